From an optimization exercise on the open Yosys and OpenROAD flow, aimed at a short achievable clock period and few clock cycles; shortcuts taken in it are not production practice. RTL that was checked went through simulation tests only; none was proved equivalent to the original. Order is by start time. A run may have started before the one above it ended, and the first run may already hold edits. Some runs may be left out. An edit can pass the tests and still lose a function that they never use. Function not checked in runs 3 to 5 and 10: the RTL went through the layout flow alone. In runs 8 to 12 the design's own scripts or RTL, not TritonCTS, make the clock network. The clock input has no modelled driver; a real chip could not lean on it and would need a root buffer or a full tree.

==> flow/design.v <==
module lsxgt_response_parser (
    input  wire        clk,
    input  wire        rst,           
    input  wire [7:0]  count,         
    input  wire        in_valid,
    output wire        in_ready,
    input  wire [7:0]  in_data,       
    input  wire        in_last,       
    output wire        out_valid,
    input  wire        out_ready,
    output wire [63:0] out_value,     
    output wire        out_end,       
    output wire        out_err,       
    output wire [7:0]  out_err_i,     
    output wire [7:0]  out_err_j,     
    output wire [16:0] out_err_idx    
);
    localparam [7:0] RX_MAX_LEN = 8'd128;
    localparam [2:0] S_RX    = 3'd0,   
                     S_START = 3'd1,   
                     S_STEP  = 3'd2,   
                     S_VAL   = 3'd3,   
                     S_END   = 3'd4;   
    reg [2:0]  state;
    reg [7:0]  rbuf [0:RX_MAX_LEN-1];
    reg [7:0]  len;           
    reg [7:0]  cnt;           
    reg [7:0]  num;           
    reg [7:0]  i;             
    reg [7:0]  j;             
    reg [63:0] acc;
    reg        err;
    reg [7:0]  err_i;
    reg [7:0]  err_j;
    reg [16:0] err_idx;
    wire beat_in  = in_valid && in_ready;
    wire beat_out = out_valid && out_ready;
    wire signed [19:0] idx = $signed({12'd0, len}) - $signed({12'd0, j})
                           - $signed({4'd0, ({8'd0, i - 8'd1} * ({8'd0, num} + 16'd2))});
    wire [7:0]  byte_at   = rbuf[idx[6:0]];
    wire [8:0]  shift     = {1'b0, num} - {1'b0, j};       
    wire [63:0] term      = (shift >= 9'd8) ? 64'd0 : ({56'd0, byte_at} << {shift[2:0], 3'b000});
    always @(posedge clk) begin
        if (beat_in && len < RX_MAX_LEN)
            rbuf[len[6:0]] <= in_data;
    end
    always @(posedge clk) begin
        if (rst) begin
            state   <= S_RX;
            len     <= 8'd0;
            cnt     <= 8'd0;
            num     <= 8'd0;
            i       <= 8'd0;
            j       <= 8'd0;
            acc     <= 64'd0;
            err     <= 1'b0;
            err_i   <= 8'd0;
            err_j   <= 8'd0;
            err_idx <= 17'd0;
        end else begin
            case (state)
                S_RX: if (beat_in) begin
                    if (len < RX_MAX_LEN)
                        len <= len + 8'd1;
                    if (in_last) begin
                        cnt   <= count;
                        state <= S_START;
                    end
                end
                S_START: begin
                    num <= rbuf[30];
                    i   <= cnt;
                    j   <= 8'd1;
                    acc <= 64'd0;
                    if (len <= 8'd30 || rbuf[30] == 8'd0)
                        state <= S_END;          
                    else
                        state <= S_STEP;
                end
                S_STEP: begin
                    if (idx < 0) begin
                        err     <= 1'b1;
                        err_i   <= i;
                        err_j   <= j;
                        err_idx <= idx[16:0];
                        state   <= S_END;
                    end else begin
                        acc <= acc + term;
                        if (j == num)
                            state <= S_VAL;
                        else
                            j <= j + 8'd1;
                    end
                end
                S_VAL: if (beat_out) begin
                    acc <= 64'd0;
                    j   <= 8'd1;
                    i   <= i - 8'd1;
                    state <= (i == 8'd1) ? S_END : S_STEP;
                end
                S_END: if (beat_out) begin
                    len     <= 8'd0;
                    err     <= 1'b0;
                    err_i   <= 8'd0;
                    err_j   <= 8'd0;
                    err_idx <= 17'd0;
                    state   <= S_RX;
                end
                default: state <= S_RX;
            endcase
        end
    end
    assign in_ready    = (state == S_RX);
    assign out_valid   = (state == S_VAL) || (state == S_END);
    assign out_end     = (state == S_END);
    assign out_value   = (state == S_VAL) ? acc : 64'd0;
    assign out_err     = (state == S_END) && err;
    assign out_err_i   = (state == S_END) ? err_i : 8'd0;
    assign out_err_j   = (state == S_END) ? err_j : 8'd0;
    assign out_err_idx = (state == S_END) ? err_idx : 17'd0;
endmodule
==> flow/run.sh <==
#!/bin/bash
# synth_recipe.tcl (not shown) runs the flow's synth.tcl, then flattens the netlist and writes it again
# the make line also repeats each setting of config.mk as NAME=value (left out here)
make -C /OpenROAD-flow-scripts/flow DESIGN_CONFIG=/design/flow/config.mk WORK_HOME=/design/flow/orfs CLKGATE_MAP_FILE= SYNTH_SCRIPT=/design/flow/synth_recipe.tcl finish
==> flow/config.mk <==
export PLATFORM = sky130hd
export DESIGN_NAME = lsxgt_response_parser
export DESIGN_NICKNAME = lsxgt_response_parser
export VERILOG_FILES = /design/flow/design.v
export SDC_FILE = /design/flow/constraint.sdc
export NUM_CORES = 4
export LEC_CHECK = 0
export CAP_MARGIN = 20
export CORE_MARGIN = 2
export CORE_UTILIZATION = 40
export SLEW_MARGIN = 20
==> flow/constraint.sdc <==
create_clock -name core_clock -period 10.0 [get_ports {clk}]
set_input_delay 2.0000 -clock core_clock [delete_from_list [all_inputs] [get_ports {clk}]]
set_output_delay 2.0000 -clock core_clock [all_outputs]
set_load 0.01 [all_outputs]
==> results of run 1 <==
layout make-up:
| type | count | area share, % |
|---|---|---|
| clock buffers | 148 | 5.19 |
| clock inverters | 71 | 1.07 |
| inverters | 117 | 0.724 |
| multi-input cells | 2044 | 31.0 |
| flip-flops and latches | 1165 | 55.3 |
| well taps | 1768 | 3.65 |
| repair buffers | 190 | 3.07 |
worst max-delay path: cells and delay by family, from the launching register on:
kind,cells,cell delay (ns)
AOI/OAI and AO/OA,14,3.07
xor gates and xnor gates,2,0.37
adders and majority gates,8,2.61
buffers and inverters,9,0.86
DFF,1,0.31
muxes,2,0.54
and+or+nand+nor,6,1.55
sequential cells by signal (all words and copies together), names as in the netlist:
register  count
num           8
rbuf       1024
j             8
state         3
cnt           8
err_i         8
err_j         8
i             8
err_idx      17
len           8
err           1
acc          64
worst max-delay path by stage:
stage | from | to | slack (ns) | cells past startpoint
floorplan | i[0]$_SDFFE_PP0P_ | acc[56]$_SDFFE_PP0P_ | 1.27 | 43
global placement | i[0]$_SDFFE_PP0P_ | acc[56]$_SDFFE_PP0P_ | 0.29 | 36
detailed placement | i[0]$_SDFFE_PP0P_ | acc[58]$_SDFFE_PP0P_ | 0.31 | 39
CTS | i[0]$_SDFFE_PP0P_ | acc[58]$_SDFFE_PP0P_ | 0.26 | 39
global route | i[0]$_SDFFE_PP0P_ | acc[58]$_SDFFE_PP0P_ | 0.08 | 40
finish | i[0]$_SDFFE_PP0P_ | acc[47]$_SDFFE_PP0P_ | 0.57 | 41
through the flow:
step | area (µm²) | std cells
after floorplan | 53500 | 3517
after global placement | 56800 | 5277
final | 60700 | 5503
after CTS | 60600 | 5496
after detailed placement | 56800 | 5277
after global routing | 60700 | 5503
cell usage after synthesis (65+ instances only):
| cell type | count | share of area (%) |
|---|---|---|
| a21oi_1 | 166 | 1.6 |
| dfxtp_1 | 141 | 5.3 |
| edfxtp_1 | 1024 | 58 |
| o21ai_0 | 66 | 0.62 |
| nand2_1 | 177 | 1.2 |
| xnor2_1 | 65 | 1.1 |
| inv_1 | 115 | 0.81 |
| clkbuf_1 | 125 | 0.88 |
| nor2_1 | 308 | 2.2 |
| and3_1 | 106 | 1.2 |
| mux4_2 | 310 | 13 |
| nand3_1 | 84 | 0.79 |
| and2_1 | 72 | 0.84 |
| ha_1 | 136 | 3.2 |
what timing repair did:
item	in CTS	in global routing
hold buffers	0	0
endpoints found under the setup margin	0	22
gates resized for setup	0	6
hold endpoints to repair	0	0
setup buffers	0	5
cell usage in the layout (no fill, tap or decap), types with 52 or more instances in the layout:
cell / count
a21o_1: 62
a21oi_1: 163
and2_1: 72
and3_1: 106
buf_4: 64
clkbuf_16: 121
clkdlybuf4s50_1: 112
dfxtp_1: 139
edfxtp_1: 1024
ha_1: 135
inv_1: 115
mux2i_1: 52
mux4_2: 310
nand2_1: 177
nand3_1: 82
nor2_1: 306
o21ai_0: 64
xnor2_1: 64
logic make-up after synthesis:
kind of cell	Yosys count
mux	380
buf+inv	309
fa+ha+maj	181
flops	1165
xor+xnor	111
simple gates	896
compound gates	475
layer usage:
| layer | track usage (%) | part of all wire [%] | up-vias | wire (µm) |
|---|---|---|---|---|
| li1 | - | - | 13869 | - |
| met1 | 28.0 | 44 | 15810 | 59100 |
| met2 | 30.9 | 47 | 1011 | 63000 |
| met3 | 3.15 | 6.4 | 189 | 8550 |
| met4 | 5.32 | 2.5 | 4 | 3370 |
| met5 | 0 | 0.022 | - | 30 |
==> impl_metrics.json, run 1 <==
{
  "status": "finished clean",
  "viasPerCell": 5.61,
  "rr_startpoint": "i[0]$_SDFFE_PP0P_",
  "clock.fmax_mhz": 106,
  "clk_latency_ns": 0.72,
  "drc_errors": 0,
  "clock-sinks": 1165,
  "whs_ns": 0.469,
  "synth.area.mux_share_pct": 14.5,
  "min_from": "err_idx[12]$_SDFFE_PP0P_",
  "first_pass_iters": 6,
  "slowest_stage": "or3_1",
  "ff2ff_path_depth": 41,
  "final_core_util_pct": 45.6,
  "yosys_warnings": 1,
  "endpoint_kind": "register",
  "synth.avg_cell_area_um2": 15.2,
  "min_path_type": "register to register",
  "critPathMostFrequentCell": "inv_1",
  "cts_tree": "built",
  "cts-root-buf": "clkbuf_16",
  "synth_nets": 3719,
  "layout.nets": 3839,
  "synth_simple_gate_area_share_pct": 7.99,
  "cts_buffers": 119,
  "synthCells": 3517,
  "synth_comb_area_leader": "multiplexers",
  "cpPeakStageDelay_ns": 0.51,
  "hold_viol_final": 0,
  "synth_cell_types": 79,
  "clk_path_buf_depth": 3,
  "io_pins": 122,
  "cp_max_fo": 12,
  "synth_edf_count": 1024,
  "yosysSeqAreaShare_pct": 62.8,
  "r2r-end": "acc[47]$_SDFFE_PP0P_",
  "r2r_slack_ns": 0.57,
  "multi_input_area_um2": 18800,
  "critPathRequiredTime_ns": 10.63,
  "drv_slew": 0,
  "synth_compound_area_share_pct": 5.68,
  "synth_area_um2": 53500,
  "setup_viol": 0,
  "port_buffers": 121,
  "preCtsSetupSlack_ns": 0.311,
  "grt_antenna_before_repair": 5,
  "fillerInstances": 11639,
  "fin_crit_sh_pct": 94.3,
  "seqCellArea_um2": 33600,
  "min_to": "err_idx[12]$_SDFFE_PP0P_",
  "grt_pass1_wl_um": 202000,
  "grt_usage_pct": 19.5,
  "grt_max_degree": 105,
  "core_um2": 133000,
  "grt_pass1_vias": 30832,
  "critPathLaunchType": "register",
  "relSlewSlack_pct": 28.4,
  "rsz0062_at_grt": "no",
  "diodes": 0,
  "critPathKind": "register to register",
  "area_delta_synth_final_pct": 13.5,
  "dp_hpwl_um": 87300,
  "die_area_um2": 137000,
  "post-route-min-period_ns": 9.43,
  "grt_overflow": 0,
  "row_count": 134,
  "htreeDepth": 3,
  "die_h_um": 370,
  "setup_tns_ns": 0,
  "synthXorXnorAreaFrac_pct": 1.82,
  "drv_cap": 0,
  "initial_core_util_pct": 40.2,
  "drt_wl_total_um": 134000,
  "dieWidth_um": 370,
  "min_path_cells": 2,
  "tightest_slew_ns": 1.07,
  "wl_per_cell_um": 24.4,
  "synthAdderAreaFrac_pct": 4.87,
  "ant_nets": 0,
  "setup_slack_ns": 0.572,
  "drive_gt1_share_pct": 16.2,
  "gp_congestion": 0.913,
  "skew_ns": 0.0619,
  "drt_iter0_drc": 2852,
  "ys_ff_latch": 1165,
  "arrival_ns": 10.05,
  "vias": 30883,
  "ys.flop_type": "edfxtp_1",
  "async_flop_share_pct": 0,
  "clkTransAtPathRegs_ns": 0.06
}
Testbench counts, summed over its fixed seeds: cycles 80,410.
Power of run 1 is left out: the tool's default activity adds up to more than one toggle a clock period on the data nets, which glitch-free logic cannot reach.
==> inputs of run 2 (changes only) <==
==> flow/design.v (replaced) <==
module lsxgt_response_parser (
    input  wire        clk,
    input  wire        rst,           
    input  wire [7:0]  count,         
    input  wire        in_valid,
    output wire        in_ready,
    input  wire [7:0]  in_data,       
    input  wire        in_last,       
    output wire        out_valid,
    input  wire        out_ready,
    output wire [63:0] out_value,     
    output wire        out_end,       
    output wire        out_err,       
    output wire [7:0]  out_err_i,     
    output wire [7:0]  out_err_j,     
    output wire [16:0] out_err_idx    
);
    reg        rdy;
    reg        s_valid;
    reg        s_last;
    reg [7:0]  s_data;
    reg [7:0]  s_count;
    reg [1023:0] rx;        
    reg [7:0]  rx_len;      
    reg [7:0]  rx_num;      
    reg [1023:0] pb;        
    reg        busy;        
    wire consume = s_valid & (~s_last | ~busy);
    wire snap    = s_valid & s_last & ~busy;
    localparam [2:0] E_LOAD = 3'd0,
                     E_MUL  = 3'd1,
                     E_CHK1 = 3'd2,
                     E_CHK2 = 3'd3,
                     E_EMIT = 3'd4,
                     E_END  = 3'd5;
    reg [2:0]  est;
    reg [7:0]  eL, eN, eC;
    reg [8:0]  step;        
    reg [15:0] mcand;
    reg [7:0]  mplier;
    reg [15:0] prod;        
    reg [15:0] pn;          
    reg [16:0] t;           
    reg [7:0]  d;
    reg [7:0]  vi;          
    reg [7:0]  mask;
    reg        e_err;
    reg [7:0]  e_j;
    reg [16:0] e_idx;
    reg [2:0]  cred;        
    wire issue    = busy & ((est == E_EMIT) | (est == E_END)) & (cred != 3'd0);
    wire eng_done = issue & (est == E_END);
    wire busy_nx  = snap | (busy & ~eng_done);
    reg         v1, e1;
    reg [3:0]   q1;
    reg [2:0]   r1;
    reg [7:0]   m1;
    reg [33:0]  p1;
    reg         v2, e2;
    reg [119:0] blk2;
    reg [2:0]   r2;
    reg [7:0]   m2;
    reg [33:0]  p2;
    wire [1079:0] ext = {pb, 56'd0};
    wire [119:0] blk_nx = ext[{q1, 6'd0} +: 120];
    reg [63:0] val2;
    integer k;
    always @(*) begin
        for (k = 0; k < 8; k = k + 1)
            val2[8*k +: 8] = m2[k] ? blk2[{{1'b0, r2} + 4'd7 - k[3:0], 3'd0} +: 8] : 8'd0;
    end
    reg [64:0] fq [0:3];
    reg [1:0]  fw, fr;
    reg [2:0]  fcnt;
    reg        o_valid;
    reg [63:0] o_value;
    reg        o_end, o_err;
    reg [7:0]  o_i, o_j;
    reg [16:0] o_idx;
    wire pop = (fcnt != 3'd0) & (~o_valid | out_ready);
    wire [64:0] fh = fq[fr];
    always @(posedge clk) begin
        if (rdy) begin
            s_data  <= in_data;
            s_last  <= in_last;
            s_count <= count;
        end
        if (consume)
            rx <= {rx[1015:0], s_data};
        if (snap)
            pb <= {rx[1015:0], s_data};
        if (consume & (rx_len == 8'd30))
            rx_num <= s_data;
        if (snap) begin
            eL <= rx_len + 8'd1;
            eN <= (rx_len == 8'd30) ? s_data : rx_num;
            eC <= s_count;
        end
        if (rst) begin
            rdy     <= 1'b1;
            s_valid <= 1'b0;
            rx_len  <= 8'd0;
            busy    <= 1'b0;
        end else begin
            s_valid <= (in_valid & rdy) | (s_valid & ~consume);
            rdy     <= ~((((in_valid & rdy & in_last) | (s_valid & s_last & ~consume))) & busy_nx);
            if (snap)
                rx_len <= 8'd0;
            else if (consume)
                rx_len <= rx_len + 8'd1;
            busy <= busy_nx;
        end
    end
    always @(posedge clk) begin
        if (snap)
            est <= E_LOAD;
        else case (est)
            E_LOAD: begin
                step   <= {1'b0, eN} + 9'd2;
                mcand  <= {8'd0, eN} + 16'd2;
                mplier <= eC - 8'd1;
                prod   <= 16'd0;
                e_err  <= 1'b0;
                if (eL <= 8'd30 || eN == 8'd0)
                    est <= E_END;
                else
                    est <= E_MUL;
            end
            E_MUL: begin
                if (mplier[0])
                    prod <= prod + mcand;
                mcand  <= {mcand[14:0], 1'b0};
                mplier <= {1'b0, mplier[7:1]};
                if (mplier[7:1] == 7'd0)
                    est <= E_CHK1;
            end
            E_CHK1: begin
                pn  <= prod + {8'd0, eN};
                t   <= {9'd0, eL} - {1'b0, prod};
                est <= E_CHK2;
            end
            E_CHK2: begin
                d    <= pn[7:0] - 8'd1;
                vi   <= eC;
                for (k = 0; k < 8; k = k + 1)
                    mask[k] <= (eN > k);
                e_j   <= (t[16] ? 8'd0 : t[7:0]) + 8'd1;
                e_idx <= (t[16] ? t : 17'd0) - 17'd1;
                if ({8'd0, eL} < pn) begin
                    e_err <= 1'b1;
                    est   <= E_END;
                end else
                    est <= E_EMIT;
            end
            E_EMIT: if (issue) begin
                d  <= d - step[7:0];
                vi <= vi - 8'd1;
                if (vi == 8'd1)
                    est <= E_END;
            end
            default: ;
        endcase
    end
    always @(posedge clk) begin
        q1 <= d[6:3];
        r1 <= d[2:0];
        m1 <= mask;
        e1 <= (est == E_END);
        p1 <= {e_err, eC, e_j, e_idx};
        blk2 <= blk_nx;
        r2   <= r1;
        m2   <= m1;
        e2   <= e1;
        p2   <= p1;
        if (v2)
            fq[fw] <= e2 ? {1'b1, 30'd0, p2} : {1'b0, val2};
        if (pop) begin
            o_value <= fh[63:0];
            o_end   <= fh[64];
            o_err   <= fh[33];
            o_i     <= fh[32:25];
            o_j     <= fh[24:17];
            o_idx   <= fh[16:0];
        end
        if (rst) begin
            v1 <= 1'b0;
            v2 <= 1'b0;
            fw <= 2'd0;
            fr <= 2'd0;
            fcnt <= 3'd0;
            cred <= 3'd4;
            o_valid <= 1'b0;
        end else begin
            v1 <= issue;
            v2 <= v1;
            if (v2)
                fw <= fw + 2'd1;
            if (pop)
                fr <= fr + 2'd1;
            fcnt <= fcnt + {2'd0, v2} - {2'd0, pop};
            cred <= cred - {2'd0, issue} + {2'd0, pop};
            o_valid <= pop | (o_valid & ~out_ready);
        end
    end
    assign in_ready    = rdy;
    assign out_valid   = o_valid;
    assign out_value   = o_value;
    assign out_end     = o_end;
    assign out_err     = o_err;
    assign out_err_i   = o_i;
    assign out_err_j   = o_j;
    assign out_err_idx = o_idx;
endmodule
==> run 2 against run 1 <==
Register-to-register slack better by 4.3 ns. Clock skew shrank 0.011 ns. Wire length grew 71%. Area after synthesis increased by 100%. Global-route usage down 2.8 points. Critical path type unchanged. Largest cell class unchanged. Highest routed layer is now met4.
==> impl_metrics.json, run 2 <==
{
  "endpoint_kind": "register",
  "hold_viol_final": 0,
  "yosysMostFrequentCell": "edfxtp_1",
  "grt_antenna_before_repair": 17,
  "wl_per_cell_um": 24.9,
  "yosysSeqAreaShare_pct": 76.1,
  "cts_tree": "built",
  "min_from": "p1[7]$_DFF_P_",
  "final_common_cell": "edfxtp_1",
  "synth_edf_count": 2543,
  "synthTopCellsByCount": "edfxtp_1, mux4_2, dfxtp_1",
  "die_area_um2": 271000,
  "relSlewSlack_pct": 24.5,
  "dp_hpwl_um": 149000,
  "initial_core_util_pct": 40.3,
  "crit_family": "buffers and inverters",
  "layout.nets": 5515,
  "post_cts_buffers": 0,
  "critPathLaunchType": "register",
  "synthCells": 5217,
  "min_path_cells": 0,
  "first_pass_iters": 5,
  "path_cells": "clkinv_2 -> ha_4 -> inv_1 -> ha_1 -> xnor2_2 -> buf_4 -> nor2_1 -> buf_4 -> a211oi_1 -> a211oi_1",
  "postCtsHoldBufs": 0,
  "clock-sinks": 2788,
  "htreeDepth": 5,
  "grt_max_degree": 177,
  "ant_nets": 0,
  "slowest_stage": "ha_4",
  "port_buffers": 121,
  "synth.avg_cell_area_um2": 20.5,
  "cp_max_fo": 62,
  "cp_num_buf_inv": 4,
  "synth_area_um2": 107000,
  "grt_pass1_wl_um": 338000,
  "final_core_util_pct": 45.7,
  "min_path_type": "register to register",
  "yosysTopAreaCell": "edfxtp_1",
  "drive_gt1_share_pct": 22.2,
  "drv_slew": 0,
  "largest_reg_flops": 1024,
  "synth_nets": 5313,
  "layout_common_cells": "edfxtp_1, mux4_2, clkbuf_16",
  "viasPerCell": 5.40,
  "cts_buffers": 291,
  "arrival_ns": 5.73,
  "drv_cap": 0,
  "die_h_um": 521,
  "vias": 49515,
  "dieWidth_um": 521,
  "cts-root-buf": "clkbuf_16",
  "area_delta_synth_final_pct": 13.5,
  "synth_top_area_share_pct": 71.5,
  "min_to": "p2[7]$_DFF_P_",
  "r2r_slack_ns": 4.92,
  "io_pins": 122,
  "whs_ns": 0.325,
  "critPathKind": "register to register",
  "skew_ns": 0.0509,
  "drt_wl_total_um": 229000,
  "r2r-end": "fq[0][63]$_DFFE_PP_",
  "setup_tns_ns": 0,
  "clk_path_buf_depth": 4,
  "grt_overflow": 0,
  "drc_errors": 0,
  "setup_viol": 0,
  "clock.fmax_mhz": 197,
  "post-route-min-period_ns": 5.08,
  "clk_latency_ns": 0.93,
  "critPathRequiredTime_ns": 10.64,
  "synth_cell_types": 65,
  "ff2ff_path_depth": 10,
  "rr_startpoint": "r2[0]$_DFF_P_",
  "grt_usage_pct": 16.7,
  "row_count": 189,
  "rsz0062_at_grt": "no",
  "drt_iter0_drc": 5121,
  "fin_crit_sh_pct": 50.8,
  "gp_congestion": 0.818,
  "yosys_warnings": 1,
  "ctsResizeCount": 0,
  "status": "finished clean",
  "tightest_slew_ns": 1.13,
  "synth_area_leaders": "edfxtp_1, mux4_2, dfxtp_1",
  "ys.flop_type": "edfxtp_1",
  "grt_pass1_vias": 49736,
  "core_um2": 265000,
  "cpPeakStageDelay_ns": 0.95,
  "clkTransAtPathRegs_ns": 0.06,
  "async_flop_share_pct": 0,
  "ys_ff_latch": 2788
}
[run 2: cell types whose count changed after synthesis, moves of 67 or more]
cell	delta
nor2_1	-68
nand2_1	-75
ha_1	-67
mux4_2	+292
edfxtp_1	+1519
mux2_2	+97
mux2i_1	+123
dfxtp_1	+104
and3_1	-100
[run 2: per-layer routing]
layer  up-vias  track usage [%]  share of wire, %
met5         -                0                 0
li1      21584                -                 -
met2      1336             26.8                48
met4         0             4.63               2.4
met3       320             2.53               4.8
met1     26275             23.8                45
[run 2: cell families after synthesis]
group	share of synthesized area, %
flip-flops	76.1
multiplexers	15.5
AND/OR/NAND/NOR	2.43
AO/OA/AOI/OAI	2.77
buffers and inverters	1.45
XOR/XNOR	0.795
adder cells (fa/ha/maj)	0.930
[run 2: final cells by class]
class	count	area [µm²]
diodes	7	17.5
well taps	3533	4420
clock inverters	121	1160
fillers	22007	144000
repair buffers	196	1920
multi-input cells	2079	24100
flip-flops and latches	2788	81300
inverters	63	241
clock buffers	379	8110
[run 2: per-stage QoR]
stage	setup slack [ns]	instance area, µm²	instances
after CTS	5.02	121000	9158
after global placement	5.04	112000	8657
after global routing	4.64	121000	9161
after floorplan	-6.25	107000	5217
after detailed placement	5.04	112000	8658
final	4.92	121000	9166
[run 2: worst max path at each step]
stage | from | endpoint | slack (ns) | cells after the start
6_report | r2[0]$_DFF_P_ | fq[0][63]$_DFFE_PP_ | 4.92 | 10
5_1_grt | r2[0]$_DFF_P_ | fq[2][22]$_DFFE_PP_ | 4.64 | 6
3_3_place_gp | out_ready | cred[2]$_SDFF_PP1_ | 5.04 | 12
2_1_floorplan | busy$_SDFF_PP0_ | rx[0]$_DFFE_PP_ | -6.25 | 3
3_5_place_dp | r2[0]$_DFF_P_ | fq[0][63]$_DFFE_PP_ | 5.04 | 10
4_1_cts | r2[0]$_DFF_P_ | fq[0][63]$_DFFE_PP_ | 5.02 | 10
[run 2: worst reg2reg max path: stages (launching register included)]
cell and delay [ns]:
dfxtp_4 0.78, clkinv_2 0.45, ha_4 0.95, inv_1 0.54, ha_1 0.41, xnor2_2 0.15
buf_4 0.24, nor2_1 0.41, buf_4 0.30, a211oi_1 0.07, a211oi_1 0.52
Testbench counts for the RTL of run 2, summed over its fixed seeds: cycles 54,772.
Power of run 2 is not shown: the default activity estimate is doubtful for this run.
==> inputs of run 3 (changes only) <==
--- a/flow/design.v
+++ b/flow/design.v
@@ -17,2 +17,5 @@
 );
+    localparam integer XTRA  = 8;              
+    localparam integer NBYTE = 128 + XTRA;
+    localparam integer NBLK  = (NBYTE + 7) / 8 + 1;    
     reg        rdy;
@@ -22,9 +25,6 @@
     reg [7:0]  s_count;
-    reg [1023:0] rx;        
+    reg [8*NBYTE-1:0] rx;   
     reg [7:0]  rx_len;      
     reg [7:0]  rx_num;      
-    reg [1023:0] pb;        
-    reg        busy;        
-    wire consume = s_valid & (~s_last | ~busy);
-    wire snap    = s_valid & s_last & ~busy;
+    reg [3:0]  sh;          
     localparam [2:0] E_LOAD = 3'd0,
@@ -35,5 +35,6 @@
                      E_END  = 3'd5;
+    reg        busy;
     reg [2:0]  est;
     reg [7:0]  eL, eN, eC;
-    reg [8:0]  step;        
+    reg [7:0]  step;        
     reg [15:0] mcand;
@@ -43,3 +44,2 @@
     reg [16:0] t;           
-    reg [7:0]  d;
     reg [7:0]  vi;          
@@ -50,7 +50,18 @@
     reg [2:0]  cred;        
+    reg [7:0]  a;           
+    wire rd_pend  = busy & (est != E_END);
+    wire blocked  = rd_pend & ((est == E_EMIT) ? (a == NBYTE - 1) : (sh == XTRA));
+    wire consume  = s_valid & ~(s_last & busy) & ~blocked;
+    wire snap     = consume & s_last;
     wire issue    = busy & ((est == E_EMIT) | (est == E_END)) & (cred != 3'd0);
     wire eng_done = issue & (est == E_END);
-    wire busy_nx  = snap | (busy & ~eng_done);
+    reg        k_valid;
+    reg        k_last;
+    reg [7:0]  k_data;
+    reg [7:0]  k_count;
+    wire       take   = in_valid & rdy;
+    wire       s_free = ~s_valid | consume;
+    wire [7:0] addr = a + {7'd0, consume};
     reg         v1, e1;
-    reg [3:0]   q1;
+    reg [4:0]   q1;
     reg [2:0]   r1;
@@ -63,3 +74,3 @@
     reg [33:0]  p2;
-    wire [1079:0] ext = {pb, 56'd0};
+    wire [64*NBLK-1:0] ext = {{(64*NBLK-8*NBYTE-56){1'b0}}, rx, 56'd0};
     wire [119:0] blk_nx = ext[{q1, 6'd0} +: 120];
@@ -82,11 +93,14 @@
     always @(posedge clk) begin
+        if (s_free) begin
+            s_data  <= k_valid ? k_data  : in_data;
+            s_last  <= k_valid ? k_last  : in_last;
+            s_count <= k_valid ? k_count : count;
+        end
         if (rdy) begin
-            s_data  <= in_data;
-            s_last  <= in_last;
-            s_count <= count;
+            k_data  <= in_data;
+            k_last  <= in_last;
+            k_count <= count;
         end
         if (consume)
-            rx <= {rx[1015:0], s_data};
-        if (snap)
-            pb <= {rx[1015:0], s_data};
+            rx <= {rx[8*NBYTE-9:0], s_data};
         if (consume & (rx_len == 8'd30))
@@ -101,7 +115,15 @@
             s_valid <= 1'b0;
+            k_valid <= 1'b0;
             rx_len  <= 8'd0;
+            sh      <= 4'd0;
             busy    <= 1'b0;
         end else begin
-            s_valid <= (in_valid & rdy) | (s_valid & ~consume);
-            rdy     <= ~((((in_valid & rdy & in_last) | (s_valid & s_last & ~consume))) & busy_nx);
+            if (s_free) begin
+                s_valid <= k_valid | take;
+                k_valid <= 1'b0;
+                rdy     <= 1'b1;
+            end else if (take) begin
+                k_valid <= 1'b1;
+                rdy     <= 1'b0;
+            end
             if (snap)
@@ -110,3 +132,7 @@
                 rx_len <= rx_len + 8'd1;
-            busy <= busy_nx;
+            if (snap)
+                sh <= 4'd0;
+            else if (consume & (sh != XTRA))
+                sh <= sh + 4'd1;
+            busy <= snap | (busy & ~eng_done);
         end
@@ -118,3 +144,3 @@
             E_LOAD: begin
-                step   <= {1'b0, eN} + 9'd2;
+                step   <= eN + 8'd2;
                 mcand  <= {8'd0, eN} + 16'd2;
@@ -142,3 +168,3 @@
             E_CHK2: begin
-                d    <= pn[7:0] - 8'd1;
+                a    <= pn[7:0] - 8'd1 + {4'd0, sh} + {7'd0, consume};
                 vi   <= eC;
@@ -154,4 +180,5 @@
             end
-            E_EMIT: if (issue) begin
-                d  <= d - step[7:0];
+            E_EMIT: begin
+              a <= a + {7'd0, consume} - (issue ? step : 8'd0);
+              if (issue) begin
                 vi <= vi - 8'd1;
@@ -159,2 +186,3 @@
                     est <= E_END;
+              end
             end
@@ -164,4 +192,4 @@
     always @(posedge clk) begin
-        q1 <= d[6:3];
-        r1 <= d[2:0];
+        q1 <= addr[7:3];
+        r1 <= addr[2:0];
         m1 <= mask;
--- a/flow/config.mk
+++ b/flow/config.mk
@@ -7,2 +7,3 @@
 export LEC_CHECK = 0
+export ABC_CLOCK_PERIOD_IN_PS = 3000
 export CAP_MARGIN = 20
@@ -10,2 +11,3 @@
 export CORE_UTILIZATION = 40
+export SETUP_SLACK_MARGIN = 5
 export SLEW_MARGIN = 20
==> run 3 against run 2 <==
Still clean. Clock skew grew 0.014 ns. Wire length down 14%. Setup slack improved by 0.49 ns. Via count is 9.5% lower. Die area decreased by 23%. Count of clock-buffer cells in the layout decreased by 119. Flip-flop and latch count shrank 927. Global-route usage is 2.0 points higher. Critical endpoint is now rx[157]$_DFFE_PP_. Highest routed layer unchanged.
==> impl_metrics.json, run 3 <==
{
  "status": "finished clean",
  "grt_pass1_wl_um": 295000,
  "dieWidth_um": 458,
  "final_common_cell": "edfxtp_1",
  "clk_path_buf_depth": 3,
  "largest_reg_flops": 1088,
  "min_from": "p1[8]$_DFF_P_",
  "clkTransAtPathRegs_ns": 0.06,
  "relSlewSlack_pct": 19.5,
  "grt_usage_pct": 18.6,
  "grt_overflow": 0,
  "postPlaceCellArea_um2": 86000,
  "setup_viol": 0,
  "post-route-min-period_ns": 4.59,
  "drt_iter0_drc": 4731,
  "crit_start": "est[1]$_SDFFE_PP0P_",
  "ys_ff_latch": 1861,
  "drv_cap": 0,
  "setup_tns_ns": 0,
  "cts_buffers": 190,
  "ctsResizeCount": 0,
  "rsz0062_at_grt": "no",
  "gp_congestion": 0.837,
  "first_pass_iters": 6,
  "final_area_um2": 92300,
  "numPlacedInstances": 7554,
  "port_buffers": 121,
  "drt_wl_total_um": 197000,
  "cts-root-buf": "clkbuf_16",
  "endpoint_kind": "register",
  "core_um2": 205000,
  "clock-sinks": 1861,
  "hold_viol_final": 0,
  "synth.avg_cell_area_um2": 16.4,
  "io_pins": 122,
  "dp_hpwl_um": 132000,
  "synth_cell_types": 74,
  "yosys_warnings": 1,
  "r2r-end": "rx[157]$_DFFE_PP_",
  "r2r_slack_ns": 5.41,
  "postCtsHoldBufs": 0,
  "clock.fmax_mhz": 218,
  "row_count": 166,
  "layout_common_cells": "edfxtp_1, mux4_2, nand2_1",
  "synthCells": 5026,
  "post_cts_buffers": 0,
  "ff2ff_path_depth": 7,
  "initial_core_util_pct": 40.3,
  "grt_pass1_vias": 44584,
  "synthTopCellsByCount": "edfxtp_1, mux4_2, nand2_1",
  "crit_path_end": "rx[157]$_DFFE_PP_",
  "layout.nets": 5171,
  "vias": 44823,
  "wl_per_cell_um": 24.9,
  "synth_edf_count": 1610,
  "synth_top_area_share_pct": 58.7,
  "arrival_ns": 5.00,
  "final_core_util_pct": 45.1,
  "grt_max_degree": 181,
  "cts_tree": "built",
  "htreeDepth": 4,
  "grt_antenna_before_repair": 7,
  "drv_slew": 0,
  "yosysTopAreaCell": "edfxtp_1",
  "critPathLaunchType": "register",
  "viasPerCell": 5.67,
  "synth_area_um2": 82400,
  "fin_crit_sh_pct": 45.9,
  "drive_gt1_share_pct": 21.2,
  "die_area_um2": 210000,
  "ant_nets": 0,
  "rr_startpoint": "est[1]$_SDFFE_PP0P_",
  "cp_max_fo": 157,
  "min_path_type": "register to register",
  "area_delta_synth_final_pct": 12.1,
  "clk_latency_ns": 0.85,
  "synth_nets": 5139,
  "yosysSeqAreaShare_pct": 64.8,
  "yosysMostFrequentCell": "edfxtp_1",
  "skew_ns": 0.0650,
  "synth_area_leaders": "edfxtp_1, mux4_2, dfxtp_1",
  "drc_errors": 0,
  "die_h_um": 458,
  "ys.flop_type": "edfxtp_1",
  "critPathRequiredTime_ns": 10.41,
  "async_flop_share_pct": 0,
  "final_cells": 7910,
  "critPathKind": "register to register",
  "tightest_slew_ns": 1.21
}
## run 3: cell count changes after synthesis, moves of 23 or more
cell,before,now
mux2_2,112,162
nand3_1,27,72
mux4_2,602,542
clkinv_1,1,24
buf_2,70,101
o21ai_1,0,127
edfxtp_1,2543,1610
nand2_1,102,344
mux2i_1,175,257
o21ai_0,70,115
o22ai_1,1,57
inv_1,62,107
a21oi_1,181,137
mux2_1,0,24
## run 3: routing by layer
metal | share of wire, % | GRT usage (%) | vias to the layer above
met5 | 0 | 0 | -
met1 | 44 | 26.4 | 23424
li1 | - | - | 19833
met2 | 49 | 30.4 | 1326
met4 | 2.1 | 4.76 | 0
met3 | 5.3 | 2.60 | 240
## run 3: cells by family (layout without fill, tap and decap cells)
family / count (synthesis) / in the layout / share of synthesized area, %
buf+inv: 477 / 671 / 2.56
fa+ha+maj: 92 / 92 / 1.46
flops: 1861 / 1861 / 64.8
simple gates: 862 / 862 / 4.68
mux: 985 / 985 / 20.5
xor+xnor: 112 / 112 / 1.24
other cells: 0 / 2 / 0
compound gates: 637 / 637 / 4.76
## run 3: area by class of cell
type / instances / area [µm²]
clock inverters: 94 / 868
repair buffers: 181 / 1750
inverters: 136 / 537
diodes: 2 / 5.00
flip-flops and latches: 1861 / 53400
fillers: 17564 / 112000
clock buffers: 260 / 5400
multi-input cells: 2688 / 27000
well taps: 2688 / 3360
## run 3: how the worst min path moves through the flow
stage | end | slack (ns) | cells past startpoint
2_1_floorplan | e2$_DFF_P_ | 0.31 | 0
6_report | p2[8]$_DFF_P_ | 0.30 | 0
3_3_place_gp | e2$_DFF_P_ | 0.31 | 0
4_1_cts | p2[8]$_DFF_P_ | 0.30 | 0
3_5_place_dp | e2$_DFF_P_ | 0.31 | 0
5_1_grt | r2[2]$_DFF_P_ | 0.31 | 0
## run 3: critical path: stages, from the launching register on
cell and delay, ns:
dfxtp_1 0.63, nor3b_4 0.20, and3_1 0.25, o31ai_4 0.48, nand2_4 0.20, clkinv_16 0.31, buf_4 0.86, buf_4 0.90
## run 3: through the flow
| step | hold slack (ns) | setup WS [ns] |
|---|---|---|
| final | 0.303 | 5.41 |
| after global routing | 0.306 | 5.05 |
| after CTS | 0.301 | 5.39 |
| after detailed placement | 0.312 | 5.47 |
| after global placement | 0.311 | 5.55 |
| after floorplan | 0.310 | 4.24 |
Power of run 3 is not shown: the default activity estimate is doubtful for this run.
==> inputs of run 4 (changes only) <==
--- a/flow/design.v
+++ b/flow/design.v
@@ -19,12 +19,3 @@
     localparam integer NBYTE = 128 + XTRA;
-    localparam integer NBLK  = (NBYTE + 7) / 8 + 1;    
-    reg        rdy;
-    reg        s_valid;
-    reg        s_last;
-    reg [7:0]  s_data;
-    reg [7:0]  s_count;
-    reg [8*NBYTE-1:0] rx;   
-    reg [7:0]  rx_len;      
-    reg [7:0]  rx_num;      
-    reg [3:0]  sh;          
+    localparam integer NBLK  = (NBYTE + 7) / 8;    
     localparam [2:0] E_LOAD = 3'd0,
@@ -35,2 +26,13 @@
                      E_END  = 3'd5;
+    integer k, m;
+    reg        rdy;         
+    reg        s_valid, s_last;
+    reg [7:0]  s_data, s_count;
+    reg        k_valid, k_last;    
+    reg [7:0]  k_data, k_count;
+    reg        cons;        
+    reg [8*NBYTE-1:0] rx;   
+    reg [7:0]  rx_len;      
+    reg [7:0]  rx_num;      
+    reg [3:0]  sh;          
     reg        busy;
@@ -44,2 +46,3 @@
     reg [16:0] t;           
+    reg [7:0]  a;           
     reg [7:0]  vi;          
@@ -50,33 +53,62 @@
     reg [2:0]  cred;        
-    reg [7:0]  a;           
-    wire rd_pend  = busy & (est != E_END);
-    wire blocked  = rd_pend & ((est == E_EMIT) ? (a == NBYTE - 1) : (sh == XTRA));
-    wire consume  = s_valid & ~(s_last & busy) & ~blocked;
-    wire snap     = consume & s_last;
+    wire take   = in_valid & rdy;
+    wire s_free = ~s_valid | cons;
+    wire snap   = cons & s_last;
+    wire s_valid_n = s_free ? (k_valid | take) : 1'b1;
+    wire s_last_n  = s_free ? (k_valid ? k_last : in_last) : s_last;
+    wire k_valid_n = s_free ? 1'b0 : (k_valid | take);
     wire issue    = busy & ((est == E_EMIT) | (est == E_END)) & (cred != 3'd0);
     wire eng_done = issue & (est == E_END);
-    reg        k_valid;
-    reg        k_last;
-    reg [7:0]  k_data;
-    reg [7:0]  k_count;
-    wire       take   = in_valid & rdy;
-    wire       s_free = ~s_valid | consume;
-    wire [7:0] addr = a + {7'd0, consume};
-    reg         v1, e1;
-    reg [4:0]   q1;
-    reg [2:0]   r1;
-    reg [7:0]   m1;
-    reg [33:0]  p1;
-    reg         v2, e2;
-    reg [119:0] blk2;
-    reg [2:0]   r2;
-    reg [7:0]   m2;
-    reg [33:0]  p2;
-    wire [64*NBLK-1:0] ext = {{(64*NBLK-8*NBYTE-56){1'b0}}, rx, 56'd0};
-    wire [119:0] blk_nx = ext[{q1, 6'd0} +: 120];
+    wire busy_n   = snap | (busy & ~eng_done);
+    wire [3:0] sh_n = snap ? 4'd0 : (cons & (sh != XTRA)) ? sh + 4'd1 : sh;
+    wire [7:0] rd_a = a + {7'd0, cons};           
+    wire err_n    = {8'd0, eL} < pn;
+    reg [2:0]  est_n;
+    reg [7:0]  a_n;
+    always @(*) begin
+        est_n = est;
+        a_n   = a;
+        if (snap)
+            est_n = E_LOAD;
+        else case (est)
+            E_LOAD: est_n = (eL <= 8'd30 || eN == 8'd0) ? E_END : E_MUL;
+            E_MUL:  if (mplier[7:1] == 7'd0) est_n = E_CHK1;
+            E_CHK1: est_n = E_CHK2;
+            E_CHK2: est_n = err_n ? E_END : E_EMIT;
+            E_EMIT: if (issue && vi == 8'd1) est_n = E_END;
+            default: ;
+        endcase
+        if (est == E_CHK2)
+            a_n = pn[7:0] - 8'd1 + {4'd0, sh} + {7'd0, cons};
+        else if (est == E_EMIT)
+            a_n = rd_a - (issue ? step : 8'd0);
+    end
+    wire rd_pend_n = busy_n & (est_n != E_END);
+    wire blocked_n = rd_pend_n & ((est_n == E_EMIT) ? (a_n == NBYTE - 1) : (sh_n == XTRA));
+    wire cons_n    = s_valid_n & ~(s_last_n & busy_n) & ~blocked_n;
+    reg          v1, e1;
+    reg [NBLK-1:0] sel1;    
+    reg [2:0]    r1;
+    reg [7:0]    m1;
+    reg [33:0]   p1;
+    reg          v2, e2;
+    reg [119:0]  blk2;
+    reg [7:0]    rsel2;     
+    reg [7:0]    m2;
+    reg [33:0]   p2;
+    wire [8*NBYTE+55:0] ext = {rx, 56'd0};
+    reg [119:0] blk_nx;
+    always @(*) begin
+        blk_nx = 120'd0;
+        for (m = 0; m < NBLK; m = m + 1)
+            if (sel1[m])
+                blk_nx = blk_nx | ext[64*m +: 120];
+    end
     reg [63:0] val2;
-    integer k;
     always @(*) begin
+        val2 = 64'd0;
         for (k = 0; k < 8; k = k + 1)
-            val2[8*k +: 8] = m2[k] ? blk2[{{1'b0, r2} + 4'd7 - k[3:0], 3'd0} +: 8] : 8'd0;
+            for (m = 0; m < 8; m = m + 1)
+                if (rsel2[m] && m2[k])
+                    val2[8*k +: 8] = val2[8*k +: 8] | blk2[8*(m+7-k) +: 8];
     end
@@ -103,5 +135,5 @@
         end
-        if (consume)
+        if (cons)
             rx <= {rx[8*NBYTE-9:0], s_data};
-        if (consume & (rx_len == 8'd30))
+        if (cons & (rx_len == 8'd30))
             rx_num <= s_data;
@@ -116,2 +148,3 @@
             k_valid <= 1'b0;
+            cons    <= 1'b0;
             rx_len  <= 8'd0;
@@ -120,19 +153,12 @@
         end else begin
-            if (s_free) begin
-                s_valid <= k_valid | take;
-                k_valid <= 1'b0;
-                rdy     <= 1'b1;
-            end else if (take) begin
-                k_valid <= 1'b1;
-                rdy     <= 1'b0;
-            end
+            s_valid <= s_valid_n;
+            k_valid <= k_valid_n;
+            rdy     <= ~k_valid_n;
+            cons    <= cons_n;
             if (snap)
                 rx_len <= 8'd0;
-            else if (consume)
+            else if (cons)
                 rx_len <= rx_len + 8'd1;
-            if (snap)
-                sh <= 4'd0;
-            else if (consume & (sh != XTRA))
-                sh <= sh + 4'd1;
-            busy <= snap | (busy & ~eng_done);
+            sh   <= sh_n;
+            busy <= busy_n;
         end
@@ -140,5 +166,5 @@
     always @(posedge clk) begin
-        if (snap)
-            est <= E_LOAD;
-        else case (est)
+        est <= est_n;
+        a   <= a_n;
+        case (est)
             E_LOAD: begin
@@ -149,6 +175,2 @@
                 e_err  <= 1'b0;
-                if (eL <= 8'd30 || eN == 8'd0)
-                    est <= E_END;
-                else
-                    est <= E_MUL;
             end
@@ -159,13 +181,9 @@
                 mplier <= {1'b0, mplier[7:1]};
-                if (mplier[7:1] == 7'd0)
-                    est <= E_CHK1;
             end
             E_CHK1: begin
-                pn  <= prod + {8'd0, eN};
-                t   <= {9'd0, eL} - {1'b0, prod};
-                est <= E_CHK2;
+                pn <= prod + {8'd0, eN};
+                t  <= {9'd0, eL} - {1'b0, prod};
             end
             E_CHK2: begin
-                a    <= pn[7:0] - 8'd1 + {4'd0, sh} + {7'd0, consume};
-                vi   <= eC;
+                vi <= eC;
                 for (k = 0; k < 8; k = k + 1)
@@ -174,16 +192,6 @@
                 e_idx <= (t[16] ? t : 17'd0) - 17'd1;
-                if ({8'd0, eL} < pn) begin
-                    e_err <= 1'b1;
-                    est   <= E_END;
-                end else
-                    est <= E_EMIT;
-            end
-            E_EMIT: begin
-              a <= a + {7'd0, consume} - (issue ? step : 8'd0);
-              if (issue) begin
+                e_err <= err_n;
+            end
+            E_EMIT: if (issue)
                 vi <= vi - 8'd1;
-                if (vi == 8'd1)
-                    est <= E_END;
-              end
-            end
             default: ;
@@ -192,4 +200,5 @@
     always @(posedge clk) begin
-        q1 <= addr[7:3];
-        r1 <= addr[2:0];
+        for (m = 0; m < NBLK; m = m + 1)
+            sel1[m] <= (rd_a[7:3] == m);
+        r1 <= rd_a[2:0];
         m1 <= mask;
@@ -198,6 +207,7 @@
         blk2 <= blk_nx;
-        r2   <= r1;
-        m2   <= m1;
-        e2   <= e1;
-        p2   <= p1;
+        for (m = 0; m < 8; m = m + 1)
+            rsel2[m] <= (r1 == m);
+        m2 <= m1;
+        e2 <= e1;
+        p2 <= p1;
         if (v2)
==> run 4 against run 3 <==
Synthesized cell count shrank 5.2%. Flip-flop and latch count grew 18. Critical path depth shrank 6.
==> impl_metrics.json, run 4 <==
{
  "dieWidth_um": 435,
  "io_pins": 122,
  "synth_comb_area_leader": "compound AO/OA/AOI/OAI gates",
  "row_count": 158,
  "drc_errors": 0,
  "wl_per_cell_um": 28.3,
  "synth_area_leaders": "edfxtp_1, dfxtp_1, a22oi_1",
  "grt_antenna_before_repair": 6,
  "ctsResizeCount": 0,
  "critPathLaunchType": "register",
  "post-route-min-period_ns": 4.32,
  "cts_buffers": 182,
  "grt_pass1_vias": 45942,
  "whs_ns": 0.326,
  "drive_gt1_share_pct": 10.2,
  "synthXorXnorAreaFrac_pct": 1.22,
  "synth_area_um2": 74400,
  "vias": 46730,
  "grt_max_degree": 207,
  "clock.fmax_mhz": 232,
  "critPathRequiredTime_ns": 8.00,
  "synth_simple_gate_area_share_pct": 4.92,
  "setup_viol": 0,
  "initial_core_util_pct": 40.2,
  "ant_nets": 0,
  "yosysSeqAreaShare_pct": 72.1,
  "clock-sinks": 1879,
  "core_um2": 185000,
  "clk_path_buf_depth": 3,
  "hold_viol_final": 0,
  "setup_tns_ns": 0,
  "layout_common_cells": "edfxtp_1, a22oi_1, a22o_1",
  "path_cells": "clkdlybuf4s50_1",
  "cp_num_buf_inv": 1,
  "diodes": 0,
  "cp_max_fo": 19,
  "grt_pass1_wl_um": 310000,
  "synthTopCellsByCount": "edfxtp_1, a22oi_1, dfxtp_1",
  "crit_family": "flip-flops",
  "drt_iter0_drc": 7147,
  "drv_slew": 0,
  "setup_slack_ns": 5.68,
  "yosys_warnings": 1,
  "drt_wl_total_um": 210000,
  "arrival_ns": 2.32,
  "yosysMostFrequentCell": "edfxtp_1",
  "dp_hpwl_um": 128000,
  "port_buffers": 121,
  "cts-root-buf": "clkbuf_16",
  "skew_ns": 0.0309,
  "slowest_stage": "dfxtp_1",
  "area_delta_synth_final_pct": 12.9,
  "htreeDepth": 4,
  "synth.avg_cell_area_um2": 15.6,
  "preCtsSetupSlack_ns": 4.99,
  "synthCells": 4765,
  "largest_reg_flops": 1088,
  "endpoint_kind": "output pin",
  "ys_ff_latch": 1879,
  "final_common_cell": "edfxtp_1",
  "clkTransAtPathRegs_ns": 0.06,
  "yosysTopAreaCell": "edfxtp_1",
  "synthAdderAreaFrac_pct": 1.48,
  "critPathKind": "register to output pin",
  "status": "finished clean",
  "synth_nets": 4870,
  "synth.area.mux_share_pct": 2.39,
  "synth_compound_area_share_pct": 15.4,
  "relSlewSlack_pct": 17.9,
  "grt_overflow": 0,
  "synth_edf_count": 1601,
  "viasPerCell": 6.31,
  "async_flop_share_pct": 0,
  "ys.flop_type": "edfxtp_1",
  "synth_top_area_share_pct": 64.6,
  "min_path_type": "register to register",
  "gp_congestion": 0.872,
  "postCtsHoldBufs": 0,
  "clk_latency_ns": 0.83,
  "die_area_um2": 189000,
  "cts_tree": "built",
  "fin_crit_sh_pct": 43.2,
  "drv_cap": 0,
  "rsz0062_at_grt": "no",
  "tightest_slew_ns": 1.23,
  "layout.nets": 4874,
  "first_pass_iters": 9,
  "synth_cell_types": 71,
  "cpPeakStageDelay_ns": 0.83,
  "die_h_um": 435,
  "post_cts_buffers": 0,
  "grt_usage_pct": 21.5
}
[run 4: final timing paths]
path | cells after the start | from | slack, ns | endpoint
worst max register to register | 3 | cons$_SDFF_PP0_ | 5.92 | rx[200]$_DFFE_PP_
worst min-delay path | 0 | m1[4]$_DFF_P_ | 0.33 | m2[4]$_DFF_P_
worst min register to register | 0 | m1[4]$_DFF_P_ | 0.33 | m2[4]$_DFF_P_
worst max-delay path | 1 | rdy$_SDFF_PP1_ | 5.68 | in_ready
[run 4: metal layers]
| metal | part of all wire [%] | global-route usage, % | up-vias |
|---|---|---|---|
| met5 | 0.0081 | 0 | - |
| met4 | 4.5 | 10.0 | 4 |
| met3 | 11 | 4.75 | 580 |
| met2 | 45 | 32.6 | 3116 |
| met1 | 40 | 29.6 | 23320 |
| li1 | - | - | 19710 |
[run 4: cell families after synthesis]
group,after synthesis
flops,1879
compound gates,1433
simple gates,727
buf+inv,445
xor+xnor,104
mux,93
fa+ha+maj,84
[run 4: metrics by stage]
stage                     util [%]  instances  cell area [µm²]
after floorplan                  -       4765            74500
after global placement        42.1       7065            77900
after detailed placement      42.1       7065            77900
after CTS                     45.4       7408            83900
after global routing          45.4       7408            83900
final                         45.4       7408            83900
[run 4: layout make-up]
class	count	area (µm²)
Inverter	74	278
Timing Repair Buffer	191	1770
Sequential cell	1879	53700
Tap cell	2480	3100
Clock inverter	95	971
Clock buffer	248	5020
Fill cell	16075	101000
Multi-Input combinational cell	2441	19100
[run 4: worst reg2reg max path, cell delays in order, from the launching register on]
cell and delay [ns]:
dfxtp_4 0.75, buf_12 0.67, buf_12 1.09, buf_4 1.15
Power of run 4 is not shown: the default activity estimate is doubtful for this run.
==> inputs of run 5 (changes only) <==
==> flow/flow/run.sh (new file) <==
#!/bin/bash
set -euo pipefail
export SETUP_SLACK_MARGIN=7
bash standard.sh > standard.log 2>&1
==> flow/standard.sh (new file) <==
#!/bin/bash
# synth_recipe.tcl (not shown) runs the flow's synth.tcl, then flattens the netlist and writes it again
# the make line also repeats each setting of config.mk as NAME=value (left out here)
make -C /OpenROAD-flow-scripts/flow DESIGN_CONFIG=/design/flow/config.mk WORK_HOME=/design/flow/orfs CLKGATE_MAP_FILE= SYNTH_SCRIPT=/design/flow/synth_recipe.tcl "${@:-finish}"
--- a/flow/config.mk
+++ b/flow/config.mk
@@ -11,3 +11,2 @@
 export CORE_UTILIZATION = 40
-export SETUP_SLACK_MARGIN = 5
 export SLEW_MARGIN = 20
removed: flow/run.sh
==> run 5 against run 4 <==
First-iteration DRC count is 0.29% higher. Cell area is 0.20% higher. Highest routed layer unchanged. Non-clock buffer count increased by 28. Still clean on timing, DRC and antenna. Largest cell class unchanged. Maximum frequency up 23%.
==> impl_metrics.json, run 5 <==
{
  "status": "finished clean",
  "drv_cap": 0,
  "vias": 47118,
  "final_core_util_pct": 45.4,
  "use_met3_pct": 4.74,
  "relSlewSlack_pct": 24.4,
  "synthAdderAreaFrac_pct": 1.48,
  "grt_max_degree": 104,
  "synth_cell_types": 71,
  "clock.fmax_mhz": 286,
  "gp_congestion": 0.872,
  "grt_pass1_wl_um": 312000,
  "grt_pass1_vias": 46038,
  "wl_per_cell_um": 28.5,
  "synth_simple_gate_area_share_pct": 4.92,
  "drt_wl_total_um": 212000,
  "drv_slew": 0,
  "die_h_um": 435,
  "critPathLaunchType": "register",
  "layout_common_cells": "edfxtp_1, a22oi_1, a22o_1",
  "rsz0062_at_grt": "yes",
  "yosysMostFrequentCell": "edfxtp_1",
  "ant_nets": 0,
  "setup_slack_ns": 6.50,
  "yosysTopAreaCell": "edfxtp_1",
  "dieWidth_um": 435,
  "top_usage_layer": "met2",
  "synth_compound_area_share_pct": 15.4,
  "critPathRequiredTime_ns": 8.00,
  "clk_latency_ns": 0.83,
  "drive_gt1_share_pct": 13.5,
  "preCtsSetupSlack_ns": 4.99,
  "skew_ns": 0.0269,
  "area_delta_synth_final_pct": 13.1,
  "first_pass_iters": 6,
  "fin_crit_sh_pct": 35.0,
  "cp.depth": 1,
  "drc_errors": 0,
  "dp_hpwl_um": 128000,
  "critPathKind": "register to output pin",
  "synth.avg_cell_area_um2": 15.6,
  "ys_ff_latch": 1879,
  "synthXorXnorAreaFrac_pct": 1.22,
  "path_cells": "buf_6",
  "die_area_um2": 189000,
  "yosysSeqAreaShare_pct": 72.1,
  "cts_buffers": 182,
  "synth_area_um2": 74400,
  "synth.area.mux_share_pct": 2.39,
  "largest_reg_flops": 1088,
  "synth_comb_area_leader": "compound AO/OA/AOI/OAI gates",
  "arrival_ns": 1.50,
  "row_count": 158,
  "post-route-min-period_ns": 3.50,
  "diodes": 0,
  "grt_overflow": 0,
  "hold_viol_final": 0,
  "initial_core_util_pct": 40.2,
  "crit_family": "flip-flops",
  "cts-root-buf": "clkbuf_16",
  "clock-sinks": 1879,
  "cpPeakStageDelay_ns": 0.50,
  "drt_iter0_drc": 7168,
  "grtUsageMet1_pct": 30.0,
  "grt_usage_pct": 21.8,
  "clkTransAtPathRegs_ns": 0.06,
  "final_cells": 7436,
  "postCtsHoldBufs": 0,
  "ys.flop_type": "edfxtp_1",
  "slowest_stage": "edfxtp_1",
  "grt_antenna_before_repair": 4,
  "endpoint_kind": "output pin",
  "numPlacedInstances": 7065,
  "setup_viol": 0,
  "synth_area_leaders": "edfxtp_1, dfxtp_1, a22oi_1",
  "clk_path_buf_depth": 3,
  "synth_nets": 4870,
  "synthTopCellsByCount": "edfxtp_1, a22oi_1, dfxtp_1",
  "cp_num_buf_inv": 1,
  "final_common_cell": "edfxtp_1",
  "gr-usage-met2_pct": 32.8,
  "synth_top_area_share_pct": 64.6,
  "port_buffers": 121,
  "ff2ff_path_depth": 5,
  "min_path_type": "register to register",
  "cp_max_fo": 1,
  "synth_edf_count": 1601,
  "io_pins": 122,
  "yosys_warnings": 1,
  "layout.nets": 4902,
  "viasPerCell": 6.34,
  "async_flop_share_pct": 0,
  "htreeDepth": 4,
  "tightest_slew_ns": 1.13,
  "final_area_um2": 84100,
  "min_path_cells": 0,
  "synthCells": 4765,
  "postPlaceCellArea_um2": 77900,
  "core_um2": 185000,
  "cts_tree": "built"
}
-- run 5: what timing repair did --
item,CTS,global route
setup endpoints to repair,629,116
pin swaps,14,20
cloned,5,0
resized for setup,450,35
setup buffers,13,9
-- run 5: metrics by stage --
stage                     setup TNS (ns)  hold WS [ns]
final                                  0         0.324
after CTS                              0         0.323
after floorplan                   -28.37         0.310
after global routing                   0         0.324
after detailed placement               0         0.312
after global placement                 0         0.310
-- run 5: final cells by class --
type / count / area, µm²
inverter: 74 / 283
clock inverter: 95 / 971
fill: 16078 / 101000
clock buffer: 248 / 5020
tap: 2480 / 3100
sequential: 1879 / 53700
timing repair buffer: 219 / 1760
multi-input combinational: 2441 / 19200
-- run 5: cells by family after synthesis --
group                      count (synthesis)
buffers and inverters                    445
muxes                                     93
AOI/OAI and AO/OA                       1433
adders and majority gates                 84
xor gates and xnor gates                 104
and+or+nand+nor                          727
DFF                                     1879
-- run 5: worst paths after layout --
kind / from / to / slack [ns]
max: o_value[62]$_DFFE_PP_ / out_value[62] / 6.50
min reg2reg: p1[18]$_DFF_P_ / p2[18]$_DFF_P_ / 0.32
max reg2reg: sel1[1]$_DFF_P_ / blk2[75]$_DFF_P_ / 7.02
min: p1[18]$_DFF_P_ / p2[18]$_DFF_P_ / 0.32
-- run 5: layer usage --
layer | vias to the layer above | share of wire [%] | wire length (µm)
met4 | 2 | 4.7 | 9950
met5 | - | 0.0052 | 11
met3 | 583 | 11 | 22400
li1 | 19770 | - | -
met2 | 3278 | 45 | 94800
met1 | 23485 | 40 | 84400
Power of run 5 is not shown: the default activity estimate is doubtful for this run.
==> inputs of run 6 (changes only) <==
--- a/flow/design.v
+++ b/flow/design.v
@@ -115,4 +115,4 @@
     reg [64:0] fq [0:3];
-    reg [1:0]  fw, fr;
-    reg [2:0]  fcnt;
+    reg [1:0]  fw, fh;
+    reg [2:0]  fcnt;        
     reg        o_valid;
@@ -122,4 +122,13 @@
     reg [16:0] o_idx;
-    wire pop = (fcnt != 3'd0) & (~o_valid | out_ready);
-    wire [64:0] fh = fq[fr];
+    wire deliver = o_valid & out_ready;
+    wire [1:0]  fh_n = fh + {1'b0, deliver};
+    wire [64:0] cur = fq[fh];
+    wire [64:0] nxt = fq[fh + 2'd1];
+    wire [99:0] cur_o = {cur[64], cur[64] & cur[33],
+                         cur[64] ? cur[32:0] : 33'd0,
+                         cur[64] ? 64'd0 : cur[63:0]};
+    wire [99:0] nxt_o = {nxt[64], nxt[64] & nxt[33],
+                         nxt[64] ? nxt[32:0] : 33'd0,
+                         nxt[64] ? 64'd0 : nxt[63:0]};
+    wire [99:0] head_o = deliver ? nxt_o : cur_o;
     always @(posedge clk) begin
@@ -214,10 +223,3 @@
             fq[fw] <= e2 ? {1'b1, 30'd0, p2} : {1'b0, val2};
-        if (pop) begin
-            o_value <= fh[63:0];
-            o_end   <= fh[64];
-            o_err   <= fh[33];
-            o_i     <= fh[32:25];
-            o_j     <= fh[24:17];
-            o_idx   <= fh[16:0];
-        end
+        {o_end, o_err, o_i, o_j, o_idx, o_value} <= head_o;
         if (rst) begin
@@ -226,3 +228,3 @@
             fw <= 2'd0;
-            fr <= 2'd0;
+            fh <= 2'd0;
             fcnt <= 3'd0;
@@ -235,7 +237,6 @@
                 fw <= fw + 2'd1;
-            if (pop)
-                fr <= fr + 2'd1;
-            fcnt <= fcnt + {2'd0, v2} - {2'd0, pop};
-            cred <= cred - {2'd0, issue} + {2'd0, pop};
-            o_valid <= pop | (o_valid & ~out_ready);
+            fh <= fh_n;
+            fcnt <= fcnt + {2'd0, v2} - {2'd0, deliver};
+            cred <= cred - {2'd0, issue} + {2'd0, deliver};
+            o_valid <= (fcnt != {2'd0, deliver});
         end
==> flow/flow/run.sh (replaced) <==
#!/bin/bash
set -euo pipefail
export SETUP_SLACK_MARGIN=7
export PRE_DETAIL_PLACE_TCL="$PWD/flow/pre_dpl.tcl"
bash standard.sh > standard.log 2>&1
==> flow/flow/pre_dpl.tcl (new file) <==
# Before detailed placement: put each register that drives an output port's
# buffer on top of that buffer; detailed placement then legalises it next to
# it, so the register drives a short wire and the buffer the wire to the pin.
set block [ord::get_db_block]
set moved 0
foreach bt [$block getBTerms] {
  if {[$bt getIoType] != "OUTPUT"} { continue }
  set net [$bt getNet]
  if {$net == "NULL"} { continue }
  set buf ""
  foreach it [$net getITerms] {
    if {[$it isOutputSignal]} { set buf [$it getInst] }
  }
  if {$buf == ""} { continue }
  set src ""
  foreach it [$buf getITerms] {
    if {[$it isInputSignal]} {
      set inet [$it getNet]
      if {$inet == "NULL"} { continue }
      foreach j [$inet getITerms] {
        if {[$j isOutputSignal]} { set src [$j getInst] }
      }
    }
  }
  if {$src == ""} { continue }
  if {![[$src getMaster] isSequential]} { continue }
  set loc [$buf getLocation]
  $src setLocation [lindex $loc 0] [lindex $loc 1]
  incr moved
}
puts "pre_dpl: moved $moved output registers next to their port buffers"
--- a/flow/config.mk
+++ b/flow/config.mk
@@ -7,6 +7,8 @@
 export LEC_CHECK = 0
-export ABC_CLOCK_PERIOD_IN_PS = 3000
+export ABC_CLOCK_PERIOD_IN_PS = 2500
 export CAP_MARGIN = 20
 export CORE_MARGIN = 2
-export CORE_UTILIZATION = 40
+export CORE_UTILIZATION = 55
+export CTS_CLUSTER_DIAMETER = 150
+export CTS_CLUSTER_SIZE = 25
 export SLEW_MARGIN = 20
==> run 6 against run 5 <==
Still clean. Maximum frequency increased by 9.4%. Setup slack improved by 0.30 ns. Die area decreased by 25%. Via count increased by 3.2%. Critical path type unchanged.
==> impl_metrics.json, run 6 <==
{
  "status": "finished clean",
  "yosys_warnings": 1,
  "drt_iter0_drc": 6925,
  "grt_pass1_vias": 46724,
  "skew_ns": 0.0266,
  "grt_overflow": 0,
  "wl_per_cell_um": 31.9,
  "drv_cap": 0,
  "clkTransAtPathRegs_ns": 0.10,
  "min_path_type": "register to register",
  "layout.nets": 5009,
  "wl_met1_um": 88100,
  "rsz0062_at_grt": "yes",
  "synthTopCellsByCount": "edfxtp_1, a22oi_1, dfxtp_1",
  "critPathLaunchType": "register",
  "clock-sinks": 1911,
  "synth_nets": 5076,
  "crit_family": "flip-flops",
  "drt_wl_total_um": 218000,
  "grt_pass1_wl_um": 319000,
  "rr_startpoint": "cred[2]$_SDFF_PP1_",
  "ys.flop_type": "edfxtp_1",
  "die_h_um": 377,
  "cpPeakStageDelay_ns": 0.34,
  "crit_path_end": "out_value[56]",
  "synth.avg_cell_area_um2": 15.4,
  "vias": 48648,
  "synthCells": 4970,
  "synth_cell_types": 76,
  "dp_hpwl_um": 134000,
  "drc_errors": 0,
  "diodes": 0,
  "cp_max_fo": 1,
  "first_pass_iters": 9,
  "setup_viol": 0,
  "dieWidth_um": 377,
  "synth_top_area_share_pct": 60.2,
  "grt_max_degree": 203,
  "largest_reg_flops": 1088,
  "cts_buffers": 86,
  "final_common_cell": "edfxtp_1",
  "slowest_stage": "dfxtp_2",
  "synth_edf_count": 1536,
  "io_pins": 122,
  "drv_slew": 0,
  "synth_area_um2": 76700,
  "cts_tree": "built",
  "gp_congestion": 0.892,
  "ys_ff_latch": 1911,
  "arrival_ns": 1.20,
  "row_count": 137,
  "async_flop_share_pct": 0,
  "yosysSeqAreaShare_pct": 69.9,
  "whs_ns": 0.321,
  "ant_nets": 0,
  "yosysTopAreaCell": "edfxtp_1",
  "viasPerCell": 7.10,
  "drive_gt1_share_pct": 12.1,
  "endpoint_kind": "output pin",
  "post-route-min-period_ns": 3.20,
  "grt_usage_pct": 30.2,
  "fillerInstances": 10566,
  "tightest_slew_ns": 1.23,
  "cp.depth": 1,
  "wl_met2_um": 99600,
  "htreeDepth": 3,
  "synth_area_leaders": "edfxtp_1, dfxtp_1, a22oi_1",
  "cts-root-buf": "clkbuf_16",
  "relSlewSlack_pct": 17.7,
  "critPathKind": "register to output pin",
  "ff2ff_path_depth": 12,
  "fin_crit_sh_pct": 32.0,
  "path_cells": "buf_6",
  "yosysMostFrequentCell": "edfxtp_1",
  "grt_antenna_before_repair": 7,
  "r2r_slack_ns": 7.02,
  "initial_core_util_pct": 55.2,
  "hold_viol_final": 0,
  "layout_common_cells": "edfxtp_1, a22oi_1, a22o_1",
  "clk_latency_ns": 0.74,
  "die_area_um2": 142000,
  "crit_start": "o_value[56]$_DFF_P_",
  "clk_path_buf_depth": 3,
  "area_delta_synth_final_pct": 7.51,
  "dr_wl_met3_um": 21100,
  "clock.fmax_mhz": 313,
  "r2r-end": "cons$_SDFF_PP0_",
  "routed.top_layer": "met5",
  "core_um2": 139000,
  "critPathRequiredTime_ns": 8.00,
  "cp_num_buf_inv": 1,
  "port_buffers": 121
}
-- run 6: logic make-up after synthesis --
group / share of synthesized area (%)
AO/OA/AOI/OAI: 16.2
XOR/XNOR: 1.15
adder cells (fa/ha/maj): 1.46
buffers and inverters: 2.31
flip-flops: 69.9
multiplexers: 4.22
AND/OR/NAND/NOR: 4.68
-- run 6: routing by layer --
layer / track usage [%] / vias up
met2: 46.0 / 3151
li1: - / 20428
met1: 42.9 / 24554
met3: 5.79 / 511
met5: 0 / -
met4: 12.5 / 4
-- run 6: final cells by class --
cell class	count	area (µm²)	share of cell area, %
Sequential cell	1911	53800	65.3
Multi-Input combinational cell	2606	21500	26.1
Clock buffer	157	2500	3.04
Tap cell	1876	2350	2.85
Timing Repair Buffer	218	1920	2.33
Inverter	80	303	0.367
Clock inverter	4	50.0	0.0607
-- run 6: worst min-delay path by stage --
| stage | startpoint | endpoint | slack [ns] | cells after the start |
|---|---|---|---|---|
| after floorplan | e1$_DFF_P_ | e2$_DFF_P_ | 0.31 | 0 |
| after global placement | p1[0]$_DFF_P_ | p2[0]$_DFF_P_ | 0.31 | 0 |
| after detailed placement | m1[2]$_DFF_P_ | m2[2]$_DFF_P_ | 0.31 | 0 |
| after CTS | e1$_DFF_P_ | e2$_DFF_P_ | 0.31 | 0 |
| after global routing | e1$_DFF_P_ | e2$_DFF_P_ | 0.33 | 0 |
| final | e1$_DFF_P_ | e2$_DFF_P_ | 0.32 | 0 |
-- run 6: per-stage QoR --
stage	area (µm²)	instances	setup TNS (ns)	setup WS (ns)	utilization (%)
global placement	79500	6663	0	5.67	57.2
CTS	82100	6844	0	6.76	59.1
finish	82400	6852	0	6.80	59.3
global route	82400	6852	0	6.76	59.3
floorplan	76800	4970	-3.71	-0.906	-
detailed placement	79500	6663	0	5.69	57.2
-- run 6: repair_timing --
| item | in CTS | in global routing |
|---|---|---|
| gates resized for setup | 506 | 69 |
| endpoints found under the setup margin | 820 | 131 |
| hold buffers | 0 | 0 |
| pin swaps | 10 | 16 |
| setup buffers | 20 | 8 |
| cloned | 0 | 0 |
Testbench counts for the RTL of run 6, summed over its fixed seeds: cycles 54,781.
Power of run 6 is not shown: the default activity estimate is doubtful for this run.
==> inputs of run 7 (changes only) <==
==> flow/run.sh (new file) <==
#!/bin/bash
# synth_recipe.tcl (not shown) runs the flow's synth.tcl, then flattens the netlist and writes it again
# the make line also repeats each setting of config.mk as NAME=value (left out here)
make -C /OpenROAD-flow-scripts/flow DESIGN_CONFIG=/design/flow/config.mk WORK_HOME=/design/flow/orfs CLKGATE_MAP_FILE= SYNTH_SCRIPT=/design/flow/synth_recipe.tcl finish
--- a/flow/config.mk
+++ b/flow/config.mk
@@ -13,2 +13,3 @@
 export CTS_CLUSTER_SIZE = 25
+export SETUP_SLACK_MARGIN = 5
 export SLEW_MARGIN = 20
removed: flow/flow/run.sh
removed: flow/flow/pre_dpl.tcl
removed: flow/standard.sh
==> run 7 against run 6 <==
Still clean on timing, DRC and antenna. Worst hold slack improved by 0.0051 ns. Via count decreased by 0.46%. Register-to-register slack got worse by 0.71 ns. Cell count decreased by 0.47%. First-iteration DRC count decreased by 3.1%. Maximum frequency decreased by 24%. Critical path depth unchanged. Synthesized cell count unchanged. Clock skew decreased by 0.0011 ns. Non-clock buffer count decreased by 28. Utilization decreased by 0.32 points. Critical path type unchanged. Highest routed layer unchanged.
==> impl_metrics.json, run 7 <==
{
  "crit_family": "flip-flops",
  "synth.avg_cell_area_um2": 15.4,
  "fillerInstances": 10622,
  "path_cells": "clkdlybuf4s50_1",
  "clk_path_buf_depth": 3,
  "skew_ns": 0.0254,
  "synthTopCellsByCount": "edfxtp_1, a22oi_1, dfxtp_1",
  "grt_antenna_before_repair": 5,
  "io_pins": 122,
  "grt_overflow": 0,
  "critPathLaunchType": "register",
  "cts_buffers": 86,
  "clock.fmax_mhz": 237,
  "tightest_slew_ns": 1.27,
  "final_common_cell": "edfxtp_1",
  "rsz0062_at_grt": "no",
  "htreeDepth": 3,
  "viasPerCell": 7.10,
  "critPathKind": "register to output pin",
  "synth_nets": 5076,
  "grt_pass1_vias": 47079,
  "final_cells": 6820,
  "layout_common_cells": "edfxtp_1, a22oi_1, a22o_1",
  "synth_edf_count": 1536,
  "clock-sinks": 1911,
  "cpPeakStageDelay_ns": 0.84,
  "seqCellArea_um2": 53700,
  "endpoint_kind": "output pin",
  "synth_area_leaders": "edfxtp_1, dfxtp_1, a22oi_1",
  "relSlewSlack_pct": 15.6,
  "area_delta_synth_final_pct": 6.93,
  "yosysMostFrequentCell": "edfxtp_1",
  "synthCells": 4970,
  "post-route-min-period_ns": 4.23,
  "grt_pass1_wl_um": 316000,
  "preCtsSetupSlack_ns": 5.69,
  "post_cts_buffers": 0,
  "ys_ff_latch": 1911,
  "dp_hpwl_um": 134000,
  "status": "finished clean",
  "multi_input_area_um2": 21400,
  "slowest_stage": "dfxtp_1",
  "clk_latency_ns": 0.73,
  "vias": 48424,
  "setup_slack_ns": 5.77,
  "wl_per_cell_um": 31.8,
  "yosysTopAreaCell": "edfxtp_1",
  "cts_tree": "built",
  "drt_wl_total_um": 217000,
  "synth_top_area_share_pct": 60.2,
  "port_buffers": 121,
  "postCtsHoldBufs": 0,
  "arrival_ns": 2.23,
  "initial_core_util_pct": 55.2,
  "gp_congestion": 0.892,
  "cp_num_buf_inv": 1,
  "ys.flop_type": "edfxtp_1",
  "dieWidth_um": 377,
  "critPathRequiredTime_ns": 8.00,
  "synth_cell_types": 76,
  "layout.nets": 4981,
  "die_h_um": 377,
  "ctsResizeCount": 0,
  "die_area_um2": 142000,
  "grt_max_degree": 203,
  "async_flop_share_pct": 0,
  "drv_cap": 0,
  "drv_slew": 0,
  "synth_area_um2": 76700,
  "numPlacedInstances": 6663,
  "yosysSeqAreaShare_pct": 69.9,
  "cts-root-buf": "clkbuf_16",
  "yosys_warnings": 1,
  "drc_errors": 0,
  "row_count": 137,
  "drt_iter0_drc": 6708,
  "final_core_util_pct": 59.0,
  "fin_crit_sh_pct": 42.3,
  "ant_nets": 0,
  "clkTransAtPathRegs_ns": 0.10,
  "core_um2": 139000,
  "drive_gt1_share_pct": 7.75,
  "first_pass_iters": 9,
  "largest_reg_flops": 1088,
  "grt_usage_pct": 30.0,
  "cp_max_fo": 19,
  "hold_viol_final": 0,
  "setup_viol": 0,
  "min_path_type": "register to register",
  "whs_ns": 0.327
}
-- run 7: cell counts after synthesis --
No cell type changed its count.
-- run 7: worst paths after layout --
kind	start	to	slack [ns]	cells past startpoint
setup / recovery	rdy$_SDFF_PP1_	in_ready	5.77	1
hold / removal	p1[3]$_DFF_P_	p2[3]$_DFF_P_	0.33	0
setup reg to reg	cons$_SDFF_PP0_	cons$_SDFF_PP0_	6.31	13
hold reg to reg	p1[3]$_DFF_P_	p2[3]$_DFF_P_	0.33	0
-- run 7: through the flow --
step | TNS, ns | area [µm²]
after global placement | 0 | 79500
after CTS | 0 | 82000
final | 0 | 82000
after floorplan | -3.71 | 76800
after detailed placement | 0 | 79500
after global routing | 0 | 82000
-- run 7: logic make-up after synthesis --
family | Yosys count | share of synthesized area [%]
XOR/XNOR | 101 | 1.15
buffers and inverters | 453 | 2.31
multiplexers | 158 | 4.22
flip-flops | 1911 | 69.9
AND/OR/NAND/NOR | 710 | 4.68
AO/OA/AOI/OAI | 1552 | 16.2
adder cells (fa/ha/maj) | 85 | 1.46
-- run 7: routing by layer --
layer,up-vias,track usage [%],wire (µm)
met5,-,0,26
li1,20379,-,-
met2,3085,45.4,98300
met1,24437,42.0,87000
met3,519,6.48,21400
met4,4,13.3,9940
-- run 7: layout make-up --
type,instances,share of cell area (%)
Sequential cell,1911,65.5
Tap cell,1876,2.86
Antenna cell,1,0.00305
Clock inverter,2,0.0305
Timing Repair Buffer,190,2.17
Multi-Input combinational cell,2606,26.1
Clock buffer,154,2.96
Inverter,80,0.366
Power of run 7 is not shown: the default activity estimate is doubtful for this run.
==> inputs of run 8 (changes only) <==
==> flow/flow/run.sh (new file) <==
#!/bin/bash
# Standard ORFS layout, with these changes to how it is made (the constraints
# are unchanged):
#  - before detailed placement each output register is moved next to its
#    output port buffer (flow/pre_dpl.tcl);
#  - the clock tree is a balanced two-level buffer tree (flow/my_cts.tcl,
#    hooked in by flow/pre_cts.tcl) instead of TritonCTS's three levels.
set -euo pipefail
export SETUP_SLACK_MARGIN=7
export PRE_DETAIL_PLACE_TCL="$PWD/flow/pre_dpl.tcl"
export PRE_CTS_TCL="$PWD/flow/pre_cts.tcl"
export MYCTS_LEAVES=80
bash standard.sh > standard.log 2>&1
==> flow/flow/my_cts.tcl (new file) <==
# A two-level clock tree built in place of TritonCTS's (three levels for this
# design). The clock's sinks are split by alternate median cuts in x and y
# into 80 (MYCTS_LEAVES, a multiple of 4) compact clusters of nearly equal size; each cluster gets a
# clkbuf_16 at its centroid, and each quarter of the clusters (the first two
# cuts) gets a clkbuf_16 root at the centroid of its cluster buffers, driven
# by the clock port. Every register is thus two equal buffer stages from the
# clock port.

proc mycts_centroid {pts} {
  set sx 0.0; set sy 0.0; set n [llength $pts]
  foreach p $pts { set sx [expr {$sx + [lindex $p 0]}]; set sy [expr {$sy + [lindex $p 1]}] }
  return [list [expr {int($sx / $n)}] [expr {int($sy / $n)}]]
}

# split pts (list of {x y obj}) into k groups of nearly equal size by
# alternating median cuts; the groups come out in cut order
proc mycts_split {pts k axis} {
  if {$k == 1} { return [list $pts] }
  set k1 [expr {$k / 2}]
  set s [lsort -real -index $axis $pts]
  set h [expr {([llength $s] * $k1) / $k}]
  set a [lrange $s 0 [expr {$h - 1}]]
  set b [lrange $s $h end]
  set nx [expr {1 - $axis}]
  return [concat [mycts_split $a $k1 $nx] [mycts_split $b [expr {$k - $k1}] $nx]]
}

proc mycts_build {} {
  set nleaf 80
  set port clk
  if {[info exists ::env(MYCTS_CLOCK_PORT)]} { set port $::env(MYCTS_CLOCK_PORT) }
  if {[info exists ::env(MYCTS_LEAVES)]} { set nleaf $::env(MYCTS_LEAVES) }
  set block [ord::get_db_block]
  set db [ord::get_db]
  set bufm [$db findMaster sky130_fd_sc_hd__clkbuf_16]
  set clknet [$block findNet $port]
  set sinks {}
  foreach it [$clknet getITerms] {
    set inst [$it getInst]
    set bb [$inst getBBox]
    lappend sinks [list [expr {([$bb xMin] + [$bb xMax]) / 2.0}] [expr {([$bb yMin] + [$bb yMax]) / 2.0}] $it]
  }
  puts "mycts: [llength $sinks] sinks, $nleaf clusters"
  set clusters [mycts_split $sinks $nleaf 0]
  set nper [expr {[llength $clusters] / 4}]
  set leafpos {}
  set i 0
  foreach c $clusters {
    set net [odb::dbNet_create $block "clknet_leaf_$i"]
    $net setSigType CLOCK
    set buf [odb::dbInst_create $block $bufm "clkbuf_leaf_$i"]
    set p [mycts_centroid $c]
    $buf setLocation [expr {[lindex $p 0] - 3000}] [lindex $p 1]
    $buf setPlacementStatus PLACED
    [$buf findITerm X] connect $net
    foreach s $c {
      set it [lindex $s 2]
      $it disconnect
      $it connect $net
    }
    lappend leafpos [list [lindex $p 0] [lindex $p 1] $buf]
    incr i
  }
  for {set r 0} {$r < 4} {incr r} {
    set group [lrange $leafpos [expr {$r * $nper}] [expr {($r + 1) * $nper - 1}]]
    set net [odb::dbNet_create $block "clknet_root_$r"]
    $net setSigType CLOCK
    set buf [odb::dbInst_create $block $bufm "clkbuf_root_$r"]
    set p [mycts_centroid $group]
    $buf setLocation [expr {[lindex $p 0] - 3000}] [lindex $p 1]
    $buf setPlacementStatus PLACED
    [$buf findITerm X] connect $net
    [$buf findITerm A] connect $clknet
    foreach g $group { [[lindex $g 2] findITerm A] connect $net }
  }
  set_propagated_clock [all_clocks]
}
==> flow/flow/pre_cts.tcl (new file) <==
# Sourced by ORFS's cts.tcl before its clock tree synthesis: build the clock
# tree with flow/my_cts.tcl instead of TritonCTS. The rest of the CTS step
# (legalisation, timing repair) runs unchanged.
source [file join [file dirname [info script]] my_cts.tcl]
rename clock_tree_synthesis tritoncts_clock_tree_synthesis
proc clock_tree_synthesis {args} {
  mycts_build
}
==> flow/flow/pre_dpl.tcl (new file) <==
# Before detailed placement: put each register that drives an output port's
# buffer on top of that buffer; detailed placement then legalises it next to
# it, so the register drives a short wire and the buffer the wire to the pin.
set block [ord::get_db_block]
set moved 0
foreach bt [$block getBTerms] {
  if {[$bt getIoType] != "OUTPUT"} { continue }
  set net [$bt getNet]
  if {$net == "NULL"} { continue }
  set buf ""
  foreach it [$net getITerms] {
    if {[$it isOutputSignal]} { set buf [$it getInst] }
  }
  if {$buf == ""} { continue }
  set src ""
  foreach it [$buf getITerms] {
    if {[$it isInputSignal]} {
      set inet [$it getNet]
      if {$inet == "NULL"} { continue }
      foreach j [$inet getITerms] {
        if {[$j isOutputSignal]} { set src [$j getInst] }
      }
    }
  }
  if {$src == ""} { continue }
  if {![[$src getMaster] isSequential]} { continue }
  set loc [$buf getLocation]
  $src setLocation [lindex $loc 0] [lindex $loc 1]
  incr moved
}
puts "pre_dpl: moved $moved output registers next to their port buffers"
==> flow/standard.sh (new file) <==
#!/bin/bash
# synth_recipe.tcl (not shown) runs the flow's synth.tcl, then flattens the netlist and writes it again
# the make line also repeats each setting of config.mk as NAME=value (left out here)
make -C /OpenROAD-flow-scripts/flow DESIGN_CONFIG=/design/flow/config.mk WORK_HOME=/design/flow/orfs CLKGATE_MAP_FILE= SYNTH_SCRIPT=/design/flow/synth_recipe.tcl "${@:-finish}"
--- a/flow/config.mk
+++ b/flow/config.mk
@@ -11,5 +11,2 @@
 export CORE_UTILIZATION = 55
-export CTS_CLUSTER_DIAMETER = 150
-export CTS_CLUSTER_SIZE = 25
-export SETUP_SLACK_MARGIN = 5
 export SLEW_MARGIN = 20
removed: flow/run.sh
==> run 8 against run 7 <==
Area after synthesis stayed put. Via count is 0.12% lower. Wire length is 0.43% higher. Cell count is 0.67% lower. First-iteration DRC count is 2.4% higher. Utilization hardly changed. Flip-flop and latch count stayed put. Die area stayed put. Global-route usage is 0.26 points lower. Critical endpoint unchanged.
==> impl_metrics.json, run 8 <==
{
  "yosysMostFrequentCell": "edfxtp_1",
  "grt_pass1_wl_um": 317000,
  "drv_slew": 0,
  "grt_max_degree": 203,
  "critPathKind": "register to output pin",
  "yosysTopAreaCell": "edfxtp_1",
  "slowest_stage": "dfxtp_4",
  "cpPeakStageDelay_ns": 0.35,
  "layout.nets": 5006,
  "gp_congestion": 0.892,
  "synth.avg_cell_area_um2": 15.4,
  "layout_common_cells": "edfxtp_1, a22oi_1, a22o_1",
  "postPlaceCellArea_um2": 79500,
  "grt_usage_pct": 29.7,
  "hold_viol_final": 0,
  "clk_latency_ns": 0.58,
  "drv_cap": 0,
  "crit_start": "rdy$_SDFF_PP1_",
  "status": "finished clean",
  "wl_per_cell_um": 32.1,
  "final_common_cell": "edfxtp_1",
  "vias": 48366,
  "grt_antenna_before_repair": 7,
  "cp_max_fo": 2,
  "grt_pass1_vias": 46822,
  "ys_ff_latch": 1911,
  "synth_nets": 5076,
  "die_h_um": 377,
  "clkTransAtPathRegs_ns": 0.09,
  "relSlewSlack_pct": 17.1,
  "area_delta_synth_final_pct": 6.93,
  "synth_cell_types": 76,
  "diodes": 0,
  "initial_core_util_pct": 55.2,
  "synthTopCellsByCount": "edfxtp_1, a22oi_1, dfxtp_1",
  "endpoint_kind": "output pin",
  "fin_crit_sh_pct": 30.2,
  "tightest_slew_ns": 1.24,
  "rsz0062_at_grt": "yes",
  "row_count": 137,
  "drc_errors": 0,
  "setup_viol": 0,
  "yosysSeqAreaShare_pct": 69.9,
  "post-route-min-period_ns": 3.02,
  "grt_overflow": 0,
  "synth_area_leaders": "edfxtp_1, dfxtp_1, a22oi_1",
  "io_pins": 122,
  "synth_edf_count": 1536,
  "path_cells": "buf_6",
  "core_um2": 139000,
  "min_path_type": "register to register",
  "critPathRequiredTime_ns": 8.00,
  "yosys_warnings": 1,
  "dp_hpwl_um": 134000,
  "async_flop_share_pct": 0,
  "min_from": "p1[3]$_DFF_P_",
  "arrival_ns": 1.02,
  "die_area_um2": 142000,
  "ys.flop_type": "edfxtp_1",
  "synthCells": 4970,
  "viasPerCell": 7.14,
  "dieWidth_um": 377,
  "critPathLaunchType": "register",
  "synth_area_um2": 76700,
  "skew_ns": 0.0329,
  "drive_gt1_share_pct": 12.1,
  "drt_wl_total_um": 218000,
  "synth_top_area_share_pct": 60.2,
  "ant_nets": 0,
  "drt_iter0_drc": 6872,
  "largest_reg_flops": 1088,
  "rr_startpoint": "cred[1]$_SDFF_PP0_",
  "clock.fmax_mhz": 331,
  "port_buffers": 121,
  "crit_family": "flip-flops",
  "first_pass_iters": 9,
  "final_area_um2": 82000,
  "cp_num_buf_inv": 1
}
[run 8: cell counts after synthesis]
Identical to the previous run, type by type.
[run 8: per-stage QoR]
stage	util [%]	setup TNS (ns)	hold WS (ns)	worst slack [ns]	std cells
after detailed placement	57.2	0	0.312	5.69	6663
final	59.0	0	0.326	6.98	6774
after floorplan	-	-3.71	0.310	-0.906	4970
after global placement	57.2	0	0.310	5.67	6663
after global routing	59.0	0	0.336	6.89	6774
after CTS	58.7	0	0.333	6.92	6763
[run 8: kinds of logic after synthesis]
logic type	synth area share (%)
compound gates	16.2
xor+xnor	1.15
fa+ha+maj	1.46
buf+inv	2.31
flops	69.9
mux	4.22
simple gates	4.68
[run 8: repair_timing]
item                       CTS  global route
pin swaps                   11            16
setup endpoints to repair  830           132
gates resized for setup    504            78
setup buffers               16            11
hold buffers                 0             0
cloned                       0             0
[run 8: cell type report]
class                   count  area (µm²)
fillers                 10582       57000
repair buffers            217        1910
flip-flops and latches   1911       53800
inverters                  80         303
multi-input cells        2606       21500
well taps                1876        2350
plain buffers              84        2100
[run 8: worst paths after layout]
| kind | slack (ns) | endpoint | cells after the start |
|---|---|---|---|
| setup / recovery | 6.98 | in_ready | 1 |
| setup reg to reg | 7.02 | cons$_SDFF_PP0_ | 12 |
| hold / removal | 0.33 | p2[3]$_DFF_P_ | 0 |
| hold reg to reg | 0.33 | p2[3]$_DFF_P_ | 0 |
[run 8: routing by layer]
| layer | wire, µm | up-vias | track usage (%) |
|---|---|---|---|
| met2 | 99700 | 3081 | 46.1 |
| li1 | - | 20345 | - |
| met1 | 87500 | 24432 | 42.3 |
| met4 | 9170 | 6 | 11.1 |
| met3 | 21100 | 502 | 5.14 |
| met5 | 41 | - | 0 |
Power of run 8 is not shown: the default activity estimate is doubtful for this run.
==> inputs of run 9 (changes only) <==
--- a/flow/flow/my_cts.tcl
+++ b/flow/flow/my_cts.tcl
@@ -27,2 +27,9 @@
 
+proc mycts_out {inst} {
+  foreach it [$inst getITerms] { if {[$it isOutputSignal]} { return $it } }
+}
+proc mycts_in {inst} {
+  foreach it [$inst getITerms] { if {[$it isInputSignal]} { return $it } }
+}
+
 proc mycts_build {} {
@@ -34,3 +41,8 @@
   set db [ord::get_db]
-  set bufm [$db findMaster sky130_fd_sc_hd__clkbuf_16]
+  set rootc sky130_fd_sc_hd__clkbuf_16
+  set leafc sky130_fd_sc_hd__clkbuf_16
+  if {[info exists ::env(MYCTS_ROOT_CELL)]} { set rootc $::env(MYCTS_ROOT_CELL) }
+  if {[info exists ::env(MYCTS_LEAF_CELL)]} { set leafc $::env(MYCTS_LEAF_CELL) }
+  set leafm [$db findMaster $leafc]
+  set rootm [$db findMaster $rootc]
   set clknet [$block findNet $port]
@@ -50,3 +62,3 @@
     $net setSigType CLOCK
-    set buf [odb::dbInst_create $block $bufm "clkbuf_leaf_$i"]
+    set buf [odb::dbInst_create $block $leafm "clkbuf_leaf_$i"]
     set p [mycts_centroid $c]
@@ -54,3 +66,3 @@
     $buf setPlacementStatus PLACED
-    [$buf findITerm X] connect $net
+    [mycts_out $buf] connect $net
     foreach s $c {
@@ -67,3 +79,3 @@
     $net setSigType CLOCK
-    set buf [odb::dbInst_create $block $bufm "clkbuf_root_$r"]
+    set buf [odb::dbInst_create $block $rootm "clkbuf_root_$r"]
     set p [mycts_centroid $group]
@@ -71,5 +83,5 @@
     $buf setPlacementStatus PLACED
-    [$buf findITerm X] connect $net
-    [$buf findITerm A] connect $clknet
-    foreach g $group { [[lindex $g 2] findITerm A] connect $net }
+    [mycts_out $buf] connect $net
+    [mycts_in $buf] connect $clknet
+    foreach g $group { [mycts_in [lindex $g 2]] connect $net }
   }
==> run 9 against run 8 <==
Cell area stayed put. Setup slack unchanged. Critical path depth did not move. Largest cell class unchanged. Worst hold slack did not move. Synthesized cell count unchanged. Via count stayed put. Area after synthesis unchanged. First-iteration DRC count stayed put. Maximum frequency did not move. Sequential share of layout area is the same.
==> impl_metrics.json, run 9 <==
{
  "yosysSeqAreaShare_pct": 69.9,
  "die_h_um": 377,
  "synth_edf_count": 1536,
  "status": "finished clean",
  "crit_family": "flip-flops",
  "top_usage_layer": "met2",
  "skew_ns": 0.0329,
  "grt_antenna_before_repair": 7,
  "cpPeakStageDelay_ns": 0.35,
  "final_cells": 6774,
  "synth_cell_types": 76,
  "final_common_cell": "edfxtp_1",
  "diodes": 0,
  "endpoint_kind": "output pin",
  "largest_reg_flops": 1088,
  "min_path_cells": 0,
  "r2r_slack_ns": 7.02,
  "yosys_warnings": 1,
  "clkTransAtPathRegs_ns": 0.09,
  "numPlacedInstances": 6663,
  "drc_errors": 0,
  "dieWidth_um": 377,
  "first_pass_iters": 9,
  "wl_per_cell_um": 32.1,
  "layout.nets": 5006,
  "path_cells": "buf_6",
  "yosysMostFrequentCell": "edfxtp_1",
  "setup_viol": 0,
  "viasPerCell": 7.14,
  "drive_gt1_share_pct": 12.1,
  "relSlewSlack_pct": 17.1,
  "ys_ff_latch": 1911,
  "drv_slew": 0,
  "area_delta_synth_final_pct": 6.93,
  "die_area_um2": 142000,
  "drt_iter0_drc": 6872,
  "drt_wl_total_um": 218000,
  "min_from": "p1[3]$_DFF_P_",
  "yosysTopAreaCell": "edfxtp_1",
  "cp_num_buf_inv": 1,
  "io_pins": 122,
  "grt_max_degree": 203,
  "clk_latency_ns": 0.58,
  "grt_pass1_wl_um": 317000,
  "postPlaceCellArea_um2": 79500,
  "layout_common_cells": "edfxtp_1, a22oi_1, a22o_1",
  "async_flop_share_pct": 0,
  "fin_crit_sh_pct": 30.2,
  "arrival_ns": 1.02,
  "ant_nets": 0,
  "use_met3_pct": 5.14,
  "dp_hpwl_um": 134000,
  "port_buffers": 121,
  "tightest_slew_ns": 1.24,
  "grt_pass1_vias": 46822,
  "cp_max_fo": 2,
  "final_area_um2": 82000,
  "row_count": 137,
  "hold_viol_final": 0,
  "synth_area_leaders": "edfxtp_1, dfxtp_1, a22oi_1",
  "synth.avg_cell_area_um2": 15.4,
  "setup_tns_ns": 0,
  "synth_nets": 5076,
  "grtUsageMet1_pct": 42.3,
  "ff2ff_path_depth": 12,
  "drv_cap": 0,
  "post-route-min-period_ns": 3.02,
  "critPathRequiredTime_ns": 8.00,
  "grt_overflow": 0,
  "initial_core_util_pct": 55.2,
  "gp_congestion": 0.892,
  "synthCells": 4970,
  "synth_area_um2": 76700,
  "gr-usage-met2_pct": 46.1,
  "synthTopCellsByCount": "edfxtp_1, a22oi_1, dfxtp_1",
  "ys.flop_type": "edfxtp_1",
  "vias": 48366,
  "synth_top_area_share_pct": 60.2,
  "critPathLaunchType": "register",
  "critPathKind": "register to output pin",
  "slowest_stage": "dfxtp_4",
  "postCtsHoldBufs": 0,
  "r2r-end": "cons$_SDFF_PP0_",
  "core_um2": 139000,
  "rsz0062_at_grt": "yes",
  "min_to": "p2[3]$_DFF_P_",
  "clock.fmax_mhz": 331,
  "rr_startpoint": "cred[1]$_SDFF_PP0_",
  "min_path_type": "register to register",
  "grt_usage_pct": 29.7
}
==> run 9: how the worst max path moves through the flow <==
| stage | start | to | cells after the start |
|---|---|---|---|
| final | rdy$_SDFF_PP1_ | in_ready | 1 |
| after global routing | cred[1]$_SDFF_PP0_ | cons$_SDFF_PP0_ | 12 |
| after CTS | rdy$_SDFF_PP1_ | in_ready | 1 |
| after detailed placement | out_ready | fcnt[2]$_SDFF_PP0_ | 11 |
| after global placement | out_ready | fcnt[2]$_SDFF_PP0_ | 11 |
| after floorplan | cons$_SDFF_PP0_ | cons$_SDFF_PP0_ | 12 |
==> run 9: kinds of logic after synthesis <==
logic type / share of synthesized area, %
DFF: 69.9
buffers and inverters: 2.31
adders and majority gates: 1.46
AOI/OAI and AO/OA: 16.2
muxes: 4.22
xor gates and xnor gates: 1.15
and+or+nand+nor: 4.68
==> run 9: final cells by class <==
class,instances,area [µm²]
tap,1876,2350
sequential,1911,53800
timing repair buffer,217,1910
buffer,84,2100
fill,10582,57000
inverter,80,303
multi-input combinational,2606,21500
==> run 9: repair_timing <==
action | 4_1_cts | 5_1_grt
pin swaps | 11 | 16
setup endpoints to repair | 830 | 132
setup buffers | 16 | 11
gates resized for setup | 504 | 78
==> run 9: routing by layer <==
layer / share of wire, % / wire, µm / vias to the layer above
met2: 46 / 99700 / 3081
met5: 0.019 / 41 / -
met4: 4.2 / 9170 / 6
met1: 40 / 87500 / 24432
li1: - / - / 20345
met3: 9.7 / 21100 / 502
==> run 9: per-stage QoR <==
step	hold WS, ns	worst slack, ns	utilization, %
3_3_place_gp	0.310	5.67	57.2
3_5_place_dp	0.312	5.69	57.2
2_1_floorplan	0.310	-0.906	-
5_1_grt	0.336	6.89	59.0
6_report	0.326	6.98	59.0
4_1_cts	0.333	6.92	58.7
Power of run 9 is not shown: the default activity estimate is doubtful for this run.
==> inputs of run 10 (changes only) <==
--- a/flow/design.v
+++ b/flow/design.v
@@ -132,3 +132,4 @@
                          nxt[64] ? 64'd0 : nxt[63:0]};
-    wire [99:0] head_o = deliver ? nxt_o : cur_o;
+    wire [99:0] nv_o   = o_valid ? nxt_o : cur_o;
+    wire [99:0] head_o = out_ready ? nv_o : cur_o;
     always @(posedge clk) begin
--- a/flow/flow/run.sh
+++ b/flow/flow/run.sh
@@ -8,3 +8,3 @@
 set -euo pipefail
-export SETUP_SLACK_MARGIN=7
+export SETUP_SLACK_MARGIN=7.3
 export PRE_DETAIL_PLACE_TCL="$PWD/flow/pre_dpl.tcl"
@@ -12,2 +12,3 @@
 export MYCTS_LEAVES=80
+export MYCTS_ROOT_CELL=sky130_fd_sc_hd__buf_16
 bash standard.sh > standard.log 2>&1
==> run 10 against run 9 <==
Still clean on timing, DRC and antenna. Die area about the same. Utilization up 0.74 points. Sequential share of layout area down 0.81 points. Maximum frequency down 0.73%. Synthesized cell count about the same. Area after synthesis about the same. Highest routed layer unchanged.
==> impl_metrics.json, run 10 <==
{
  "status": "finished clean",
  "yosysMostFrequentCell": "edfxtp_1",
  "die_h_um": 378,
  "drt_iter0_drc": 7816,
  "drt_wl_total_um": 222000,
  "wl_per_cell_um": 32.6,
  "endpoint_kind": "register",
  "yosysSeqAreaShare_pct": 69.9,
  "synth_top_area_share_pct": 60.1,
  "fillerInstances": 10501,
  "critPathKind": "register to register",
  "core_um2": 139000,
  "ys.flop_type": "edfxtp_1",
  "die_area_um2": 143000,
  "ant_nets": 0,
  "largest_reg_flops": 1088,
  "vias": 48864,
  "synthTopCellsByCount": "edfxtp_1, a22oi_1, dfxtp_1",
  "viasPerCell": 7.17,
  "first_pass_iters": 9,
  "tightest_slew_ns": 1.18,
  "post-route-min-period_ns": 3.04,
  "drive_gt1_share_pct": 13.6,
  "drv_slew": 0,
  "relSlewSlack_pct": 21.3,
  "synth_area_leaders": "edfxtp_1, dfxtp_1, a22oi_1",
  "clock.fmax_mhz": 329,
  "grt_usage_pct": 30.3,
  "async_flop_share_pct": 0,
  "hold_viol_final": 0,
  "drv_cap": 0,
  "initial_core_util_pct": 55.2,
  "skew_ns": 0.0299,
  "fin_crit_sh_pct": 30.4,
  "ys_ff_latch": 1911,
  "grt_overflow": 0,
  "port_buffers": 121,
  "arrival_ns": 3.48,
  "io_pins": 122,
  "synth_cell_types": 84,
  "drc_errors": 0,
  "layout.nets": 5049,
  "synth_area_um2": 76700,
  "critPathRequiredTime_ns": 10.44,
  "grt_antenna_before_repair": 12,
  "gp_congestion": 0.885,
  "dieWidth_um": 378,
  "clkTransAtPathRegs_ns": 0.10,
  "grt_max_degree": 96,
  "row_count": 137,
  "critPathLaunchType": "register",
  "yosysTopAreaCell": "edfxtp_1",
  "layout_common_cells": "edfxtp_1, a22oi_1, a22o_1",
  "setup_viol": 0,
  "grt_pass1_vias": 46940,
  "min_path_type": "register to register",
  "cp_max_fo": 3,
  "diodes": 0,
  "final_common_cell": "edfxtp_1",
  "yosys_warnings": 1,
  "setup_tns_ns": 0,
  "rsz0062_at_grt": "yes",
  "synth.avg_cell_area_um2": 15.4,
  "dp_hpwl_um": 138000,
  "synthCells": 4973,
  "clk_latency_ns": 0.56,
  "synth_edf_count": 1536,
  "synth_nets": 5079,
  "grt_pass1_wl_um": 323000,
  "area_delta_synth_final_pct": 8.17
}
run 10: stage by stage:
stage	utilization (%)	hold WS, ns	instance area [µm²]	std cells	setup slack, ns
floorplan	-	0.310	76900	4973	-0.979
global placement	57.4	0.310	79800	6677	5.23
detailed placement	57.4	0.312	79800	6677	5.17
CTS	59.3	0.334	82500	6801	6.96
global route	59.7	0.338	83000	6817	6.89
finish	59.7	0.333	83000	6817	6.96
run 10: area by class of cell:
cell class              count  area, µm²  area share (%)
flip-flops and latches   1911      53800            64.8
multi-input cells        2611      21900            26.3
repair buffers            256       2570            3.09
well taps                1876       2350            2.83
plain buffers              84       2110            2.54
inverters                  79        308           0.371
run 10: per-layer routing:
metal	vias up	part of all wire [%]	track usage, %	routed length [µm]
li1	20426	-	-	-
met1	24528	40	44.5	89600
met2	3412	45	45.9	99300
met3	486	11	5.59	24300
met4	12	4.0	10.4	8850
met5	-	0.037	0	82
run 10: cell families (layout without fill, tap and decap cells):
kind of cell / count (synthesis) / in the layout / share of synthesized area [%]
AND/OR/NAND/NOR: 720 / 720 / 4.82
multiplexers: 159 / 159 / 4.24
AO/OA/AOI/OAI: 1544 / 1544 / 16.2
adder cells (fa/ha/maj): 85 / 85 / 1.45
buffers and inverters: 451 / 419 / 2.24
flip-flops: 1911 / 1911 / 69.9
XOR/XNOR: 103 / 103 / 1.20
run 10: timing repair:
action | CTS | global route
hold buffers | 0 | 0
resized for setup | 578 | 90
gates cloned | 3 | 4
endpoints found under the setup margin | 1196 | 706
pin swaps | 28 | 22
setup buffers | 37 | 12
run 10: path summary, 6_finish.rpt:
check | endpoint | slack (ns) | cells after the start | startpoint
max | cons$_SDFF_PP0_ | 6.96 | 12 | cons$_SDFF_PP0_
min | p2[8]$_DFF_P_ | 0.33 | 0 | p1[8]$_DFF_P_
max reg2reg | cons$_SDFF_PP0_ | 6.96 | 12 | cons$_SDFF_PP0_
min reg2reg | p2[8]$_DFF_P_ | 0.33 | 0 | p1[8]$_DFF_P_
run 10: worst max-delay path, cell delays in order (launching register included):
cell and delay (ns):
dfxtp_4 0.39, inv_2 0.06, ha_4 0.26, inv_2 0.04
ha_4 0.16, fa_2 0.39, a211oi_4 0.24, o21bai_1 0.09
a21oi_1 0.16, xor2_1 0.25, a221oi_2 0.10, or4_1 0.57
o31a_1 0.25
Power of run 10 is not shown: the default activity estimate is doubtful for this run.
==> inputs of run 11 (changes only) <==
--- a/flow/design.v
+++ b/flow/design.v
@@ -86,3 +86,5 @@
     wire rd_pend_n = busy_n & (est_n != E_END);
-    wire blocked_n = rd_pend_n & ((est_n == E_EMIT) ? (a_n == NBYTE - 1) : (sh_n == XTRA));
+    wire far_n     = (busy & (est == E_EMIT)) ? ((a == NBYTE - 1) | (cons & (a == NBYTE - 2)))
+                                              : (sh_n == XTRA);
+    wire blocked_n = rd_pend_n & far_n;
     wire cons_n    = s_valid_n & ~(s_last_n & busy_n) & ~blocked_n;
@@ -133,2 +135,6 @@
     wire [99:0] nv_o   = o_valid ? nxt_o : cur_o;
+    wire [2:0] fcnt_v  = fcnt + {2'd0, v2};
+    wire [2:0] fcnt_dv = fcnt_v - {2'd0, o_valid};
+    wire [2:0] cred_i  = cred - {2'd0, issue};
+    wire [2:0] cred_dv = cred_i + {2'd0, o_valid};
     wire [99:0] head_o = out_ready ? nv_o : cur_o;
@@ -239,4 +245,4 @@
             fh <= fh_n;
-            fcnt <= fcnt + {2'd0, v2} - {2'd0, deliver};
-            cred <= cred - {2'd0, issue} + {2'd0, deliver};
+            fcnt <= out_ready ? fcnt_dv : fcnt_v;
+            cred <= out_ready ? cred_dv : cred_i;
             o_valid <= (fcnt != {2'd0, deliver});
--- a/flow/flow/my_cts.tcl
+++ b/flow/flow/my_cts.tcl
@@ -2,7 +2,8 @@
 # design). The clock's sinks are split by alternate median cuts in x and y
-# into 80 (MYCTS_LEAVES, a multiple of 4) compact clusters of nearly equal size; each cluster gets a
-# clkbuf_16 at its centroid, and each quarter of the clusters (the first two
-# cuts) gets a clkbuf_16 root at the centroid of its cluster buffers, driven
-# by the clock port. Every register is thus two equal buffer stages from the
-# clock port.
+# into MYCTS_LEAVES (a multiple of 4) compact clusters of nearly equal size;
+# each cluster gets a buffer (MYCTS_LEAF_CELL) at its centroid, and each
+# quarter of the clusters (the first two cuts) gets a root buffer
+# (MYCTS_ROOT_CELL) at the centroid of its cluster buffers, driven by the
+# clock port. Every register is thus two equal buffer stages from the clock
+# port.
 
==> run 11 against run 10 <==
Utilization shrank 0.29 points. Register-to-register slack gained 0.37 ns. Synthesized cell count grew 0.34%. Sequential share of layout area grew 0.33 points. Setup slack gained 0.046 ns. Cell count shrank 0.21%. Global-route usage shrank 0.11 points. Die area grew 0.17%. Critical endpoint is now out_valid.
==> impl_metrics.json, run 11 <==
{
  "status": "finished clean",
  "crit_family": "flip-flops",
  "layout_common_cells": "edfxtp_1, a22oi_1, a22o_1",
  "io_pins": 122,
  "clock.fmax_mhz": 334,
  "critPathRequiredTime_ns": 8.00,
  "min_path_type": "register to register",
  "ys_ff_latch": 1911,
  "drc_errors": 0,
  "preCtsSetupSlack_ns": 5.47,
  "wl_per_cell_um": 32.4,
  "skew_ns": 0.0324,
  "final_area_um2": 82700,
  "synth_nets": 5098,
  "dieWidth_um": 378,
  "drt_wl_total_um": 221000,
  "synth.avg_cell_area_um2": 15.4,
  "grt_overflow": 0,
  "whs_ns": 0.329,
  "synth_edf_count": 1544,
  "ant_nets": 0,
  "row_count": 137,
  "postPlaceCellArea_um2": 79800,
  "cpPeakStageDelay_ns": 0.35,
  "dp_hpwl_um": 134000,
  "synth_area_um2": 76900,
  "cp_num_buf_inv": 1,
  "fin_crit_sh_pct": 30.0,
  "port_buffers": 121,
  "diodes": 0,
  "yosysMostFrequentCell": "edfxtp_1",
  "largest_reg_flops": 1088,
  "yosysSeqAreaShare_pct": 69.9,
  "first_pass_iters": 6,
  "postCtsHoldBufs": 0,
  "viasPerCell": 7.15,
  "setup_viol": 0,
  "relSlewSlack_pct": 15.7,
  "synth_top_area_share_pct": 60.3,
  "core_um2": 139000,
  "hold_viol_final": 0,
  "grt_max_degree": 99,
  "ff2ff_path_depth": 6,
  "grt_pass1_vias": 46451,
  "grt_antenna_before_repair": 5,
  "r2r-end": "blk2[92]$_DFF_P_",
  "synthCells": 4990,
  "min_to": "p2[1]$_DFF_P_",
  "post-route-min-period_ns": 3.00,
  "rsz0062_at_grt": "yes",
  "rr_startpoint": "sel1[7]$_DFF_P_",
  "path_cells": "buf_6",
  "async_flop_share_pct": 0,
  "tightest_slew_ns": 1.26,
  "layout.nets": 5037,
  "ys.flop_type": "edfxtp_1",
  "grt_usage_pct": 30.2,
  "min_path_cells": 0,
  "setup_slack_ns": 7.00,
  "critPathKind": "register to output pin",
  "clkTransAtPathRegs_ns": 0.09,
  "synth_area_leaders": "edfxtp_1, dfxtp_1, a22oi_1",
  "drive_gt1_share_pct": 12.5,
  "cp_max_fo": 2,
  "critPathLaunchType": "register",
  "yosysTopAreaCell": "edfxtp_1",
  "endpoint_kind": "output pin",
  "slowest_stage": "dfxtp_4",
  "arrival_ns": 1.00,
  "die_h_um": 378,
  "die_area_um2": 143000,
  "r2r_slack_ns": 7.33,
  "drv_slew": 0,
  "initial_core_util_pct": 55.2,
  "drv_cap": 0,
  "min_from": "p1[1]$_DFF_P_",
  "vias": 48641,
  "clk_latency_ns": 0.55,
  "gp_congestion": 0.893,
  "area_delta_synth_final_pct": 7.60,
  "synthTopCellsByCount": "edfxtp_1, a22oi_1, a22o_1",
  "grt_pass1_wl_um": 321000,
  "yosys_warnings": 1,
  "final_common_cell": "edfxtp_1",
  "drt_iter0_drc": 7543,
  "synth_cell_types": 71
}
## run 11: cell count changes in the layout (fill, tap and decap cells not counted), moves of 6 or more
cell,previous run,this run
ha_1,66,76
nand3_1,93,86
buf_4,83,64
dfxtp_1,287,278
xnor2_1,48,58
nand2_1,132,144
a21oi_1,40,34
o21ai_0,33,44
xor2_1,47,40
nor2_1,158,169
edfxtp_1,1536,1544
## run 11: logic make-up after synthesis
logic type,synth area share (%)
flip-flops,69.9
AO/OA/AOI/OAI,16.2
AND/OR/NAND/NOR,4.78
buffers and inverters,2.26
multiplexers,4.27
XOR/XNOR,1.16
adder cells (fa/ha/maj),1.46
## run 11: worst max-delay path by stage
stage / start / endpoint / slack [ns] / cells past startpoint
3_5_place_dp: out_ready / o_value[48]$_DFF_P_ / 5.47 / 6
5_1_grt: rdy$_SDFF_PP1_ / in_ready / 6.96 / 1
3_3_place_gp: out_ready / o_value[42]$_DFF_P_ / 5.82 / 6
6_report: o_valid$_SDFF_PP0_ / out_valid / 7.00 / 1
4_1_cts: rdy$_SDFF_PP1_ / in_ready / 6.96 / 1
2_1_floorplan: cons$_SDFF_PP0_ / a[7]$_DFFE_PN_ / -0.27 / 10
## run 11: metrics by stage
step | util (%) | setup TNS, ns | cells
finish | 59.4 | 0 | 6803
global route | 59.4 | 0 | 6803
CTS | 59.1 | 0 | 6790
detailed placement | 57.3 | 0 | 6686
global placement | 57.3 | 0 | 6686
floorplan | - | -0.549 | 4990
## run 11: repair_timing
item | in CTS | in global routing
gates cloned | 5 | 0
setup buffers | 15 | 13
pin swaps | 4 | 14
resized for setup | 553 | 91
setup endpoints to repair | 1181 | 178
hold endpoints to repair | 0 | 0
## run 11: layout make-up
class	count	area (µm²)
plain buffers	84	2110
fillers	10551	56500
inverters	74	287
multi-input cells	2631	21800
flip-flops and latches	1911	53900
well taps	1876	2350
repair buffers	227	2280
## run 11: metal layers
layer	global-route usage [%]	wire length (µm)	vias up
met1	44.7	90200	24440
met5	0.377	112	-
met4	10.4	9180	8
met3	6.40	25100	425
li1	-	-	20447
met2	44.5	95900	3321
Testbench counts for the RTL of run 11, summed over its fixed seeds: cycles 54,781.
Power of run 11 is not shown: the default activity estimate is doubtful for this run.
==> inputs of run 12 (changes only) <==
--- a/flow/flow/run.sh
+++ b/flow/flow/run.sh
@@ -11,3 +11,3 @@
 export PRE_CTS_TCL="$PWD/flow/pre_cts.tcl"
-export MYCTS_LEAVES=80
+export MYCTS_LEAVES=72
 export MYCTS_ROOT_CELL=sky130_fd_sc_hd__buf_16
==> run 12 against run 11 <==
Critical endpoint unchanged. Wire length fell by 0.16%. Maximum frequency grew 0.69%. Cell count about the same. Synthesized cell count unchanged. Clock skew is essentially flat. Cell area fell by 0.17%. Utilization decreased by 0.10 points. Area after synthesis did not move. Setup slack better by 0.021 ns. Largest cell class unchanged. Still clean. Global-route usage is 0.070 points lower.
==> impl_metrics.json, run 12 <==
{
  "synth_edf_count": 1544,
  "dieWidth_um": 378,
  "drv_cap": 0,
  "status": "finished clean",
  "async_flop_share_pct": 0,
  "synth.avg_cell_area_um2": 15.4,
  "yosysSeqAreaShare_pct": 69.9,
  "multi_input_area_um2": 21800,
  "grt_antenna_before_repair": 4,
  "cp_num_buf_inv": 1,
  "cp_max_fo": 2,
  "layout_common_cells": "edfxtp_1, a22oi_1, a22o_1",
  "synthTopCellsByCount": "edfxtp_1, a22oi_1, a22o_1",
  "clock.fmax_mhz": 336,
  "vias": 48462,
  "setup_tns_ns": 0,
  "ant_nets": 0,
  "grt_usage_pct": 30.2,
  "die_h_um": 378,
  "seqCellArea_um2": 53900,
  "die_area_um2": 143000,
  "gp_congestion": 0.893,
  "clkTransAtPathRegs_ns": 0.10,
  "drt_wl_total_um": 220000,
  "synth_area_um2": 76900,
  "synthCells": 4990,
  "synth_top_area_share_pct": 60.3,
  "hold_viol_final": 0,
  "synth_cell_types": 71,
  "critPathLaunchType": "register",
  "dp_hpwl_um": 134000,
  "yosysMostFrequentCell": "edfxtp_1",
  "skew_ns": 0.0326,
  "synth_area_leaders": "edfxtp_1, dfxtp_1, a22oi_1",
  "fin_crit_sh_pct": 29.8,
  "endpoint_kind": "output pin",
  "crit_family": "flip-flops",
  "area_delta_synth_final_pct": 7.41,
  "grt_overflow": 0,
  "core_um2": 139000,
  "grt_pass1_wl_um": 321000,
  "min_path_type": "register to register",
  "relSlewSlack_pct": 16.5,
  "tightest_slew_ns": 1.25,
  "io_pins": 122,
  "row_count": 137,
  "drv_slew": 0,
  "grt_pass1_vias": 46434,
  "arrival_ns": 0.98,
  "path_cells": "buf_6",
  "final_common_cell": "edfxtp_1",
  "slowest_stage": "dfxtp_4",
  "initial_core_util_pct": 55.2,
  "fillerInstances": 10546,
  "drive_gt1_share_pct": 12.5,
  "critPathRequiredTime_ns": 8.00,
  "yosysTopAreaCell": "edfxtp_1",
  "wl_per_cell_um": 32.4,
  "yosys_warnings": 1,
  "grt_max_degree": 99,
  "viasPerCell": 7.13,
  "ys.flop_type": "edfxtp_1",
  "synth_nets": 5098,
  "layout.nets": 5034,
  "whs_ns": 0.332,
  "drc_errors": 0,
  "setup_viol": 0,
  "post-route-min-period_ns": 2.98,
  "first_pass_iters": 10,
  "drt_iter0_drc": 8010,
  "port_buffers": 121,
  "rsz0062_at_grt": "yes",
  "cpPeakStageDelay_ns": 0.36,
  "largest_reg_flops": 1088,
  "ys_ff_latch": 1911,
  "clk_latency_ns": 0.53,
  "critPathKind": "register to output pin"
}
-- run 12: cell counts after synthesis --
No cell type changed its count.
-- run 12: per-stage QoR --
step / setup slack [ns] / utilization, % / cell area, µm² / cells
finish: 7.02 / 59.3 / 82600 / 6801
global placement: 5.82 / 57.3 / 79800 / 6686
global route: 6.98 / 59.3 / 82600 / 6800
detailed placement: 5.47 / 57.3 / 79800 / 6686
CTS: 6.98 / 58.9 / 82000 / 6783
floorplan: -0.273 / - / 77000 / 4990
-- run 12: final cells by class --
type / instances / share of cell area, %
tap: 1876 / 2.84
timing repair buffer: 232 / 2.85
buffer: 76 / 2.32
inverter: 74 / 0.347
antenna: 1 / 0.00303
sequential: 1911 / 65.3
multi-input combinational: 2631 / 26.4
-- run 12: path summary, 6_finish.rpt --
kind | from | endpoint | slack (ns) | cells after the start
hold reg to reg | p1[23]$_DFF_P_ | p2[23]$_DFF_P_ | 0.33 | 0
setup / recovery | o_valid$_SDFF_PP0_ | out_valid | 7.02 | 1
setup reg to reg | e2$_DFF_P_ | fq[2][51]$_DFFE_PP_ | 7.27 | 3
hold / removal | p1[23]$_DFF_P_ | p2[23]$_DFF_P_ | 0.33 | 0
-- run 12: cells by family (layout without fill, tap and decap cells) --
family,count (synthesis),count (layout),synth area share [%]
xor+xnor,102,102,1.16
buf+inv,448,382,2.26
mux,162,162,4.27
flops,1911,1911,69.9
other cells,0,1,0
simple gates,731,731,4.78
fa+ha+maj,87,87,1.46
compound gates,1549,1549,16.2
-- run 12: timing repair --
action	CTS	global route
gates cloned	5	4
hold buffers	0	0
pin swaps	4	14
gates resized for setup	557	84
endpoints found under the setup margin	1172	163
setup buffers	16	13
-- run 12: metal layers --
| metal | vias to the layer above | GRT usage [%] | routed length, µm |
|---|---|---|---|
| met5 | - | 0.377 | 99 |
| met4 | 6 | 9.83 | 8790 |
| met3 | 455 | 6.36 | 25400 |
| met2 | 3345 | 44.6 | 95800 |
| met1 | 24212 | 44.7 | 90100 |
| li1 | 20444 | - | - |
Power of run 12 is not shown: the default activity estimate is doubtful for this run.

-- re-timing with driven ports --
In the flow no input, the clock included, has a driving cell. The finished layouts below were timed again as built, in two steps. Step 1 assumes that a clkbuf_16 drives the clock port and a buf_2 every other input. Step 2 also shifts input and output timing later by t, the mid clock arrival at the registers, as if the neighbouring blocks saw the same clock. Three values: ideal, step 1, step 2; two values: the first two.
run	t, ns	slack for setup (ns)	worst setup path after step 2	worst register clock-pin slew, ns	cell pins on the clock port's net
run 1	0.757	0.572 / 0.572 / 0.572	register to register	0.07 / 0.07	1
run 2	0.993	4.916 / 4.916 / 4.916	register to register	0.07 / 0.07	1
run 3	0.903	5.410 / 5.410 / 5.410	register to register	0.07 / 0.07	1
run 4	0.893	5.682 / 5.602 / 5.041	input to register	0.07 / 0.07	1
run 5	0.891	6.503 / 6.425 / 6.228	input to register	0.07 / 0.07	1
run 6	0.804	6.805 / 6.726 / 6.294	input to register	0.11 / 0.11	1
run 7	0.803	5.772 / 5.692 / 5.703	input to register	0.11 / 0.11	1
run 8	0.732	6.981 / 6.812 / 6.447	input to register	0.10 / 0.10	4
run 9	0.732	6.981 / 6.812 / 6.447	input to register	0.10 / 0.10	4
run 10	0.724	6.958 / 6.820 / 6.407	input to register	0.11 / 0.11	4
run 11	0.720	7.004 / 6.816 / 6.744	input to register	0.11 / 0.11	4
run 12	0.695	7.025 / 6.843 / 6.762	input to register	0.11 / 0.11	4
After both steps every run listed still meets setup and hold. The setup slack of run 4, which loses most, moves by -0.080 ns with the drivers and by -0.641 ns with both steps.
